This design comes from an exercise in tuning for small area, a short achievable clock period and few clock cycles per item on the open sky130 flow, not from production work.
In this exercise RTL edits were held to simulation tests only and were not proved equivalent to the original.
The runs stand in the order in which they began. Some may have run side by side, so a run need not build on the results above it, and the first need not be the original design.
Some runs may be left out. An edit can pass the tests and still lose a function that they never use.

`design/flow/config.mk`:
```
export PLATFORM = sky130hd
export DESIGN_NAME = boxblur_lane
export DESIGN_NICKNAME = boxblur_lane
export VERILOG_FILES = /design/flow/design.v
export SDC_FILE = /design/flow/constraint.sdc
export NUM_CORES = 4
export LEC_CHECK = 0
export CAP_MARGIN = 20
export CORE_MARGIN = 2
export CORE_UTILIZATION = 40
export PLACE_DENSITY = 0.6
export SLEW_MARGIN = 20
```
`design/flow/run.sh`:
```
#!/bin/bash
# synth_recipe.tcl (not shown) runs the flow's synth.tcl, then flattens the netlist and writes it again
# the make line also repeats each setting of config.mk as NAME=value (left out here)
make -C /OpenROAD-flow-scripts/flow DESIGN_CONFIG=/design/flow/config.mk WORK_HOME=/design/flow/orfs CLKGATE_MAP_FILE= SYNTH_SCRIPT=/design/flow/synth_recipe.tcl finish
```
`design/flow/design.v`:
```
module fp32_add (
    input  wire [31:0] a,
    input  wire [31:0] b,
    output reg  [31:0] y
);
    localparam [31:0] QNAN = 32'h7FC00000;
    wire       sa = a[31];
    wire       sb = b[31];
    wire [7:0] ea = a[30:23];
    wire [7:0] eb = b[30:23];
    wire       a_nan = (ea == 8'hFF) && (a[22:0] != 0);
    wire       b_nan = (eb == 8'hFF) && (b[22:0] != 0);
    wire       a_inf = (ea == 8'hFF) && (a[22:0] == 0);
    wire       b_inf = (eb == 8'hFF) && (b[22:0] == 0);
    reg        s_big, s_small;
    reg  [7:0] e_big, e_small;
    reg [23:0] m_big, m_small;
    reg  [7:0] d;
    reg [26:0] mb_sh;
    reg        sticky;
    reg [27:0] sum;
    reg  [8:0] e;
    reg [26:0] m;
    reg  [4:0] lz;
    reg  [8:0] sh;
    reg [24:0] mr;
    reg        rnd;
    integer    i;
    always @* begin
        if (a[30:0] >= b[30:0]) begin
            s_big = sa; e_big = ea; m_big = {ea != 0, a[22:0]};
            s_small = sb; e_small = eb; m_small = {eb != 0, b[22:0]};
        end else begin
            s_big = sb; e_big = eb; m_big = {eb != 0, b[22:0]};
            s_small = sa; e_small = ea; m_small = {ea != 0, a[22:0]};
        end
        if (e_big == 0)   e_big = 8'd1;
        if (e_small == 0) e_small = 8'd1;
        d = e_big - e_small;
        if (d >= 8'd27) begin
            mb_sh  = 27'd0;
            sticky = (m_small != 0);
        end else begin
            mb_sh  = {m_small, 3'b000} >> d;
            sticky = (({m_small, 3'b000} & ~(27'h7FFFFFF << d)) != 0);
        end
        mb_sh[0] = mb_sh[0] | sticky;
        e = {1'b0, e_big};
        if (s_big == s_small)
            sum = {1'b0, m_big, 3'b000} + {1'b0, mb_sh};
        else
            sum = {1'b0, m_big, 3'b000} - {1'b0, mb_sh};
        if (sum[27]) begin
            m = sum[27:1] | {26'd0, sum[0]};
            e = e + 9'd1;
        end else begin
            m = sum[26:0];
        end
        lz = 5'd27;
        for (i = 0; i < 27; i = i + 1)
            if (m[i]) lz = 26 - i;
        sh = ({4'd0, lz} < e - 9'd1) ? {4'd0, lz} : e - 9'd1;
        m = m << sh;
        e = e - sh;
        rnd = m[2] & (m[1] | m[0] | m[3]);
        mr  = {1'b0, m[26:3]} + {24'd0, rnd};
        if (mr[24]) begin
            mr = mr >> 1;
            e  = e + 8'd1;
        end
        if (a_nan || b_nan || (a_inf && b_inf && (sa != sb)))
            y = QNAN;
        else if (a_inf)
            y = a;
        else if (b_inf)
            y = b;
        else if (sum == 0)
            y = {(sa & sb), 31'd0};
        else if (e >= 9'd255)
            y = {s_big, 8'hFF, 23'd0};
        else
            y = {s_big, (mr[23] ? e[7:0] : 8'd0), mr[22:0]};
    end
endmodule
module fp32_div_int (
    input  wire        clk,
    input  wire        rst,
    input  wire        start,
    input  wire [31:0] a,
    input  wire [4:0]  k,
    output reg         done,
    output reg  [31:0] y
);
    localparam [31:0] QNAN = 32'h7FC00000;
    reg        busy;
    reg  [5:0] bitcnt;
    reg [31:0] dividend;    
    reg [31:0] quo;
    reg  [5:0] rem;
    reg  [4:0] kd;
    reg        sgn;
    reg  [7:0] ex;          
    reg        special;     
    reg [31:0] special_y;
    wire [5:0] rem_sh = {rem[4:0], dividend[31]};
    wire       take   = (rem_sh >= {1'b0, kd});
    reg  [4:0] lead;
    reg  [4:0] sh;
    reg        normal;
    reg [31:0] q_sh;
    reg        guard, stk;
    reg [23:0] mant;
    reg [24:0] mant_r;
    reg [31:0] result_w;
    integer    i;
    always @* begin
        lead = 5'd0;
        for (i = 0; i < 32; i = i + 1)
            if (quo[i]) lead = i[4:0];
        normal = ({3'b000, lead} + {1'b0, ex}) >= 9'd32;
        if (normal) sh = lead - 5'd23;
        else        sh = 5'd9 - ex[4:0];
        q_sh  = quo >> sh;
        guard = quo[sh - 5'd1];
        stk   = ((quo & ~(32'hFFFFFFFF << (sh - 5'd1))) != 0) || (rem != 0);
        mant  = q_sh[23:0];
        mant_r = {1'b0, mant} + {24'd0, guard & (stk | mant[0])};
        if (normal)
            result_w = {sgn, 31'd0} + {1'b0, ({3'b000, lead} + {1'b0, ex} - 9'd32), 23'd0} + {7'd0, mant_r};
        else
            result_w = {sgn, 31'd0} + {7'd0, mant_r};
    end
    always @(posedge clk) begin
        if (rst) begin
            busy <= 1'b0;
            done <= 1'b0;
        end else begin
            done <= 1'b0;
            if (start) begin
                sgn      <= a[31];
                ex       <= (a[30:23] == 8'd0) ? 8'd1 : a[30:23];
                dividend <= {(a[30:23] != 8'd0), a[22:0], 8'd0};
                quo      <= 32'd0;
                rem      <= 6'd0;
                kd       <= k;
                bitcnt   <= 6'd0;
                busy     <= 1'b1;
                special  <= (a[30:0] == 31'd0) || (a[30:23] == 8'hFF);
                if (a[30:23] == 8'hFF && a[22:0] != 0)
                    special_y <= QNAN;
                else
                    special_y <= a;
            end else if (busy) begin
                if (special) begin
                    y    <= special_y;
                    done <= 1'b1;
                    busy <= 1'b0;
                end else if (bitcnt == 6'd32) begin
                    y    <= result_w;
                    done <= 1'b1;
                    busy <= 1'b0;
                end else begin
                    rem      <= take ? rem_sh - {1'b0, kd} : rem_sh;
                    quo      <= {quo[30:0], take};
                    dividend <= {dividend[30:0], 1'b0};
                    bitcnt   <= bitcnt + 6'd1;
                end
            end
        end
    end
endmodule
module boxblur_lane (
    input  wire        clk,
    input  wire        rst,         
    input  wire        start,       
    input  wire [4:0]  ksize,       
    input  wire        in_valid,
    input  wire [31:0] in_data,
    output wire        in_ready,
    output reg         out_valid,
    output reg  [31:0] out_data
);
    localparam MAXK = 29;
    localparam [2:0] S_IDLE = 3'd0,
                     S_SUB  = 3'd1,
                     S_ADD  = 3'd2,
                     S_DIV  = 3'd3,
                     S_WAIT = 3'd4;
    reg  [2:0] state;
    reg  [4:0] k;
    reg  [4:0] count;           
    reg [31:0] acc;             
    reg [31:0] x_in;            
    reg [31:0] x_out;           
    reg [31:0] hist [0:MAXK-1];  
    assign in_ready = (state == S_IDLE);
    wire [31:0] add_b = (state == S_SUB) ? {~x_out[31], x_out[30:0]} : x_in;
    wire [31:0] add_y;
    fp32_add u_add (.a(acc), .b(add_b), .y(add_y));
    reg         div_start;
    wire        div_done;
    wire [31:0] div_y;
    fp32_div_int u_div (
        .clk(clk), .rst(rst), .start(div_start),
        .a(acc), .k(k), .done(div_done), .y(div_y)
    );
    integer i;
    always @(posedge clk) begin
        if (rst) begin
            state     <= S_IDLE;
            k         <= 5'd1;
            count     <= 5'd0;
            acc       <= 32'd0;
            out_valid <= 1'b0;
            div_start <= 1'b0;
        end else begin
            out_valid <= 1'b0;
            div_start <= 1'b0;
            case (state)
                S_IDLE: begin
                    if (start) begin
                        k     <= ksize;
                        count <= 5'd0;
                        acc   <= 32'd0;
                    end else if (in_valid) begin
                        x_in  <= in_data;
                        x_out <= hist[k - 5'd1];
                        for (i = MAXK - 1; i > 0; i = i - 1)
                            hist[i] <= hist[i - 1];
                        hist[0] <= in_data;
                        if (count != 5'd31)
                            count <= count + 5'd1;
                        state <= (count >= k) ? S_SUB : S_ADD;
                    end
                end
                S_SUB: begin
                    acc   <= add_y;
                    state <= S_ADD;
                end
                S_ADD: begin
                    acc <= add_y;
                    if (count >= k) begin
                        div_start <= 1'b1;
                        state     <= S_DIV;
                    end else begin
                        state <= S_IDLE;
                    end
                end
                S_DIV: begin
                    state <= S_WAIT;
                end
                S_WAIT: begin
                    if (div_done) begin
                        out_valid <= 1'b1;
                        out_data  <= div_y;
                        state     <= S_IDLE;
                    end
                end
                default: state <= S_IDLE;
            endcase
        end
    end
endmodule
```
`design/flow/constraint.sdc`:
```
create_clock -name core_clock -period 24.0 [get_ports {clk}]
set_input_delay 4.8000 -clock core_clock [delete_from_list [all_inputs] [get_ports {clk}]]
set_output_delay 4.8000 -clock core_clock [all_outputs]
set_load 0.01 [all_outputs]
```
==> impl_metrics.prom, run 1 <==
# TYPE chip_impl_metric gauge
chip_impl_info{name="outcome",value="timing/DRC/antenna clean"} 1
chip_impl_metric{name="die_h",unit="um"} 391
chip_impl_metric{name="intPower",unit="W"} 0.00387
chip_impl_metric{name="async_set_or_reset_flop_fraction_in_the_synthesized_netlist",unit="%"} 0
chip_impl_metric{name="area_of_the_mapped_netlist",unit="um^2"} 59900
chip_impl_metric{name="per_instance_average_area_after_synthesis",unit="um^2"} 12.1
chip_impl_metric{name="layout_worst_path_cycle_share",unit="%"} 88.6
chip_impl_metric{name="finalMaxSlewViolations",unit=""} 0
chip_impl_metric{name="slowest_delay",unit="ns"} 0.80
chip_impl_metric{name="area_of_the_multi_input_gates",unit="um^2"} 23200
chip_impl_info{name="rsz_0062_raised_after_global_routing",value="no"} 1
chip_impl_metric{name="detailedRoute.firstPassIterationCount",unit=""} 10
chip_impl_metric{name="tightest_slew",unit="ns"} 1.12
chip_impl_metric{name="netlist_instances",unit=""} 4946
chip_impl_metric{name="synth_enable_flop_cells",unit=""} 1139
chip_impl_metric{name="hold_violations",unit=""} 0
chip_impl_metric{name="nFillCells",unit=""} 13500
chip_impl_info{name="highest_delay_cell_along_the_critical_path",value="a21oi_1"} 1
chip_impl_metric{name="sequential_element_share_of_the_synthesized_area",unit="%"} 58.7
chip_impl_info{name="synth_commonest_cells",value="edfxtp_1 (1139), nand2_1 (394), nor2_1 (309), a21oi_1 (254), clkbuf_1 (231)"} 1
chip_impl_metric{name="whs",unit="ns"} 0.375
chip_impl_metric{name="worst_slew_margin_rel",unit="%"} 24.9
chip_impl_metric{name="critical_path.max_fanout",unit=""} 58
chip_impl_metric{name="rows",unit=""} 142
chip_impl_metric{name="globalRoute.totalOverflow",unit=""} 0
chip_impl_metric{name="post-synth-top-area-fraction",unit="%"} 57.1
chip_impl_metric{name="first_global_vias",unit=""} 42300
chip_impl_metric{name="fp.dieW",unit="um"} 391
chip_impl_metric{name="p_sw",unit="W"} 0.00203
chip_impl_metric{name="setup_viol_count_final",unit=""} 0
chip_impl_metric{name="ff_latch_area",unit="um^2"} 35200
chip_impl_metric{name="path_clk_slew",unit="ns"} 0.07
chip_impl_metric{name="power_frac_clock",unit="%"} 30.9
chip_impl_metric{name="clock_latency_late_sink",unit="ns"} 0.76
chip_impl_info{name="critPathLaunchType",value="register"} 1
chip_impl_metric{name="timing.critical_path.required",unit="ns"} 24.64
chip_impl_metric{name="wl_per_cell",unit="um"} 28.3
chip_impl_metric{name="starting_density",unit="%"} 40.2
chip_impl_metric{name="layout-drive-gt1-share",unit="%"} 10.5
chip_impl_metric{name="final_antenna_net_count",unit=""} 0
chip_impl_metric{name="power.density",unit="nW/um^2"} 88.5
chip_impl_info{name="cts_tree",value="done"} 1
chip_impl_metric{name="utilization_of_the_core_after_routing",unit="%"} 44.7
chip_impl_metric{name="route.final.wire_length",unit="um"} 197000
chip_impl_metric{name="postCtsSetupBuffers",unit=""} 0
chip_impl_metric{name="design.die.area",unit="um^2"} 153000
chip_impl_metric{name="power.ir.vdd_worst",unit="uV"} 65.0
chip_impl_info{name="post-synth-top-count-cell",value="edfxtp_1"} 1
chip_impl_info{name="synth_top_cell_by_area",value="edfxtp_1"} 1
chip_impl_metric{name="netSwitchingFraction",unit="%"} 34.4
chip_impl_metric{name="ctsResizeCount",unit=""} 0
chip_impl_metric{name="synth.yosys.warnings",unit=""} 4
chip_impl_info{name="criticalPathCategory",value="reg2reg"} 1
chip_impl_metric{name="postCtsHoldBufs",unit=""} 0
chip_impl_metric{name="clock_sinks",unit=""} 1188
chip_impl_metric{name="place_hpwl",unit="um"} 126000
chip_impl_info{name="clock-root-buffer",value="clkbuf_16"} 1
chip_impl_metric{name="grt_antenna_before_repair",unit=""} 4
chip_impl_metric{name="clock_tree.buffer_depth",unit=""} 3
chip_impl_info{name="yosys-top-cells-area",value="edfxtp_1 (57%), ha_1 (2.6%), a22oi_1 (2.5%)"} 1
chip_impl_metric{name="finalPower",unit="W"} 0.00591
chip_impl_metric{name="grt_use_total",unit="%"} 25.1
chip_impl_metric{name="post_drt_via_cell_ratio",unit=""} 6.40
chip_impl_metric{name="part_of_the_power_in_registers",unit="%"} 40.6
chip_impl_info{name="path_common_cell",value="a21oi_1"} 1
chip_impl_metric{name="core",unit="um^2"} 149000
chip_impl_metric{name="grt_first_pass_wirelength",unit="um"} 288000
chip_impl_metric{name="route.detailed.drc",unit=""} 0
chip_impl_metric{name="maxCapViolations",unit=""} 0
chip_impl_metric{name="total_leakage_power",unit="nW"} 22.3
chip_impl_metric{name="drt_iter0_markers",unit=""} 6280
chip_impl_metric{name="synth-seq-cells",unit=""} 1188
chip_impl_metric{name="gp_weighted_congestion",unit=""} 0.983
chip_impl_metric{name="cts.htree.levels",unit=""} 3
chip_impl_info{name="hold_class",value="reg2reg"} 1
chip_impl_metric{name="achievable-frequency",unit="GHz"} 0.0470
chip_impl_info{name="synthFlopType",value="edfxtp_1"} 1
chip_impl_metric{name="boundaryPins",unit=""} 75
chip_impl_metric{name="numPortBuffers",unit=""} 74
chip_impl_metric{name="clock_skew",unit="ns"} 0.0683
chip_impl_metric{name="totalNegativeSetupSlack",unit="ns"} 0
chip_impl_metric{name="synth_cell_types",unit=""} 131
chip_impl_metric{name="via_count",unit=""} 44600
chip_impl_metric{name="flow.area_growth_from_synthesis",unit="%"} 11.3
chip_impl_metric{name="grt_start_max_net_pins",unit=""} 84
chip_impl_metric{name="crit_arrival",unit="ns"} 21.90
chip_impl_metric{name="power.share.combinational",unit="%"} 28.5
chip_impl_metric{name="cts_buffers",unit=""} 119
chip_impl_info{name="worstSetupEndpointType",value="register"} 1
chip_impl_metric{name="nets",unit=""} 5105
chip_impl_metric{name="layout_min_cycle_time",unit="ns"} 21.26
[logic make-up after synthesis]
group                    share of synthesized area [%]
AO/OA/AOI/OAI                                     16.9
XOR/XNOR                                          1.84
adder cells (fa/ha/maj)                           2.84
buffers and inverters                             3.24
flip-flops                                        58.7
multiplexers                                      4.80
other                                          0.00626
AND/OR/NAND/NOR                                   11.6
[state kept, by name, summed over array words and instances (netlist names), 3 cells and up]
register / flops
u_div.kd: 5
x_out: 32
out_data: 32
k: 5
u_div.y: 32
count: 5
u_div.rem: 6
u_div.quo: 32
state: 3
u_div.dividend: 24
acc: 32
u_div.special_y: 32
u_div.ex: 8
hist: 928
u_div.bitcnt: 6
[critical path: cells and delay by family, from the launching register on]
| family | cells | cell delay, ns |
|---|---|---|
| DFF | 1 | 0.49 |
| AOI/OAI and AO/OA | 33 | 8.20 |
| muxes | 3 | 1.13 |
| buffers and inverters | 10 | 2.55 |
| adders and majority gates | 8 | 2.65 |
| and+or+nand+nor | 24 | 6.04 |
[power groups by stage]
stage | Combinational (W) | Clock [W] | Sequential (W)
after floorplan | 0.00112 | 0 | 0.00247
after global placement | 0.00164 | 0 | 0.00244
after detailed placement | 0.00162 | 0 | 0.00244
after CTS | 0.00163 | 0.00185 | 0.00240
after global routing | 0.00179 | 0.00193 | 0.00240
final | 0.00168 | 0.00183 | 0.00240
[cells in the final DEF, fill, tap and decap left out, types with 44 or more instances in the layout]
cell,n
mux2i_1,130
dfxtp_1,48
inv_1,141
nor2_1,281
a221oi_1,112
nand2_1,394
clkdlybuf4s50_1,74
a21oi_1,253
o21ai_0,174
nand3_1,141
a21o_1,45
nand2b_1,44
nand4_1,109
buf_4,113
a22o_1,100
a22oi_1,203
clkbuf_16,119
ha_1,123
mux2_2,61
xnor2_1,80
a211oi_1,60
edfxtp_1,1139
nor2b_1,70
nor3_1,98
[routing by layer]
layer  vias up  global-route usage [%]  wire, um
li1      19400                       -         -
met1     22300                    37.3     85300
met2      2602                    37.2     85400
met3       358                    4.83     20700
met4         2                    7.33      5920
met5         -                       0        13
[layout make-up]
| type | count | area share (%) |
|---|---|---|
| antenna | 2 | 0.00750 |
| clock buffer | 143 | 4.60 |
| clock inverter | 74 | 1.05 |
| inverter | 150 | 0.855 |
| multi-input combinational | 3289 | 34.7 |
| sequential | 1188 | 52.7 |
| tap | 1944 | 3.65 |
| timing repair buffer | 187 | 2.38 |
[through the flow]
| step | instances | worst slack [ns] | area [um^2] |
|---|---|---|---|
| 6_report | 6977 | 2.74 | 66700 |
| 5_1_grt | 6976 | 0.935 | 66700 |
| 4_1_cts | 6975 | 3.08 | 66700 |
| 3_5_place_dp | 6758 | 3.11 | 62900 |
| 3_3_place_gp | 6758 | 3.68 | 62900 |
| 2_1_floorplan | 4947 | -5.57 | 60000 |
[final timing paths]
kind | start | endpoint | slack [ns] | cells after the start
max | state[0]$_SDFFE_PP0P_ | acc[21]$_SDFFE_PP0P_ | 2.74 | 78
min | u_div.y[31]$_DFFE_PP_ | out_data[31]$_DFFE_PP_ | 0.38 | 0
max reg2reg | state[0]$_SDFFE_PP0P_ | acc[21]$_SDFFE_PP0P_ | 2.74 | 78
min reg2reg | u_div.y[31]$_DFFE_PP_ | out_data[31]$_DFFE_PP_ | 0.38 | 0
Testbench counts, summed over its fixed seeds: cycles 660,690, items 17,185.
==> run 2, diff against run 1 <==
==> design/flow/design.v (replaced) <==
module fp32_add (
    input  wire [31:0] a,
    input  wire [31:0] b,
    output reg  [31:0] y
);
    localparam [31:0] QNAN = 32'h7FC00000;
    wire       sa = a[31];
    wire       sb = b[31];
    wire [7:0] ea = a[30:23];
    wire [7:0] eb = b[30:23];
    wire       ha = (ea != 8'd0);
    wire       hb = (eb != 8'd0);
    wire [7:0] ea1 = {ea[7:1], ea[0] | ~ha};      
    wire [7:0] eb1 = {eb[7:1], eb[0] | ~hb};
    wire [23:0] ma = {ha, a[22:0]};
    wire [23:0] mb = {hb, b[22:0]};
    wire a_max = (ea == 8'hFF);
    wire b_max = (eb == 8'hFF);
    wire a_nan = a_max && (a[22:0] != 0);
    wire b_nan = b_max && (b[22:0] != 0);
    wire a_inf = a_max && (a[22:0] == 0);
    wire b_inf = b_max && (b[22:0] == 0);
    wire eff_sub = sa ^ sb;
    wire [8:0] dab = {1'b0, ea1} - {1'b0, eb1};
    wire [8:0] dba = {1'b0, eb1} - {1'b0, ea1};
    wire       a_ge = ~dab[8];                  
    wire [7:0] d   = a_ge ? dab[7:0] : dba[7:0];
    wire       d0  = (ea1 == eb1);
    wire       d1a = (dab[7:0] == 8'd1) & ~dab[8];
    wire       d1b = (dba[7:0] == 8'd1) & ~dba[8];
    wire        sx  = a_ge ? sa  : sb;
    wire [7:0]  ex  = a_ge ? ea1 : eb1;
    wire [23:0] mx  = a_ge ? ma  : mb;
    wire [23:0] my  = a_ge ? mb  : ma;
    reg  [26:0] yal;
    reg         stk;
    reg  [53:0] ysh;
    always @* begin
        ysh = {my, 3'b000, 27'd0} >> ((d > 8'd27) ? 5'd27 : d[4:0]);
        yal = ysh[53:27];
        stk = (ysh[26:0] != 27'd0) | ((d > 8'd27) & (my != 24'd0));
        yal[0] = yal[0] | stk;
    end
    wire [27:0] fs = eff_sub ? ({1'b0, mx, 3'b000} - {1'b0, yal})
                             : ({1'b0, mx, 3'b000} + {1'b0, yal});
    reg  [23:0] fm;
    reg         fg, fst;
    reg  [8:0]  fe;           
    always @* begin
        if (fs[27]) begin
            fm = fs[27:4]; fg = fs[3]; fst = |fs[2:0]; fe = {1'b0, ex};
        end else if (fs[26] | ~eff_sub) begin
            fm = fs[26:3]; fg = fs[2]; fst = |fs[1:0]; fe = {1'b0, ex} - 9'd1;
        end else begin
            fm = fs[25:2]; fg = fs[1]; fst = fs[0];    fe = {1'b0, ex} - 9'd2;
        end
    end
    wire        frnd = fg & (fst | fm[0]);
    wire [30:0] fr   = {fe[7:0], 23'd0} + {7'd0, fm} + {30'd0, frnd};
    wire        fovf = (fr[30:23] == 8'hFF) | fe[8];
    wire [31:0] far_y = fovf ? {sx, 8'hFF, 23'd0} : {sx, fr};
    wire [24:0] n0a, n0b;
    wire        n0neg;                              
    assign {n0neg, n0a} = {1'b0, ma, 1'b0} - {1'b0, mb, 1'b0};
    assign n0b = {mb, 1'b0} - {ma, 1'b0};
    wire [24:0] n1a = {ma, 1'b0} - {1'b0, mb};
    wire [24:0] n1b = {mb, 1'b0} - {1'b0, ma};
    wire        n_eq  = (ma == mb);
    reg  [24:0] nd;
    reg         ns;
    always @* begin
        if (d0) begin
            if (~n0neg) begin nd = n0a; ns = sa; end    
            else                 begin nd = n0b; ns = sb; end
        end else if (a_ge) begin
            nd = n1a; ns = sa;
        end else begin
            nd = n1b; ns = sb;
        end
    end
    wire [7:0]  lim   = ex - 8'd1;
    reg  [24:0] ndm;
    reg  [4:0]  nlz;
    integer     i;
    always @* begin
        ndm = nd;
        if (lim < 8'd25) ndm[24 - lim] = 1'b1;
        nlz = 5'd24;
        for (i = 0; i < 25; i = i + 1)
            if (ndm[i]) nlz = 24 - i;
    end
    wire [24:0] nn = nd << nlz;
    wire [30:0] nr = {(ex - 8'd1 - {3'd0, nlz}), 23'd0} + {7'd0, nn[24:1]};
    wire        near_zero = d0 & n_eq;
    wire [31:0] near_y = near_zero ? 32'd0 : {ns, nr};
    wire use_near = eff_sub & (d0 | ((d1a | d1b) & (nd[24:23] == 2'b00)));
    always @* begin
        if (a_nan || b_nan || (a_inf && b_inf && (sa != sb)))
            y = QNAN;
        else if (a_inf)
            y = a;
        else if (b_inf)
            y = b;
        else if (use_near)
            y = near_y;
        else
            y = far_y;
    end
endmodule
module fp32_div_int (
    input  wire        clk,
    input  wire        rst,
    input  wire        start,      
    input  wire [31:0] a,
    input  wire [4:0]  kp,         
    input  wire [2:0]  c,
    output reg         done,
    output reg  [31:0] y
);
    localparam [31:0] QNAN = 32'h7FC00000;
    localparam integer N0 = 6, N1 = 7, N2 = 7, N3 = 7;    
    function automatic [31:0] dsteps;     
        input [4:0]  r_in;
        input [26:0] w_in;
        input [4:0]  kk;
        input integer n;
        reg   [4:0]  r;
        reg   [26:0] w;
        reg   [5:0]  rs, t;
        integer      j;
        begin
            r = r_in; w = w_in;
            for (j = 0; j < n; j = j + 1) begin
                rs = {r, w[26]};
                t  = rs - {1'b0, kk};
                w  = {w[25:0], ~t[5]};
                r  = t[5] ? rs[4:0] : t[4:0];
            end
            dsteps = {r, w};
        end
    endfunction
    wire       a_zero = (a[30:0] == 31'd0);
    wire       a_max  = (a[30:23] == 8'hFF);
    wire [1:0] spec0  = a_max ? ((a[22:0] != 0) ? 2'd3 : 2'd2) : (a_zero ? 2'd1 : 2'd0);
    wire [23:0] m0    = {(a[30:23] != 8'd0), a[22:0]};
    wire [8:0] ec0    = {1'b0, a[30:23]} + {8'd0, (a[30:23] == 8'd0)} + {6'd0, c};
    wire [31:0] s0    = dsteps({1'b0, m0[23:20]}, {m0[19:0], 7'd0}, kp, N0);
    reg        v1, v2, v3;
    reg  [4:0] r1, r2, r3;
    reg [26:0] w1, w2, w3;
    reg  [4:0] k1, k2, k3;
    reg  [8:0] e1, e2, e3;
    reg        g1, g2, g3;
    reg  [1:0] p1, p2, p3;
    wire [31:0] s1 = dsteps(r1, w1, k1, N1);
    wire [31:0] s2 = dsteps(r2, w2, k2, N2);
    wire [31:0] s3 = dsteps(r3, w3, k3, N3);
    wire [26:0] q   = s3[26:0];
    wire        rnz = (s3[31:27] != 5'd0);
    wire        l26 = q[26];
    wire        normal = l26 ? (e3 >= 9'd5) : (e3 >= 9'd6);
    reg  [2:0]  sh;
    reg  [23:0] mant;
    reg         guard, stk;
    reg  [7:0]  em1;
    reg  [31:0] res;
    always @* begin
        if (normal) sh = l26 ? 3'd3 : 3'd2;
        else        sh = 3'd0 - e3[2:0];           
        mant  = q >> sh;
        guard = q[sh - 3'd1];
        stk   = ((q & ~(27'h7FFFFFF << (sh - 3'd1))) != 27'd0) | rnz;
        em1   = normal ? (e3[7:0] + (l26 ? 8'd26 : 8'd25) - 8'd31) : 8'd0;
        res   = {g3, ({em1, 23'd0} + {7'd0, mant} + {30'd0, guard & (stk | mant[0])})};
        case (p3)
            2'd1: res = {g3, 31'd0};
            2'd2: res = {g3, 8'hFF, 23'd0};
            2'd3: res = QNAN;
            default: ;
        endcase
    end
    always @(posedge clk) begin
        r1 <= s0[31:27]; w1 <= s0[26:0]; k1 <= kp; e1 <= ec0; g1 <= a[31]; p1 <= spec0;
        r2 <= s1[31:27]; w2 <= s1[26:0]; k2 <= k1; e2 <= e1;  g2 <= g1;   p2 <= p1;
        r3 <= s2[31:27]; w3 <= s2[26:0]; k3 <= k2; e3 <= e2;  g3 <= g2;   p3 <= p2;
        y  <= res;
        if (rst) begin
            v1 <= 1'b0; v2 <= 1'b0; v3 <= 1'b0; done <= 1'b0;
        end else begin
            v1 <= start; v2 <= v1; v3 <= v2; done <= v3;
        end
    end
endmodule
module boxblur_lane (
    input  wire        clk,
    input  wire        rst,         
    input  wire        start,       
    input  wire [4:0]  ksize,       
    input  wire        in_valid,
    input  wire [31:0] in_data,
    output wire        in_ready,
    output wire        out_valid,
    output wire [31:0] out_data
);
    localparam MAXK = 29;
    reg        rdy;
    reg  [4:0] k;               
    reg  [4:0] cnt;             
    reg        f_v;             
    reg [31:0] f_data;
    reg        f_sub, f_emit, f_first;
    assign in_ready = rdy;
    wire take = in_valid & rdy;
    wire sub_now = (cnt >= k);
    always @(posedge clk) begin
        f_data  <= in_data;
        f_sub   <= sub_now;
        f_emit  <= ({1'b0, cnt} + 6'd1 >= {1'b0, k});
        f_first <= (cnt == 5'd0);
        if (rst) begin
            rdy <= 1'b1;
            f_v <= 1'b0;
            cnt <= 5'd0;
        end else begin
            f_v <= take;
            rdy <= ~(take & sub_now);
            if (start & rdy) begin
                k   <= ksize;
                cnt <= 5'd0;
            end else if (take && cnt != 5'd31) begin
                cnt <= cnt + 5'd1;
            end
        end
    end
    reg [31:0] hist [0:MAXK-1];    
    reg [31:0] acc;                
    reg [31:0] opb;                
    reg        a_sub;              
    reg        a_emit;             
    reg        d_v;                
    reg  [4:0] kdp;                
    reg  [2:0] kdc;
    integer i;
    wire [31:0] x_old = hist[k - 5'd1];
    wire [31:0] sum;
    fp32_add u_add (.a(acc), .b(opb), .y(sum));
    always @(posedge clk) begin
        if (f_v) begin
            for (i = MAXK - 1; i > 0; i = i - 1)
                hist[i] <= hist[i - 1];
            hist[0] <= f_data;
        end
        acc <= (f_v & f_first) ? 32'd0 : sum;
        if (f_v & f_sub)
            opb <= {~x_old[31], x_old[30:0]};
        else if (f_v)
            opb <= f_data;
        else if (a_sub)
            opb <= hist[0];
        else
            opb <= 32'h80000000;
        if (f_v & f_first) begin
            if (k[4])      begin kdp <= k;               kdc <= 3'd0; end
            else if (k[3]) begin kdp <= {k[3:0], 1'b0};  kdc <= 3'd1; end
            else if (k[2]) begin kdp <= {k[2:0], 2'b00}; kdc <= 3'd2; end
            else if (k[1]) begin kdp <= {k[1:0], 3'b000}; kdc <= 3'd3; end
            else           begin kdp <= {k[0], 4'b0000}; kdc <= 3'd4; end
        end
        if (rst) begin
            a_sub  <= 1'b0;
            a_emit <= 1'b0;
            d_v    <= 1'b0;
        end else begin
            a_sub  <= f_v & f_sub;
            a_emit <= f_v ? (f_emit & ~f_sub) : a_sub;
            d_v    <= a_emit;
        end
    end
    fp32_div_int u_div (
        .clk(clk), .rst(rst), .start(d_v),
        .a(acc), .kp(kdp), .c(kdc), .done(out_valid), .y(out_data)
    );
endmodule
==> run 2 against run 1 <==
Net effect:
- largest cell class unchanged
- still clean on timing, DRC and antenna
- sequential share of layout area fell by 7.9 points
- die area grew 12%
- utilization up 0.28 points
- critical path depth is 7 lower
- worst hold slack lost 0.057 ns
- setup slack better by 5.9 ns
- via count rose by 21%
- final cell count grew 23%
- routed wire length up 17%
- synthesized area up 12%
==> impl_metrics.prom, run 2 <==
# TYPE chip_impl_metric gauge
chip_impl_info{name="top_register",value="hist"} 1
chip_impl_metric{name="clock_skew",unit="ns"} 0.0380
chip_impl_metric{name="starting_density",unit="%"} 40.3
chip_impl_metric{name="detailedRoute.firstPassIterationCount",unit=""} 6
chip_impl_metric{name="grt_start_max_net_pins",unit=""} 164
chip_impl_metric{name="drt_iter0_markers",unit=""} 6890
chip_impl_metric{name="synth.yosys.warnings",unit=""} 4
chip_impl_metric{name="crit_arrival",unit="ns"} 16.07
chip_impl_metric{name="post_drt_via_cell_ratio",unit=""} 6.27
chip_impl_metric{name="boundaryPins",unit=""} 75
chip_impl_metric{name="timing.critical_path.required",unit="ns"} 24.72
chip_impl_metric{name="per_instance_average_area_after_synthesis",unit="um^2"} 10.7
chip_impl_metric{name="via_count",unit=""} 53900
chip_impl_info{name="layout_commonest_cell",value="edfxtp_1"} 1
chip_impl_metric{name="fp.dieW",unit="um"} 414
chip_impl_metric{name="final_antenna_net_count",unit=""} 0
chip_impl_metric{name="numPortBuffers",unit=""} 74
chip_impl_info{name="leading_cell_types_in_the_layout_fill_and_taps_excluded",value="edfxtp_1 (941), nand2_1 (429), nor2_1 (400)"} 1
chip_impl_metric{name="synth-seq-cells",unit=""} 1212
chip_impl_metric{name="layout_min_cycle_time",unit="ns"} 15.35
chip_impl_metric{name="gp_weighted_congestion",unit=""} 0.985
chip_impl_metric{name="postCtsSetupBuffers",unit=""} 0
chip_impl_info{name="rsz_0062_raised_after_global_routing",value="no"} 1
chip_impl_metric{name="slowest_delay",unit="ns"} 0.59
chip_impl_info{name="synth_top_cell_by_area",value="edfxtp_1"} 1
chip_impl_metric{name="flow.area_growth_from_synthesis",unit="%"} 11.7
chip_impl_info{name="synthFlopType",value="edfxtp_1"} 1
chip_impl_metric{name="globalRoute.totalOverflow",unit=""} 0
chip_impl_info{name="clock-root-buffer",value="clkbuf_16"} 1
chip_impl_metric{name="place_hpwl",unit="um"} 157000
chip_impl_metric{name="critical_path.max_fanout",unit=""} 11
chip_impl_metric{name="route.final.wire_length",unit="um"} 231000
chip_impl_metric{name="placedInstanceArea",unit="um^2"} 70600
chip_impl_metric{name="dp_cells",unit=""} 8356
chip_impl_metric{name="nets",unit=""} 6694
chip_impl_metric{name="sequential_element_share_of_the_synthesized_area",unit="%"} 50.1
chip_impl_metric{name="grt_first_pass_wirelength",unit="um"} 337000
chip_impl_info{name="cts_tree",value="done"} 1
chip_impl_metric{name="layout-drive-gt1-share",unit="%"} 8.85
chip_impl_info{name="hold_class",value="reg2reg"} 1
chip_impl_metric{name="area_of_the_mapped_netlist",unit="um^2"} 67300
chip_impl_metric{name="netlist_instances",unit=""} 6270
chip_impl_metric{name="synth_enable_flop_cells",unit=""} 941
chip_impl_metric{name="grt_use_total",unit="%"} 25.9
chip_impl_metric{name="finalMaxSlewViolations",unit=""} 0
chip_impl_metric{name="number_of_flip_flops_under_the_largest_register_name",unit=""} 928
chip_impl_metric{name="setup_viol_count_final",unit=""} 0
chip_impl_metric{name="maxCapViolations",unit=""} 0
chip_impl_metric{name="cts_buffers",unit=""} 132
chip_impl_metric{name="postCtsHoldBufs",unit=""} 0
chip_impl_metric{name="clock_sinks",unit=""} 1212
chip_impl_metric{name="post-synth-top-area-fraction",unit="%"} 42.0
chip_impl_metric{name="route.detailed.drc",unit=""} 0
chip_impl_info{name="highest_delay_cell_along_the_critical_path",value="o41ai_1"} 1
chip_impl_metric{name="async_set_or_reset_flop_fraction_in_the_synthesized_netlist",unit="%"} 0
chip_impl_metric{name="cts.htree.levels",unit=""} 4
chip_impl_metric{name="stdcell_count",unit=""} 8603
chip_impl_metric{name="reg2reg_depth",unit=""} 71
chip_impl_metric{name="worst_slew_margin_rel",unit="%"} 22.4
chip_impl_metric{name="achievable-frequency",unit="GHz"} 0.0652
chip_impl_metric{name="post-route-cell-area",unit="um^2"} 75100
chip_impl_info{name="outcome",value="timing/DRC/antenna clean"} 1
chip_impl_info{name="worstReg2RegStart",value="u_div.k3[1]$_DFF_P_"} 1
chip_impl_info{name="post-synth-top-count-cell",value="edfxtp_1"} 1
chip_impl_info{name="path_common_cell",value="a21o_1"} 1
chip_impl_metric{name="ctsResizeCount",unit=""} 0
chip_impl_metric{name="grt_antenna_before_repair",unit=""} 6
chip_impl_metric{name="wl_per_cell",unit="um"} 26.9
chip_impl_info{name="criticalPathCategory",value="reg2reg"} 1
chip_impl_metric{name="first_global_vias",unit=""} 50500
chip_impl_metric{name="r2r_slack",unit="ns"} 8.65
chip_impl_metric{name="totalNegativeSetupSlack",unit="ns"} 0
chip_impl_metric{name="core",unit="um^2"} 167000
chip_impl_metric{name="synth_cell_types",unit=""} 130
chip_impl_metric{name="rows",unit=""} 150
chip_impl_metric{name="clock_tree.buffer_depth",unit=""} 3
chip_impl_metric{name="clock_latency_late_sink",unit="ns"} 0.82
chip_impl_info{name="worst_hold_end",value="u_div.w2[22]$_DFF_P_"} 1
chip_impl_metric{name="layout_worst_path_cycle_share",unit="%"} 63.9
chip_impl_info{name="synth_commonest_cells",value="edfxtp_1 (941), nand2_1 (430), nor2_1 (425), a21oi_1 (377), ha_1 (334)"} 1
chip_impl_info{name="holdCritStartpoint",value="u_div.w1[15]$_DFF_P_"} 1
chip_impl_metric{name="tightest_slew",unit="ns"} 1.15
chip_impl_info{name="yosys-top-cells-area",value="edfxtp_1 (42%), dfxtp_1 (8.1%), ha_1 (6.2%)"} 1
chip_impl_info{name="critPathLaunchType",value="register"} 1
chip_impl_info{name="worstSetupEndpointType",value="register"} 1
chip_impl_metric{name="die_h",unit="um"} 414
chip_impl_info{name="regToRegEndpoint",value="u_div.y[30]$_DFF_P_"} 1
chip_impl_metric{name="path_clk_slew",unit="ns"} 0.06
chip_impl_metric{name="hold_path_depth",unit=""} 0
chip_impl_metric{name="design.die.area",unit="um^2"} 171000
chip_impl_metric{name="hold_violations",unit=""} 0
run 2: cell families (layout without fill, tap and decap cells):
| kind of cell | Yosys count | in the layout | synth area share, % |
|---|---|---|---|
| compound gates | 1956 | 1956 | 20.5 |
| xor+xnor | 251 | 251 | 3.29 |
| fa+ha+maj | 367 | 367 | 7.19 |
| buf+inv | 592 | 716 | 3.52 |
| flops | 1212 | 1212 | 50.1 |
| mux | 204 | 204 | 3.19 |
| other cells | 0 | 5 | 0 |
| simple gates | 1688 | 1688 | 12.2 |
run 2: metal layers:
metal | global-route usage [%] | share of wire, %
met2 | 39.3 | 44
met3 | 5.48 | 9.8
met1 | 36.6 | 43
met4 | 8.90 | 3.6
met5 | 0 | 0.0030
run 2: area by class of cell:
class                   count  area, um^2
fillers                 15600       91900
diodes                      5        12.5
multi-input cells        4466       31500
clock inverters            61         766
flip-flops and latches   1212       33700
clock buffers             181        3720
well taps                2204        2760
repair buffers            184        1580
inverters                 290        1090
run 2: how the worst max path moves through the flow:
stage	start	to	slack, ns	cells after the start
after detailed placement	u_div.k3[1]$_DFF_P_	u_div.y[28]$_DFF_P_	8.71	71
after floorplan	f_v$_SDFF_PP0_	acc[19]$_SDFFE_PP0N_	1.20	8
after global placement	u_div.k3[1]$_DFF_P_	u_div.y[28]$_DFF_P_	8.78	71
after CTS	u_div.k3[1]$_DFF_P_	u_div.y[28]$_DFF_P_	8.65	71
final	u_div.k3[1]$_DFF_P_	u_div.y[30]$_DFF_P_	8.65	71
after global routing	u_div.k3[1]$_DFF_P_	u_div.y[26]$_DFF_P_	7.05	71
run 2: metrics by stage:
| stage | util [%] | hold WS [ns] | setup WS [ns] |
|---|---|---|---|
| floorplan | - | 0.310 | 1.20 |
| global placement | 42.3 | 0.311 | 8.78 |
| detailed placement | 42.3 | 0.312 | 8.71 |
| CTS | 45.0 | 0.318 | 8.65 |
| global route | 45.0 | 0.322 | 7.05 |
| finish | 45.0 | 0.319 | 8.65 |
run 2: worst max-delay path, delay by kind of cell (launching register included):
family / cells / cell delay (ns)
AO/OA/AOI/OAI: 30 / 5.74
AND/OR/NAND/NOR: 25 / 5.18
adder cells (fa/ha/maj): 8 / 2.52
multiplexers: 2 / 0.73
buffers and inverters: 5 / 0.62
flip-flops: 1 / 0.30
XOR/XNOR: 1 / 0.17
Testbench counts for the RTL of run 2, summed over its fixed seeds: cycles 38,860, items 17,185.
Power of run 2 is left out: the tool's default activity adds up to more than one toggle a clock period on the data nets, which glitch-free logic cannot reach.
==> run 3, diff against run 2 <==
==> design/flow/design.v (replaced) <==
module fp32_add (
    input  wire [31:0] a,
    input  wire        ha,
    input  wire [31:0] b,
    input  wire        hb,
    output reg  [31:0] y,
    output reg         hy        
);
    localparam [31:0] QNAN = 32'h7FC00000;
    wire       sa = a[31];
    wire       sb = b[31];
    wire [7:0] ea = a[30:23];
    wire [7:0] eb = b[30:23];
    wire [7:0] ea1 = {ea[7:1], ea[0] | ~ha};      
    wire [7:0] eb1 = {eb[7:1], eb[0] | ~hb};
    wire [23:0] ma = {ha, a[22:0]};
    wire [23:0] mb = {hb, b[22:0]};
    wire a_max = (ea == 8'hFF);
    wire b_max = (eb == 8'hFF);
    wire a_fz  = (a[22:0] == 23'd0);
    wire b_fz  = (b[22:0] == 23'd0);
    wire a_nan = a_max & ~a_fz;
    wire b_nan = b_max & ~b_fz;
    wire a_inf = a_max & a_fz;
    wire b_inf = b_max & b_fz;
    wire eff_sub = sa ^ sb;
    wire [8:0] dab = {1'b0, ea1} - {1'b0, eb1};
    wire [8:0] dba = {1'b0, eb1} - {1'b0, ea1};
    wire       a_ge = ~dab[8];                  
    wire       d0  = (ea1 == eb1);
    wire       d1a = (dab == 9'd1);
    wire       d1b = (dba == 9'd1);
    function automatic [26:0] align;
        input [23:0] m;
        input [8:0]  d;           
        reg   [26:0] v;
        reg          s;
        begin
            v = {m, 3'b000};
            s = 1'b0;
            if (d[0]) begin s = s | v[0];        v = {1'b0, v[26:1]}; end
            if (d[1]) begin s = s | (|v[1:0]);   v = {2'b0, v[26:2]}; end
            if (d[2]) begin s = s | (|v[3:0]);   v = {4'b0, v[26:4]}; end
            if (d[3]) begin s = s | (|v[7:0]);   v = {8'b0, v[26:8]}; end
            if (d[4]) begin s = s | (|v[15:0]);  v = {16'b0, v[26:16]}; end
            if (d[7:5] != 3'd0) begin s = (m != 24'd0); v = 27'd0; end
            align = {v[26:1], v[0] | s};
        end
    endfunction
    wire [26:0] alb = align(mb, dab);
    wire [26:0] ala = align(ma, dba);
    wire [26:0] yal = a_ge ? alb : ala;
    wire        sx  = a_ge ? sa  : sb;
    wire [7:0]  ex  = a_ge ? ea1 : eb1;
    wire [23:0] mx  = a_ge ? ma  : mb;
    wire [24:0] mx1 = {1'b0, mx} + 25'd1;
    wire [28:0] yc  = eff_sub ? {2'b11, ~yal} : {2'b00, yal};    
    wire [27:0] fs  = {1'b0, mx, 3'b000} + yc[27:0] + {27'd0, eff_sub};
    wire [27:0] fta = {1'b0, mx, 3'b100} + yc[27:0] + {27'd0, eff_sub};
    wire [28:0] ftb = eff_sub ? ({2'b0, mx, 3'b010} + yc + 29'd1)
                              : ({1'b0, mx1, 3'b000} + yc);
    wire [2:0]  lo  = eff_sub ? (3'd0 - yal[2:0]) : yal[2:0];
    reg  [24:0] fm;
    reg  [8:0]  fe;
    always @* begin
        if (~eff_sub & fs[27]) begin            
            fm = ftb[28:4];
            if (lo == 3'b000 && fs[3]) fm[0] = 1'b0;
            fe = {1'b0, ex};
        end else if (~eff_sub | fs[26]) begin   
            fm = {fta[27:3]};
            if (lo == 3'b100) fm[0] = 1'b0;
            fe = {1'b0, ex} - 9'd1;
        end else begin                          
            fm = ftb[26:2];
            if (lo[1:0] == 2'b10) fm[0] = 1'b0;
            fe = {1'b0, ex} - 9'd2;
        end
    end
    wire [8:0]  fe1  = fe + 9'd1;
    wire [8:0]  fe2  = fe + 9'd2;
    wire [8:0]  fex  = fm[24] ? fe2 : (fm[23] ? fe1 : fe);
    wire        fovf = fm[24] ? (fe2 >= 9'd255) : (fm[23] ? (fe1 >= 9'd255) : (fe >= 9'd255));
    wire [31:0] far_y = fovf ? {sx, 8'hFF, 23'd0} : {sx, fex[7:0], fm[22:0]};
    wire        far_h = (fex[7:0] != 8'd0);
    wire [24:0] n0a, n0b;
    wire        n0neg;                              
    assign {n0neg, n0a} = {1'b0, ma, 1'b0} - {1'b0, mb, 1'b0};
    assign n0b = {mb, 1'b0} - {ma, 1'b0};
    wire [24:0] n1a = {ma, 1'b0} - {1'b0, mb};
    wire [24:0] n1b = {mb, 1'b0} - {1'b0, ma};
    wire        n_eq  = (a[22:0] == b[22:0]) & (ha == hb);
    reg  [24:0] nd;
    reg         ns;
    always @* begin
        if (d0) begin
            if (~n0neg) begin nd = n0a; ns = sa; end    
            else        begin nd = n0b; ns = sb; end
        end else if (a_ge) begin
            nd = n1a; ns = sa;
        end else begin
            nd = n1b; ns = sb;
        end
    end
    function automatic [24:0] lza;
        input [24:0] x, y;
        reg   [24:0] g, z;
        begin
            g = x & ~y;
            z = ~x & y;
            lza = (g | z) & ~{z[23:0], 1'b0};
        end
    endfunction
    function automatic [4:0] lzc25;
        input [24:0] v;
        integer k;
        begin
            lzc25 = 5'd24;
            for (k = 0; k < 25; k = k + 1)
                if (v[k]) lzc25 = 24 - k;
        end
    endfunction
    function automatic [24:0] marker;
        input [7:0] e;
        integer k;
        begin
            marker = 25'd0;
            for (k = 1; k <= 25; k = k + 1)
                if (e == k) marker[25 - k] = 1'b1;
        end
    endfunction
    wire [24:0] mka = marker(ea1);
    wire [24:0] mkb = marker(eb1);
    wire [4:0]  cab = lzc25(lza({ma, 1'b0}, {mb, 1'b0}) | mka);    
    wire [4:0]  cba = lzc25(lza({mb, 1'b0}, {ma, 1'b0}) | mka);    
    wire [4:0]  c1a = lzc25(lza({ma, 1'b0}, {1'b0, mb}) | mka);    
    wire [4:0]  c1b = lzc25(lza({mb, 1'b0}, {1'b0, ma}) | mkb);    
    wire [7:0]  ea1m = ea1 - 8'd1;
    wire [7:0]  eb1m = eb1 - 8'd1;
    wire        lab = ({3'd0, cab} == ea1m);       
    wire        lba = ({3'd0, cba} == ea1m);
    wire        l1a = ({3'd0, c1a} == ea1m);
    wire        l1b = ({3'd0, c1b} == eb1m);
    reg  [4:0]  nlz;
    reg         nlim;
    always @* begin
        if (d0) begin
            if (n0neg) begin nlz = cba; nlim = lba; end
            else       begin nlz = cab; nlim = lab; end
        end else if (a_ge) begin nlz = c1a; nlim = l1a; end
        else               begin nlz = c1b; nlim = l1b; end
    end
    wire [24:0] nn0 = nd << nlz;
    wire        fix = ~nn0[24] & ~nlim;           
    wire [24:0] nn  = fix ? {nn0[23:0], 1'b0} : nn0;
    wire [7:0]  nx0 = ex - {3'd0, nlz};
    wire [7:0]  nx1 = ex + {3'b111, ~nlz};        
    wire [7:0]  nex = fix ? nx1 : nx0;
    wire        near_zero = d0 & n_eq;
    wire [31:0] near_y = near_zero ? 32'd0 : {ns, (nn[24] ? nex : 8'd0), nn[23:1]};
    wire        near_h = ~near_zero & nn[24];
    wire use_near = eff_sub & (d0 | ((d1a | d1b) & (nd[24:23] == 2'b00)));
    always @* begin
        hy = 1'b1;
        if (a_nan || b_nan || (a_inf && b_inf && (sa != sb)))
            y = QNAN;
        else if (a_inf)
            y = a;
        else if (b_inf)
            y = b;
        else if (use_near) begin
            y = near_y; hy = near_h;
        end else begin
            y = far_y; hy = far_h | fovf;
        end
    end
endmodule
module fp32_div_int (
    input  wire        clk,
    input  wire        rst,
    input  wire        start,      
    input  wire [31:0] a,
    input  wire [4:0]  kp,         
    input  wire [6:0]  kp3,        
    input  wire [2:0]  c,
    output reg         done,
    output reg  [31:0] y
);
    localparam [31:0] QNAN = 32'h7FC00000;
    localparam integer N0 = 4, N1 = 4, N2 = 4, N3 = 2;    
    function automatic [32:0] dsteps;     
        input [4:0]  r_in;
        input [27:0] w_in;
        input [4:0]  k1;
        input [6:0]  k3;
        input integer n;
        reg   [4:0]  r;
        reg   [27:0] w;
        reg   [6:0]  rs;
        reg   [7:0]  t1, t2, t3;
        integer      j;
        begin
            r = r_in; w = w_in;
            for (j = 0; j < n; j = j + 1) begin
                rs = {r, w[27:26]};
                t1 = {1'b0, rs} - {3'b000, k1};
                t2 = {1'b0, rs} - {2'b00, k1, 1'b0};
                t3 = {1'b0, rs} - {1'b0, k3};
                w  = {w[25:0], 2'b00};
                if (!t3[7])      begin w[1:0] = 2'd3; r = t3[4:0]; end
                else if (!t2[7]) begin w[1:0] = 2'd2; r = t2[4:0]; end
                else if (!t1[7]) begin w[1:0] = 2'd1; r = t1[4:0]; end
                else             begin w[1:0] = 2'd0; r = rs[4:0]; end
            end
            dsteps = {r, w};
        end
    endfunction
    wire       a_zero = (a[30:0] == 31'd0);
    wire       a_max  = (a[30:23] == 8'hFF);
    wire [1:0] spec0  = a_max ? ((a[22:0] != 0) ? 2'd3 : 2'd2) : (a_zero ? 2'd1 : 2'd0);
    wire [23:0] m0    = {(a[30:23] != 8'd0), a[22:0]};
    wire [8:0] ec0    = {1'b0, a[30:23]} + {8'd0, (a[30:23] == 8'd0)} + {6'd0, c};
    wire [32:0] s0    = dsteps({1'b0, m0[23:20]}, {m0[19:0], 8'd0}, kp, kp3, N0);
    reg        v1, v2, v3;
    reg  [4:0] r1, r2, r3;
    reg [27:0] w1, w2, w3;
    reg  [4:0] k1, k2, k3;
    reg  [6:0] t1, t2, t3;
    reg  [8:0] e1, e2, e3;
    reg        g1, g2, g3;
    reg  [1:0] p1, p2, p3;
    wire [32:0] s1 = dsteps(r1, w1, k1, t1, N1);
    wire [32:0] s2 = dsteps(r2, w2, k2, t2, N2);
    wire [32:0] s3 = dsteps(r3, w3, k3, t3, N3);
    wire [27:0] q   = s3[27:0];
    wire        rnz = (s3[32:28] != 5'd0);
    wire        l27 = q[27];
    wire        normal = l27 ? (e3 >= 9'd5) : (e3 >= 9'd6);
    reg  [3:0]  sh;
    reg  [23:0] mant;
    reg         guard, stk;
    reg  [7:0]  em1;
    reg  [31:0] res;
    always @* begin
        if (normal) sh = l27 ? 4'd4 : 4'd3;
        else        sh = 4'd9 - {1'b0, e3[2:0]};      
        mant  = q >> sh;
        guard = q[sh - 4'd1];
        stk   = ((q & ~(28'hFFFFFFF << (sh - 4'd1))) != 28'd0) | rnz;
        em1   = normal ? (e3[7:0] + (l27 ? 8'd27 : 8'd26) - 8'd32) : 8'd0;
        res   = {g3, ({em1, 23'd0} + {7'd0, mant} + {30'd0, guard & (stk | mant[0])})};
        case (p3)
            2'd1: res = {g3, 31'd0};
            2'd2: res = {g3, 8'hFF, 23'd0};
            2'd3: res = QNAN;
            default: ;
        endcase
    end
    always @(posedge clk) begin
        r1 <= s0[32:28]; w1 <= s0[27:0]; k1 <= kp; t1 <= kp3; e1 <= ec0; g1 <= a[31]; p1 <= spec0;
        r2 <= s1[32:28]; w2 <= s1[27:0]; k2 <= k1; t2 <= t1;  e2 <= e1;  g2 <= g1;   p2 <= p1;
        r3 <= s2[32:28]; w3 <= s2[27:0]; k3 <= k2; t3 <= t2;  e3 <= e2;  g3 <= g2;   p3 <= p2;
        y  <= res;
        if (rst) begin
            v1 <= 1'b0; v2 <= 1'b0; v3 <= 1'b0; done <= 1'b0;
        end else begin
            v1 <= start; v2 <= v1; v3 <= v2; done <= v3;
        end
    end
endmodule
module boxblur_lane (
    input  wire        clk,
    input  wire        rst,         
    input  wire        start,       
    input  wire [4:0]  ksize,       
    input  wire        in_valid,
    input  wire [31:0] in_data,
    output wire        in_ready,
    output wire        out_valid,
    output wire [31:0] out_data
);
    localparam MAXK = 29;
    reg        rdy;
    reg  [4:0] k;               
    reg  [4:0] cnt;             
    reg        f_v;             
    reg [31:0] f_data;
    reg        f_sub, f_emit, f_first;
    assign in_ready = rdy;
    wire take = in_valid & rdy;
    wire sub_now = (cnt >= k);
    always @(posedge clk) begin
        f_data  <= in_data;
        f_sub   <= sub_now;
        f_emit  <= ({1'b0, cnt} + 6'd1 >= {1'b0, k});
        f_first <= (cnt == 5'd0);
        if (rst) begin
            rdy <= 1'b1;
            f_v <= 1'b0;
            cnt <= 5'd0;
        end else begin
            f_v <= take;
            rdy <= ~(take & sub_now);
            if (start & rdy) begin
                k   <= ksize;
                cnt <= 5'd0;
            end else if (take && cnt != 5'd31) begin
                cnt <= cnt + 5'd1;
            end
        end
    end
    reg [31:0] hist [0:MAXK-1];    
    reg [31:0] acc;                
    reg [31:0] opb;                
    reg        acc_h, opb_h;       
    reg        a_sub;              
    reg        a_emit;             
    reg        d_v;                
    reg  [4:0] kdp;                
    reg  [2:0] kdc;
    reg  [6:0] kdp3;               
    integer i;
    reg  [4:0] kn;
    reg  [2:0] kc;
    always @* begin
        if (k[4])      begin kn = k;                kc = 3'd0; end
        else if (k[3]) begin kn = {k[3:0], 1'b0};   kc = 3'd1; end
        else if (k[2]) begin kn = {k[2:0], 2'b00};  kc = 3'd2; end
        else if (k[1]) begin kn = {k[1:0], 3'b000}; kc = 3'd3; end
        else           begin kn = {k[0], 4'b0000};  kc = 3'd4; end
    end
    wire [31:0] x_old = hist[k - 5'd1];
    wire [31:0] sum;
    wire        sum_h;
    fp32_add u_add (.a(acc), .ha(acc_h), .b(opb), .hb(opb_h), .y(sum), .hy(sum_h));
    reg  [31:0] opb_n;
    always @* begin
        if (f_v & f_sub)
            opb_n = {~x_old[31], x_old[30:0]};
        else if (f_v)
            opb_n = f_data;
        else if (a_sub)
            opb_n = hist[0];
        else
            opb_n = 32'h80000000;
    end
    always @(posedge clk) begin
        if (f_v) begin
            for (i = MAXK - 1; i > 0; i = i - 1)
                hist[i] <= hist[i - 1];
            hist[0] <= f_data;
        end
        acc   <= (f_v & f_first) ? 32'd0 : sum;
        acc_h <= (f_v & f_first) ? 1'b0 : sum_h;
        opb   <= opb_n;
        opb_h <= (opb_n[30:23] != 8'd0);
        if (f_v & f_first) begin
            kdp  <= kn;
            kdc  <= kc;
            kdp3 <= {2'b00, kn} + {1'b0, kn, 1'b0};
        end
        if (rst) begin
            a_sub  <= 1'b0;
            a_emit <= 1'b0;
            d_v    <= 1'b0;
        end else begin
            a_sub  <= f_v & f_sub;
            a_emit <= f_v ? (f_emit & ~f_sub) : a_sub;
            d_v    <= a_emit;
        end
    end
    fp32_div_int u_div (
        .clk(clk), .rst(rst), .start(d_v),
        .a(acc), .kp(kdp), .kp3(kdp3), .c(kdc), .done(out_valid), .y(out_data)
    );
endmodule
==> run 3 against run 2 <==
Net effect:
- routed wire length up 18%
- setup slack gained 4.2 ns
- synthesized cell count grew 13%
- global-route usage is 1.9 points higher
- synthesized area is 10% higher
- flip-flop and latch count increased by 30
- still clean
- die area is 10% higher
- final cell count increased by 13%
==> impl_metrics.prom, run 3 <==
# TYPE chip_impl_metric gauge
chip_impl_metric{name="die_h",unit="um"} 435
chip_impl_metric{name="nets",unit=""} 7648
chip_impl_metric{name="finalMaxSlewViolations",unit=""} 0
chip_impl_metric{name="timing.critical_path.required",unit="ns"} 24.62
chip_impl_metric{name="fp.dieW",unit="um"} 435
chip_impl_metric{name="cts_buffers",unit=""} 134
chip_impl_info{name="criticalPathCategory",value="reg2reg"} 1
chip_impl_metric{name="core",unit="um^2"} 185000
chip_impl_metric{name="post_drt_via_cell_ratio",unit=""} 6.32
chip_impl_info{name="post-synth-top-count-cell",value="edfxtp_1"} 1
chip_impl_info{name="synth_top_cell_by_area",value="edfxtp_1"} 1
chip_impl_metric{name="grt_start_max_net_pins",unit=""} 170
chip_impl_metric{name="slowest_delay",unit="ns"} 0.86
chip_impl_metric{name="clock_skew",unit="ns"} 0.0700
chip_impl_metric{name="placedInstanceArea",unit="um^2"} 78100
chip_impl_metric{name="gp_weighted_congestion",unit=""} 1.03
chip_impl_metric{name="route.detailed.drc",unit=""} 0
chip_impl_metric{name="via_count",unit=""} 61200
chip_impl_metric{name="clock_latency_late_sink",unit="ns"} 0.81
chip_impl_info{name="yosys-top-cells-area",value="edfxtp_1 (38%), dfxtp_1 (8.0%), ha_1 (7.9%)"} 1
chip_impl_info{name="hold_class",value="reg2reg"} 1
chip_impl_metric{name="design.die.area",unit="um^2"} 189000
chip_impl_metric{name="path_clk_slew",unit="ns"} 0.06
chip_impl_metric{name="ff_latch_area",unit="um^2"} 34300
chip_impl_metric{name="synth_enable_flop_cells",unit=""} 947
chip_impl_metric{name="detailedRoute.firstPassIterationCount",unit=""} 8
chip_impl_metric{name="ctsResizeCount",unit=""} 0
chip_impl_info{name="critPathLaunchType",value="register"} 1
chip_impl_info{name="rsz_0062_raised_after_global_routing",value="no"} 1
chip_impl_metric{name="final_antenna_net_count",unit=""} 0
chip_impl_metric{name="path_buf_inv",unit=""} 4
chip_impl_info{name="cts_tree",value="done"} 1
chip_impl_metric{name="totalNegativeSetupSlack",unit="ns"} 0
chip_impl_metric{name="sequential_element_share_of_the_synthesized_area",unit="%"} 46.3
chip_impl_metric{name="crit_arrival",unit="ns"} 11.73
chip_impl_metric{name="setup_viol_count_final",unit=""} 0
chip_impl_metric{name="boundaryPins",unit=""} 75
chip_impl_metric{name="dp_cells",unit=""} 9439
chip_impl_metric{name="grt_antenna_before_repair",unit=""} 6
chip_impl_metric{name="postCtsHoldBufs",unit=""} 0
chip_impl_metric{name="cts.htree.levels",unit=""} 4
chip_impl_metric{name="per_instance_average_area_after_synthesis",unit="um^2"} 10.5
chip_impl_metric{name="numPortBuffers",unit=""} 74
chip_impl_metric{name="first_global_vias",unit=""} 58100
chip_impl_metric{name="synth_cell_types",unit=""} 115
chip_impl_metric{name="grt_first_pass_wirelength",unit="um"} 396000
chip_impl_metric{name="tightest_slew",unit="ns"} 1.21
chip_impl_metric{name="layout-drive-gt1-share",unit="%"} 8.03
chip_impl_info{name="worstSetupEndpointType",value="register"} 1
chip_impl_metric{name="worst_slew_margin_rel",unit="%"} 19.1
chip_impl_info{name="synth_commonest_cells",value="edfxtp_1 (947), nor2_1 (516), nand2_1 (495), ha_1 (469), a21oi_1 (458)"} 1
chip_impl_metric{name="critical_path.max_fanout",unit=""} 28
chip_impl_info{name="leading_cell_types_in_the_layout_fill_and_taps_excluded",value="edfxtp_1 (947), nor2_1 (495), nand2_1 (494)"} 1
chip_impl_info{name="clock-root-buffer",value="clkbuf_16"} 1
chip_impl_metric{name="starting_density",unit="%"} 40.2
chip_impl_metric{name="synth-seq-cells",unit=""} 1242
chip_impl_metric{name="route.final.wire_length",unit="um"} 273000
chip_impl_info{name="path_common_cell",value="nand2_1"} 1
chip_impl_metric{name="stdcell_count",unit=""} 9690
chip_impl_metric{name="clock_tree.buffer_depth",unit=""} 3
chip_impl_metric{name="netlist_instances",unit=""} 7096
chip_impl_info{name="top_register",value="hist"} 1
chip_impl_info{name="highest_delay_cell_along_the_critical_path",value="a21oi_1"} 1
chip_impl_metric{name="drt_iter0_markers",unit=""} 7750
chip_impl_metric{name="synth.yosys.warnings",unit=""} 4
chip_impl_metric{name="layout_worst_path_cycle_share",unit="%"} 46.3
chip_impl_metric{name="hold_violations",unit=""} 0
chip_impl_metric{name="maxCapViolations",unit=""} 0
chip_impl_metric{name="clock_sinks",unit=""} 1242
chip_impl_metric{name="rows",unit=""} 158
chip_impl_metric{name="number_of_flip_flops_under_the_largest_register_name",unit=""} 928
chip_impl_metric{name="area_of_the_multi_input_gates",unit="um^2"} 37600
chip_impl_metric{name="flow.area_growth_from_synthesis",unit="%"} 11.4
chip_impl_info{name="outcome",value="timing/DRC/antenna clean"} 1
chip_impl_info{name="cp_top_family",value="compound AO/OA/AOI/OAI gates"} 1
chip_impl_metric{name="async_set_or_reset_flop_fraction_in_the_synthesized_netlist",unit="%"} 0
chip_impl_metric{name="globalRoute.totalOverflow",unit=""} 0
chip_impl_metric{name="place_hpwl",unit="um"} 191000
chip_impl_metric{name="layout_min_cycle_time",unit="ns"} 11.10
chip_impl_metric{name="nFillCells",unit=""} 17400
chip_impl_metric{name="achievable-frequency",unit="GHz"} 0.0901
chip_impl_metric{name="postCtsSetupBuffers",unit=""} 0
chip_impl_metric{name="post-route-cell-area",unit="um^2"} 82700
chip_impl_metric{name="area_of_the_mapped_netlist",unit="um^2"} 74200
chip_impl_info{name="layout_commonest_cell",value="edfxtp_1"} 1
chip_impl_metric{name="grt_use_total",unit="%"} 27.8
chip_impl_metric{name="wl_per_cell",unit="um"} 28.2
chip_impl_info{name="synthFlopType",value="edfxtp_1"} 1
chip_impl_metric{name="post-synth-top-area-fraction",unit="%"} 38.3
run 3: cell types whose count changed after synthesis, moves of 65 or more:
| cell | delta |
|---|---|
| mux2i_1 | +119 |
| xnor2_1 | +92 |
| nor2_1 | +91 |
| a22oi_1 | -92 |
| ha_1 | +135 |
| nand2_1 | +65 |
| clkbuf_1 | +73 |
| a21oi_1 | +81 |
run 3: cell type report:
class	count	area share, %
Multi-Input combinational cell	5199	45.5
Tap cell	2480	3.75
Timing Repair Buffer	226	2.32
Clock buffer	179	4.49
Clock inverter	69	1.10
Antenna cell	3	0.00907
Sequential cell	1242	41.5
Inverter	292	1.32
run 3: layer usage:
layer  track usage [%]  wire (um)  part of all wire (%)
met2              42.5     120000                    44
met5                 0         47                 0.017
met3              6.01      25900                   9.5
met4              11.1      12200                   4.5
met1              38.1     114000                    42
run 3: path summary, 6_finish.rpt:
| kind | startpoint | endpoint | slack (ns) | cells past startpoint |
|---|---|---|---|---|
| max | acc_h$_SDFF_PP0_ | acc[6]$_SDFFE_PP0N_ | 12.90 | 33 |
| max reg2reg | acc_h$_SDFF_PP0_ | acc[6]$_SDFFE_PP0N_ | 12.90 | 33 |
| min reg2reg | u_div.w1[1]$_SDFF_PN1_ | u_div.w2[9]$_DFF_P_ | 0.31 | 0 |
| min | u_div.w1[1]$_SDFF_PN1_ | u_div.w2[9]$_DFF_P_ | 0.31 | 0 |
run 3: cells by family (layout without fill, tap and decap cells):
family / count (synthesis) / in the layout / synth area share, %
compound gates: 2124 / 2124 / 19.5
simple gates: 1868 / 1868 / 12.1
flops: 1242 / 1242 / 46.3
buf+inv: 655 / 766 / 3.42
fa+ha+maj: 513 / 513 / 9.08
xor+xnor: 364 / 364 / 4.35
mux: 330 / 330 / 5.30
other cells: 0 / 3 / 0
run 3: worst register-to-register path, delay by kind of cell, from the launching register on:
kind,cells,cell delay [ns]
DFF,1,0.84
adders and majority gates,4,1.60
and+or+nand+nor,14,3.55
AOI/OAI and AO/OA,9,3.65
buffers and inverters,4,0.87
xor gates and xnor gates,2,0.43
run 3: metrics by stage:
| stage | util [%] | worst slack (ns) | hold slack (ns) |
|---|---|---|---|
| floorplan | - | 0.184 | 0.310 |
| global placement | 42.2 | 13.24 | 0.311 |
| detailed placement | 42.3 | 13.23 | 0.312 |
| CTS | 44.8 | 13.21 | 0.306 |
| global route | 44.8 | 12.44 | 0.313 |
| finish | 44.8 | 12.90 | 0.309 |
Testbench counts for the RTL of run 3, summed over its fixed seeds: cycles 38,860, items 17,185.
Power of run 3 is left out for the same reason.
==> run 4, diff against run 3 <==
--- a/design/flow/design.v
+++ b/design/flow/design.v
@@ -33,16 +33,14 @@
     function automatic [26:0] align;
         input [23:0] m;
         input [8:0]  d;           
-        reg   [26:0] v;
+        reg   [26:0] v, msk;
         reg          s;
+        integer      k;
         begin
-            v = {m, 3'b000};
-            s = 1'b0;
-            if (d[0]) begin s = s | v[0];        v = {1'b0, v[26:1]}; end
-            if (d[1]) begin s = s | (|v[1:0]);   v = {2'b0, v[26:2]}; end
-            if (d[2]) begin s = s | (|v[3:0]);   v = {4'b0, v[26:4]}; end
-            if (d[3]) begin s = s | (|v[7:0]);   v = {8'b0, v[26:8]}; end
-            if (d[4]) begin s = s | (|v[15:0]);  v = {16'b0, v[26:16]}; end
+            v = {m, 3'b000} >> d[4:0];
+            for (k = 0; k < 27; k = k + 1)
+                msk[k] = (k < d[4:0]);
+            s = (({m, 3'b000} & msk) != 27'd0);
             if (d[7:5] != 3'd0) begin s = (m != 24'd0); v = 27'd0; end
             align = {v[26:1], v[0] | s};
         end
@@ -60,27 +58,47 @@
     wire [28:0] ftb = eff_sub ? ({2'b0, mx, 3'b010} + yc + 29'd1)
                               : ({1'b0, mx1, 3'b000} + yc);
     wire [2:0]  lo  = eff_sub ? (3'd0 - yal[2:0]) : yal[2:0];
+    wire        c_r = ~eff_sub & fs[27];
+    wire        c_l = eff_sub & ~fs[26];
     reg  [24:0] fm;
-    reg  [8:0]  fe;
     always @* begin
-        if (~eff_sub & fs[27]) begin            
+        if (c_r) begin
             fm = ftb[28:4];
             if (lo == 3'b000 && fs[3]) fm[0] = 1'b0;
-            fe = {1'b0, ex};
-        end else if (~eff_sub | fs[26]) begin   
-            fm = {fta[27:3]};
+        end else if (~c_l) begin
+            fm = fta[27:3];
             if (lo == 3'b100) fm[0] = 1'b0;
-            fe = {1'b0, ex} - 9'd1;
-        end else begin                          
+        end else begin
             fm = ftb[26:2];
             if (lo[1:0] == 2'b10) fm[0] = 1'b0;
-            fe = {1'b0, ex} - 9'd2;
         end
     end
-    wire [8:0]  fe1  = fe + 9'd1;
-    wire [8:0]  fe2  = fe + 9'd2;
-    wire [8:0]  fex  = fm[24] ? fe2 : (fm[23] ? fe1 : fe);
-    wire        fovf = fm[24] ? (fe2 >= 9'd255) : (fm[23] ? (fe1 >= 9'd255) : (fe >= 9'd255));
+    wire [8:0]  xm1 = {1'b0, ex} - 9'd1;
+    wire [8:0]  xp0 = {1'b0, ex};
+    wire [8:0]  xp1 = {1'b0, ex} + 9'd1;
+    wire [8:0]  xp2 = {1'b0, ex} + 9'd2;
+    reg  [8:0]  fex;
+    always @* begin
+        case ({c_r, c_l, fm[24], fm[23]})
+            4'b1010: fex = xp2;
+            4'b1001: fex = xp1;
+            4'b0010: fex = xp1;
+            4'b0001: fex = xp0;
+            4'b0110: fex = xp0;
+            4'b0101: fex = xm1;
+            default: fex = 9'd0;             
+        endcase
+    end
+    reg         fovf;
+    always @* begin
+        case ({c_r, c_l, fm[24], fm[23]})
+            4'b1010: fovf = (xp2 >= 9'd255);
+            4'b1001: fovf = (xp1 >= 9'd255);
+            4'b0010: fovf = (xp1 >= 9'd255);
+            4'b0001: fovf = (xp0 >= 9'd255);
+            default: fovf = 1'b0;
+        endcase
+    end
     wire [31:0] far_y = fovf ? {sx, 8'hFF, 23'd0} : {sx, fex[7:0], fm[22:0]};
     wire        far_h = (fex[7:0] != 8'd0);
     wire [24:0] n0a, n0b;
==> design/flow/flow/run.sh (new file) <==
#!/bin/bash
# Standard layout, with timing repair aimed well below the clock period
# (repair_timing setup margin 16 ns), so that resizing and buffering shorten
# the critical paths of the design. Constraints and clock are unchanged.
set -euo pipefail
bash standard.sh SETUP_SLACK_MARGIN=16 finish > make_finish.log 2>&1
==> design/flow/standard.sh (new file) <==
#!/bin/bash
# synth_recipe.tcl (not shown) runs the flow's synth.tcl, then flattens the netlist and writes it again
# the make line also repeats each setting of config.mk as NAME=value (left out here)
make -C /OpenROAD-flow-scripts/flow DESIGN_CONFIG=/design/flow/config.mk WORK_HOME=/design/flow/orfs CLKGATE_MAP_FILE= SYNTH_SCRIPT=/design/flow/synth_recipe.tcl "${@:-finish}"
removed: design/flow/run.sh
==> run 4 against run 3 <==
Net effect:
- utilization increased by 1.6 points
- largest cell class unchanged
- sequential share of layout area decreased by 1.4 points
- flip-flop and latch count unchanged
==> impl_metrics.prom, run 4 <==
# TYPE chip_impl_metric gauge
chip_impl_info{name="worst_hold_end",value="u_div.e2[4]$_DFF_P_"} 1
chip_impl_metric{name="route.final.wire_length",unit="um"} 283000
chip_impl_metric{name="grt_first_pass_wirelength",unit="um"} 406000
chip_impl_metric{name="starting_density",unit="%"} 40.1
chip_impl_metric{name="netlist_instances",unit=""} 7038
chip_impl_metric{name="nFillCells",unit=""} 17100
chip_impl_metric{name="globalRoute.totalOverflow",unit=""} 0
chip_impl_metric{name="numPortBuffers",unit=""} 74
chip_impl_metric{name="route.detailed.drc",unit=""} 0
chip_impl_metric{name="wl_per_cell",unit="um"} 28.9
chip_impl_metric{name="grt_met1_use",unit="%"} 39.0
chip_impl_info{name="holdCritStartpoint",value="u_div.e1[4]$_DFF_P_"} 1
chip_impl_metric{name="clock_latency_late_sink",unit="ns"} 0.80
chip_impl_metric{name="postCtsHoldBufs",unit=""} 0
chip_impl_metric{name="layout-drive-gt1-share",unit="%"} 14.3
chip_impl_metric{name="number_of_flip_flops_under_the_largest_register_name",unit=""} 928
chip_impl_metric{name="maxCapViolations",unit=""} 0
chip_impl_metric{name="finalMaxSlewViolations",unit=""} 0
chip_impl_info{name="criticalPathCategory",value="reg2reg"} 1
chip_impl_info{name="worstSetupEndpointType",value="register"} 1
chip_impl_metric{name="ff_latch_area",unit="um^2"} 34400
chip_impl_info{name="synthFlopType",value="edfxtp_1"} 1
chip_impl_metric{name="async_set_or_reset_flop_fraction_in_the_synthesized_netlist",unit="%"} 0
chip_impl_metric{name="per_instance_average_area_after_synthesis",unit="um^2"} 10.5
chip_impl_metric{name="gp_weighted_congestion",unit=""} 1.09
chip_impl_metric{name="grt_use_total",unit="%"} 28.6
chip_impl_info{name="highest_delay_cell_along_the_critical_path",value="dfxtp_1"} 1
chip_impl_metric{name="drt_iter0_markers",unit=""} 8632
chip_impl_metric{name="core",unit="um^2"} 185000
chip_impl_metric{name="synth-seq-cells",unit=""} 1242
chip_impl_metric{name="layout_worst_path_cycle_share",unit="%"} 32.8
chip_impl_info{name="rsz_0062_raised_after_global_routing",value="yes"} 1
chip_impl_metric{name="path_clk_slew",unit="ns"} 0.06
chip_impl_metric{name="hold_path_depth",unit=""} 0
chip_impl_metric{name="via_count",unit=""} 62900
chip_impl_metric{name="layout_min_cycle_time",unit="ns"} 7.88
chip_impl_metric{name="nets",unit=""} 7760
chip_impl_metric{name="tightest_slew",unit="ns"} 1.18
chip_impl_metric{name="reg2reg_depth",unit=""} 29
chip_impl_info{name="critPathLaunchType",value="register"} 1
chip_impl_metric{name="clock_skew",unit="ns"} 0.0626
chip_impl_metric{name="final_antenna_net_count",unit=""} 0
chip_impl_metric{name="cts_buffers",unit=""} 133
chip_impl_metric{name="grt_start_max_net_pins",unit=""} 179
chip_impl_metric{name="critical_path.max_fanout",unit=""} 40
chip_impl_metric{name="synth.yosys.warnings",unit=""} 4
chip_impl_metric{name="setup_viol_count_final",unit=""} 0
chip_impl_metric{name="totalNegativeSetupSlack",unit="ns"} 0
chip_impl_metric{name="detailedRoute.firstPassIterationCount",unit=""} 6
chip_impl_info{name="cts_tree",value="done"} 1
chip_impl_metric{name="hold_violations",unit=""} 0
chip_impl_metric{name="grt_antenna_before_repair",unit=""} 5
chip_impl_metric{name="fp.dieW",unit="um"} 435
chip_impl_info{name="synth_commonest_cells",value="edfxtp_1 (947), nor2_1 (531), nand2_1 (470), a21oi_1 (468), ha_1 (468)"} 1
chip_impl_metric{name="timing.critical_path.required",unit="ns"} 24.66
chip_impl_info{name="synth_top_cell_by_area",value="edfxtp_1"} 1
chip_impl_metric{name="area_of_the_mapped_netlist",unit="um^2"} 74200
chip_impl_info{name="top_register",value="hist"} 1
chip_impl_info{name="outcome",value="timing/DRC/antenna clean"} 1
chip_impl_info{name="layout_commonest_cell",value="edfxtp_1"} 1
chip_impl_metric{name="stdcell_count",unit=""} 9802
chip_impl_metric{name="area_of_the_multi_input_gates",unit="um^2"} 39500
chip_impl_metric{name="utilization_of_the_core_after_routing",unit="%"} 46.4
chip_impl_metric{name="rows",unit=""} 158
chip_impl_metric{name="achievable-frequency",unit="GHz"} 0.127
chip_impl_info{name="regToRegEndpoint",value="acc[30]$_SDFFE_PP0P_"} 1
chip_impl_info{name="hold_class",value="reg2reg"} 1
chip_impl_metric{name="worst_slew_margin_rel",unit="%"} 20.7
chip_impl_metric{name="place_hpwl",unit="um"} 193000
chip_impl_metric{name="synth_cell_types",unit=""} 112
chip_impl_info{name="busiest_layer_in_global_routing",value="met2"} 1
chip_impl_info{name="leading_cell_types_in_the_layout_fill_and_taps_excluded",value="edfxtp_1 (947), nor2_1 (493), nand2_1 (459)"} 1
chip_impl_metric{name="post_drt_via_cell_ratio",unit=""} 6.42
chip_impl_metric{name="first_global_vias",unit=""} 59500
chip_impl_metric{name="use_met2",unit="%"} 42.7
chip_impl_metric{name="die_h",unit="um"} 435
chip_impl_metric{name="sequential_element_share_of_the_synthesized_area",unit="%"} 46.3
chip_impl_info{name="yosys-top-cells-area",value="edfxtp_1 (38%), dfxtp_1 (8.0%), ha_1 (7.9%)"} 1
chip_impl_metric{name="synth_enable_flop_cells",unit=""} 947
chip_impl_metric{name="grt_use_met3",unit="%"} 7.12
chip_impl_metric{name="dp_cells",unit=""} 9392
chip_impl_metric{name="cts.htree.levels",unit=""} 4
chip_impl_metric{name="flow.area_growth_from_synthesis",unit="%"} 15.6
chip_impl_metric{name="crit_arrival",unit="ns"} 8.54
chip_impl_metric{name="slowest_delay",unit="ns"} 0.86
chip_impl_metric{name="boundaryPins",unit=""} 75
chip_impl_info{name="path_common_cell",value="a21oi_1"} 1
chip_impl_metric{name="r2r_slack",unit="ns"} 16.12
chip_impl_metric{name="clock_tree.buffer_depth",unit=""} 3
chip_impl_info{name="worstReg2RegStart",value="opb[8]$_DFF_P_"} 1
chip_impl_info{name="post-synth-top-count-cell",value="edfxtp_1"} 1
chip_impl_metric{name="post-synth-top-area-fraction",unit="%"} 38.3
chip_impl_metric{name="clock_sinks",unit=""} 1242
chip_impl_metric{name="design.die.area",unit="um^2"} 189000
chip_impl_info{name="clock-root-buffer",value="clkbuf_16"} 1
## run 4: cell count changes after synthesis, sizes merged, moves of 24 or more
cell | previous run | this run
clkbuf | 287 | 253
a22o | 71 | 115
a31oi | 73 | 97
xnor2 | 254 | 225
nor3 | 183 | 156
nand2 | 495 | 470
mux2i | 244 | 174
o21ai | 376 | 286
a221oi | 114 | 155
a221o | 11 | 42
## run 4: cell families after synthesis
family	count (synthesis)	share of synthesized area [%]
AO/OA/AOI/OAI	2178	20.5
AND/OR/NAND/NOR	1862	12.2
flip-flops	1242	46.3
buffers and inverters	636	3.35
adder cells (fa/ha/maj)	511	9.05
XOR/XNOR	337	3.99
multiplexers	272	4.56
## run 4: worst max path at each step
| stage | start | to | slack, ns | depth (start not counted) |
|---|---|---|---|---|
| finish | opb[8]$_DFF_P_ | acc[30]$_SDFFE_PP0P_ | 16.12 | 29 |
| global route | u_div.k1[1]$_DFF_P_ | u_div.r2[1]$_DFF_P_ | 15.92 | 39 |
| CTS | kdp[2]$_DFFE_PP_ | u_div.r1[2]$_DFF_P_ | 15.99 | 32 |
| detailed placement | acc[24]$_SDFFE_PP0P_ | u_div.r1[2]$_DFF_P_ | 13.97 | 34 |
| global placement | acc[26]$_SDFFE_PP0P_ | u_div.r1[2]$_DFF_P_ | 13.94 | 33 |
| floorplan | f_v$_SDFF_PP0_ | opb_h$_DFF_P_ | 15.74 | 9 |
## run 4: per-layer routing
metal	share of wire [%]	vias to the layer above
met4	4.9	2
met3	11	715
met5	0.0046	-
met1	41	31000
li1	-	27500
met2	43	3735
## run 4: final cells by class
class,count,area share (%)
multi-input cells,5165,46.1
inverters,294,1.40
flip-flops and latches,1242,40.1
well taps,2480,3.62
repair buffers,370,3.66
clock buffers,174,4.13
clock inverters,70,0.953
diodes,5,0.0146
repair inverters,2,0.0160
## run 4: repair_timing
item / 4_1_cts / 5_1_grt
gates cloned: 6 / 2
hold endpoints to repair: 0 / 0
setup endpoints to repair: 53 / 53
gates resized for setup: 173 / 241
pin swaps: 25 / 69
setup buffers: 58 / 95
## run 4: per-stage QoR
| stage | setup WS, ns | hold WS (ns) | instance area, um^2 |
|---|---|---|---|
| finish | 16.12 | 0.323 | 85800 |
| global route | 15.92 | 0.330 | 85800 |
| CTS | 15.99 | 0.325 | 84000 |
| detailed placement | 13.97 | 0.312 | 78500 |
| global placement | 13.94 | 0.310 | 78400 |
| floorplan | 15.74 | 0.310 | 74700 |
## run 4: critical path, delay by kind of cell, from the launching register on
kind | cells | cell delay, ns
AO/OA/AOI/OAI | 14 | 2.47
AND/OR/NAND/NOR | 5 | 1.42
XOR/XNOR | 3 | 0.95
buffers and inverters | 3 | 0.91
flip-flops | 1 | 0.86
adder cells (fa/ha/maj) | 2 | 0.69
multiplexers | 2 | 0.41
Testbench counts for the RTL of run 4, summed over its fixed seeds: cycles 38,860, items 17,185.
Power of run 4 is left out for the same reason.
==> run 5, diff against run 4 <==
--- a/design/flow/design.v
+++ b/design/flow/design.v
@@ -205,7 +205,7 @@
     output reg  [31:0] y
 );
     localparam [31:0] QNAN = 32'h7FC00000;
-    localparam integer N0 = 4, N1 = 4, N2 = 4, N3 = 2;    
+    localparam integer N0 = 4, N1 = 3;    
     function automatic [32:0] dsteps;     
         input [4:0]  r_in;
         input [27:0] w_in;
@@ -238,20 +238,19 @@
     wire [1:0] spec0  = a_max ? ((a[22:0] != 0) ? 2'd3 : 2'd2) : (a_zero ? 2'd1 : 2'd0);
     wire [23:0] m0    = {(a[30:23] != 8'd0), a[22:0]};
     wire [8:0] ec0    = {1'b0, a[30:23]} + {8'd0, (a[30:23] == 8'd0)} + {6'd0, c};
-    wire [32:0] s0    = dsteps({1'b0, m0[23:20]}, {m0[19:0], 8'd0}, kp, kp3, N0);
-    reg        v1, v2, v3;
-    reg  [4:0] r1, r2, r3;
-    reg [27:0] w1, w2, w3;
-    reg  [4:0] k1, k2, k3;
-    reg  [6:0] t1, t2, t3;
-    reg  [8:0] e1, e2, e3;
-    reg        g1, g2, g3;
-    reg  [1:0] p1, p2, p3;
-    wire [32:0] s1 = dsteps(r1, w1, k1, t1, N1);
-    wire [32:0] s2 = dsteps(r2, w2, k2, t2, N2);
-    wire [32:0] s3 = dsteps(r3, w3, k3, t3, N3);
-    wire [27:0] q   = s3[27:0];
-    wire        rnz = (s3[32:28] != 5'd0);
+    reg        v1, v2, v3, v4;    
+    reg  [4:0] r1, r3;
+    reg [27:0] w1, w3;
+    reg  [4:0] k1, k3;
+    reg  [6:0] t1, t3;
+    reg  [8:0] e1, e3;
+    reg        g1, g3;
+    reg  [1:0] p1, p3;
+    wire [32:0] s1 = start ? dsteps({1'b0, m0[23:20]}, {m0[19:0], 8'd0}, kp, kp3, N0)
+                           : dsteps(r1, w1, k1, t1, N0);
+    wire [32:0] s3 = v2 ? dsteps(r1, w1, k1, t1, N1) : dsteps(r3, w3, k3, t3, N1);
+    wire [27:0] q   = w3;
+    wire        rnz = (r3 != 5'd0);
     wire        l27 = q[27];
     wire        normal = l27 ? (e3 >= 9'd5) : (e3 >= 9'd6);
     reg  [3:0]  sh;
@@ -275,14 +274,19 @@
         endcase
     end
     always @(posedge clk) begin
-        r1 <= s0[32:28]; w1 <= s0[27:0]; k1 <= kp; t1 <= kp3; e1 <= ec0; g1 <= a[31]; p1 <= spec0;
-        r2 <= s1[32:28]; w2 <= s1[27:0]; k2 <= k1; t2 <= t1;  e2 <= e1;  g2 <= g1;   p2 <= p1;
-        r3 <= s2[32:28]; w3 <= s2[27:0]; k3 <= k2; t3 <= t2;  e3 <= e2;  g3 <= g2;   p3 <= p2;
+        r1 <= s1[32:28]; w1 <= s1[27:0];
+        r3 <= s3[32:28]; w3 <= s3[27:0];
+        if (start) begin
+            k1 <= kp; t1 <= kp3; e1 <= ec0; g1 <= a[31]; p1 <= spec0;
+        end
+        if (v2) begin
+            k3 <= k1; t3 <= t1; e3 <= e1; g3 <= g1; p3 <= p1;
+        end
         y  <= res;
         if (rst) begin
-            v1 <= 1'b0; v2 <= 1'b0; v3 <= 1'b0; done <= 1'b0;
+            v1 <= 1'b0; v2 <= 1'b0; v3 <= 1'b0; v4 <= 1'b0; done <= 1'b0;
         end else begin
-            v1 <= start; v2 <= v1; v3 <= v2; done <= v3;
+            v1 <= start; v2 <= v1; v3 <= v2; v4 <= v3; done <= v4;
         end
     end
 endmodule
==> design/flow/flow/run.sh (replaced) <==
#!/bin/bash
# Standard layout, with timing repair aimed well below the clock period
# (repair_timing setup margin 17 ns), so that resizing and buffering shorten
# the critical paths of the design. Constraints and clock are unchanged.
set -euo pipefail
bash standard.sh SETUP_SLACK_MARGIN=17 finish > make_finish.log 2>&1
--- a/design/flow/config.mk
+++ b/design/flow/config.mk
@@ -5,6 +5,7 @@
 export SDC_FILE = /design/flow/constraint.sdc
 export NUM_CORES = 4
 export LEC_CHECK = 0
+export ABC_AREA = 1
 export CAP_MARGIN = 20
 export CORE_MARGIN = 2
 export CORE_UTILIZATION = 40
==> run 5 against run 4 <==
Net effect:
- synthesized area is 2.6% lower
- via count is 1.7% higher
- count of clock-buffer cells in the layout is 2 higher
- flip-flop and latch count is 35 lower
- worst hold slack better by 0.063 ns
- die area is 2.6% lower
- sequential share of layout area is 0.078 points lower
- utilization is 0.99 points higher
- final area is 0.45% lower
- synthesized cell count is 17% higher
==> impl_metrics.prom, run 5 <==
# TYPE chip_impl_metric gauge
chip_impl_metric{name="netlist_instances",unit=""} 8227
chip_impl_metric{name="rows",unit=""} 156
chip_impl_metric{name="crit_arrival",unit="ns"} 7.67
chip_impl_metric{name="route.final.wire_length",unit="um"} 275000
chip_impl_info{name="criticalPathCategory",value="reg2reg"} 1
chip_impl_metric{name="use_met2",unit="%"} 45.4
chip_impl_metric{name="die_h",unit="um"} 429
chip_impl_info{name="hold_class",value="reg2reg"} 1
chip_impl_info{name="highest_delay_cell_along_the_critical_path",value="edfxtp_1"} 1
chip_impl_metric{name="ff_latch_area",unit="um^2"} 34200
chip_impl_metric{name="nFillCells",unit=""} 17200
chip_impl_metric{name="area_of_the_multi_input_gates",unit="um^2"} 36000
chip_impl_metric{name="totalNegativeSetupSlack",unit="ns"} 0
chip_impl_metric{name="detailedRoute.firstPassIterationCount",unit=""} 6
chip_impl_metric{name="fp.dieW",unit="um"} 429
chip_impl_metric{name="maxCapViolations",unit=""} 0
chip_impl_metric{name="place_hpwl",unit="um"} 190000
chip_impl_metric{name="route.detailed.drc",unit=""} 0
chip_impl_metric{name="hold_violations",unit=""} 0
chip_impl_metric{name="post_drt_via_cell_ratio",unit=""} 5.80
chip_impl_metric{name="clock_tree.buffer_depth",unit=""} 3
chip_impl_metric{name="flow.area_growth_from_synthesis",unit="%"} 18.1
chip_impl_metric{name="grt_use_total",unit="%"} 28.5
chip_impl_metric{name="first_global_vias",unit=""} 59800
chip_impl_metric{name="timing.critical_path.required",unit="ns"} 24.66
chip_impl_metric{name="async_set_or_reset_flop_fraction_in_the_synthesized_netlist",unit="%"} 0
chip_impl_info{name="cts_tree",value="done"} 1
chip_impl_info{name="clock-root-buffer",value="clkbuf_16"} 1
chip_impl_metric{name="grt_antenna_before_repair",unit=""} 16
chip_impl_metric{name="nets",unit=""} 9065
chip_impl_metric{name="clock_sinks",unit=""} 1207
chip_impl_metric{name="tightest_slew",unit="ns"} 1.14
chip_impl_metric{name="worst_slew_margin_rel",unit="%"} 23.3
chip_impl_info{name="top_register",value="hist"} 1
chip_impl_info{name="yosys-top-cells-area",value="edfxtp_1 (41%), nand2_1 (9.3%), ha_1 (7.5%)"} 1
chip_impl_metric{name="via_count",unit=""} 64000
chip_impl_metric{name="cts.htree.levels",unit=""} 4
chip_impl_metric{name="final_antenna_net_count",unit=""} 0
chip_impl_metric{name="grt_use_met3",unit="%"} 6.08
chip_impl_metric{name="cts_buffers",unit=""} 133
chip_impl_metric{name="post-synth-top-area-fraction",unit="%"} 41.2
chip_impl_info{name="leading_cell_types_in_the_layout_fill_and_taps_excluded",value="nand2_1 (1744), edfxtp_1 (993), inv_1 (851)"} 1
chip_impl_info{name="critPathLaunchType",value="register"} 1
chip_impl_metric{name="layout-drive-gt1-share",unit="%"} 14.1
chip_impl_info{name="synth_commonest_cells",value="nand2_1 (1800), edfxtp_1 (993), inv_1 (927), o21ai_0 (633), nor2_1 (622)"} 1
chip_impl_metric{name="number_of_flip_flops_under_the_largest_register_name",unit=""} 928
chip_impl_metric{name="path_clk_slew",unit="ns"} 0.06
chip_impl_metric{name="numPortBuffers",unit=""} 74
chip_impl_metric{name="critical_path.max_fanout",unit=""} 6
chip_impl_metric{name="grt_met1_use",unit="%"} 38.1
chip_impl_info{name="busiest_layer_in_global_routing",value="met2"} 1
chip_impl_info{name="outcome",value="timing/DRC/antenna clean"} 1
chip_impl_info{name="layout_commonest_cell",value="nand2_1"} 1
chip_impl_metric{name="core",unit="um^2"} 180000
chip_impl_info{name="synthFlopType",value="edfxtp_1"} 1
chip_impl_metric{name="starting_density",unit="%"} 40.1
chip_impl_metric{name="boundaryPins",unit=""} 75
chip_impl_info{name="synth_top_cell_by_area",value="edfxtp_1"} 1
chip_impl_info{name="post-synth-top-count-cell",value="nand2_1"} 1
chip_impl_metric{name="clock_latency_late_sink",unit="ns"} 0.79
chip_impl_metric{name="globalRoute.totalOverflow",unit=""} 0
chip_impl_metric{name="sequential_element_share_of_the_synthesized_area",unit="%"} 47.2
chip_impl_metric{name="design.die.area",unit="um^2"} 184000
chip_impl_info{name="worstSetupEndpointType",value="register"} 1
chip_impl_metric{name="finalMaxSlewViolations",unit=""} 0
chip_impl_metric{name="achievable-frequency",unit="GHz"} 0.143
chip_impl_metric{name="drt_iter0_markers",unit=""} 7470
chip_impl_metric{name="synth_cell_types",unit=""} 82
chip_impl_metric{name="layout_min_cycle_time",unit="ns"} 7.01
chip_impl_metric{name="synth.yosys.warnings",unit=""} 4
chip_impl_metric{name="wl_per_cell",unit="um"} 24.9
chip_impl_metric{name="area_of_the_mapped_netlist",unit="um^2"} 72300
chip_impl_metric{name="grt_start_max_net_pins",unit=""} 173
chip_impl_metric{name="layout_worst_path_cycle_share",unit="%"} 29.2
chip_impl_metric{name="clock_skew",unit="ns"} 0.0349
chip_impl_metric{name="setup_viol_count_final",unit=""} 0
chip_impl_metric{name="grt_first_pass_wirelength",unit="um"} 394000
chip_impl_metric{name="synth-seq-cells",unit=""} 1207
chip_impl_info{name="path_common_cell",value="nand2_1"} 1
chip_impl_metric{name="slowest_delay",unit="ns"} 0.46
chip_impl_metric{name="gp_weighted_congestion",unit=""} 1.06
chip_impl_info{name="rsz_0062_raised_after_global_routing",value="yes"} 1
chip_impl_metric{name="per_instance_average_area_after_synthesis",unit="um^2"} 8.79
chip_impl_metric{name="synth_enable_flop_cells",unit=""} 993
[run 5: worst paths after layout]
| path | start | endpoint | slack (ns) | cells after the start |
|---|---|---|---|---|
| setup / recovery | u_div.t1[0]$_DFFE_PP_ | u_div.r1[2]$_DFF_P_ | 16.99 | 46 |
| hold / removal | u_div.e1[2]$_DFFE_PP_ | u_div.e3[2]$_DFFE_PP_ | 0.39 | 0 |
| setup reg to reg | u_div.t1[0]$_DFFE_PP_ | u_div.r1[2]$_DFF_P_ | 16.99 | 46 |
| hold reg to reg | u_div.e1[2]$_DFFE_PP_ | u_div.e3[2]$_DFFE_PP_ | 0.39 | 0 |
[run 5: metal layers]
layer	share of wire, %	routed length (um)	up-vias
li1	-	-	29400
met1	41	112000	30900
met2	45	125000	3128
met3	9.7	26600	582
met4	4.2	11500	6
met5	0.014	38	-
[run 5: kinds of logic (layout without fill, tap and decap cells)]
| family | count (synthesis) | in the layout | share of synthesized area, % |
|---|---|---|---|
| DFF | 1207 | 1207 | 47.2 |
| AOI/OAI and AO/OA | 1890 | 1890 | 15.9 |
| adders and majority gates | 476 | 476 | 8.69 |
| other | 0 | 4 | 0 |
| and+or+nand+nor | 3144 | 3156 | 18.3 |
| muxes | 31 | 31 | 0.429 |
| xor gates and xnor gates | 235 | 235 | 2.86 |
| buffers and inverters | 1244 | 1666 | 6.64 |
[run 5: through the flow]
step	worst slack, ns	cells	util (%)	hold slack (ns)	instance area [um^2]
2_1_floorplan	16.15	8227	-	0.388	72400
4_1_cts	16.97	10900	45.8	0.387	82400
6_report	16.99	11000	47.4	0.386	85400
3_3_place_gp	14.68	10500	42.2	0.385	75900
3_5_place_dp	14.52	10500	42.2	0.387	76000
5_1_grt	16.54	11000	47.4	0.411	85400
[run 5: critical path, delay by kind of cell (launching register included)]
family | cells | cell delay (ns)
simple gates | 15 | 1.56
flops | 1 | 0.46
fa+ha+maj | 5 | 1.50
buf+inv | 9 | 1.00
compound gates | 17 | 2.38
[run 5: what timing repair did]
action | in CTS | in global routing
endpoints found under the setup margin | 48 | 46
hold buffers | 0 | 0
resized for setup | 289 | 450
setup buffers | 118 | 140
endpoints found under the hold margin | 0 | 0
cloned | 11 | 11
pin swaps | 48 | 161
[run 5: final cells by class]
class                      instances  area share (%)
sequential                      1207            40.0
clock buffer                     176            4.19
clock inverter                    72           0.903
tap                             2370            3.47
timing repair buffer             442            4.68
inverter                         973            4.51
antenna                            4          0.0117
multi-input combinational       5788            42.2
timing repair inverter             3          0.0205
Testbench counts for the RTL of run 5, summed over its fixed seeds: cycles 38,868, items 17,185.
Power of run 5 is left out for the same reason.
==> run 6, diff against run 5 <==
--- a/design/flow/design.v
+++ b/design/flow/design.v
@@ -205,7 +205,7 @@
     output reg  [31:0] y
 );
     localparam [31:0] QNAN = 32'h7FC00000;
-    localparam integer N0 = 4, N1 = 3;    
+    localparam integer N0 = 3, N1 = 4;    
     function automatic [32:0] dsteps;     
         input [4:0]  r_in;
         input [27:0] w_in;
@@ -302,28 +302,27 @@
     output wire [31:0] out_data
 );
     localparam MAXK = 29;
-    reg        rdy;
+    reg        rdy;             
+    reg        busy;            
     reg  [4:0] k;               
     reg  [4:0] cnt;             
-    reg        f_v;             
-    reg [31:0] f_data;
-    reg        f_sub, f_emit, f_first;
     assign in_ready = rdy;
-    wire take = in_valid & rdy;
+    wire take = in_valid & ~busy;
     wire sub_now = (cnt >= k);
+    wire        f_v     = take;
+    wire [31:0] f_data  = in_data;
+    wire        f_sub   = sub_now;
+    wire        f_emit  = ({1'b0, cnt} + 6'd1 >= {1'b0, k});
+    wire        f_first = (cnt == 5'd0);
     always @(posedge clk) begin
-        f_data  <= in_data;
-        f_sub   <= sub_now;
-        f_emit  <= ({1'b0, cnt} + 6'd1 >= {1'b0, k});
-        f_first <= (cnt == 5'd0);
         if (rst) begin
             rdy <= 1'b1;
-            f_v <= 1'b0;
+            busy <= 1'b0;
             cnt <= 5'd0;
         end else begin
-            f_v <= take;
             rdy <= ~(take & sub_now);
-            if (start & rdy) begin
+            busy <= take & sub_now;
+            if (start & ~busy) begin
                 k   <= ksize;
                 cnt <= 5'd0;
             end else if (take && cnt != 5'd31) begin
==> run 6 against run 5 <==
Net effect:
- non-clock buffer count is 12 higher
- routed wire length shrank 0.87%
- highest routed layer unchanged
- fmax up 1.1%
- flip-flop and latch count fell by 36
- still clean
- worst hold slack gained 0.014 ns
- critical endpoint is now opb[8]$_DFF_P_
- clock skew is 0.032 ns higher
- via count shrank 0.98%
==> impl_metrics.prom, run 6 <==
# TYPE chip_impl_metric gauge
chip_impl_info{name="post-synth-top-count-cell",value="nand2_1"} 1
chip_impl_metric{name="grt_use_total",unit="%"} 28.8
chip_impl_metric{name="fp.dieW",unit="um"} 427
chip_impl_metric{name="async_set_or_reset_flop_fraction_in_the_synthesized_netlist",unit="%"} 0
chip_impl_metric{name="crit_arrival",unit="ns"} 7.51
chip_impl_metric{name="post-synth-top-area-fraction",unit="%"} 41.7
chip_impl_metric{name="rows",unit=""} 155
chip_impl_metric{name="maxCapViolations",unit=""} 0
chip_impl_metric{name="synth_cell_types",unit=""} 83
chip_impl_metric{name="place_hpwl",unit="um"} 189000
chip_impl_metric{name="sequential_element_share_of_the_synthesized_area",unit="%"} 46.7
chip_impl_metric{name="wl_per_cell",unit="um"} 24.9
chip_impl_metric{name="via_count",unit=""} 63400
chip_impl_metric{name="finalMaxSlewViolations",unit=""} 0
chip_impl_info{name="synth_top_cell_by_area",value="edfxtp_1"} 1
chip_impl_metric{name="clock_sinks",unit=""} 1171
chip_impl_info{name="layout_commonest_cell",value="nand2_1"} 1
chip_impl_metric{name="final_antenna_net_count",unit=""} 0
chip_impl_metric{name="worst_slew_margin_rel",unit="%"} 29.5
chip_impl_metric{name="grt_antenna_before_repair",unit=""} 13
chip_impl_metric{name="totalNegativeSetupSlack",unit="ns"} 0
chip_impl_metric{name="per_instance_average_area_after_synthesis",unit="um^2"} 8.75
chip_impl_metric{name="netlist_instances",unit=""} 8179
chip_impl_metric{name="number_of_flip_flops_under_the_largest_register_name",unit=""} 928
chip_impl_metric{name="path_buf_inv",unit=""} 4
chip_impl_info{name="rsz_0062_raised_after_global_routing",value="yes"} 1
chip_impl_metric{name="grt_first_pass_wirelength",unit="um"} 391000
chip_impl_metric{name="hold_violations",unit=""} 0
chip_impl_info{name="hold_class",value="reg2reg"} 1
chip_impl_metric{name="setup_viol_count_final",unit=""} 0
chip_impl_info{name="cts_tree",value="done"} 1
chip_impl_metric{name="gp_weighted_congestion",unit=""} 1.02
chip_impl_info{name="clock-root-buffer",value="clkbuf_16"} 1
chip_impl_metric{name="first_global_vias",unit=""} 59000
chip_impl_metric{name="layout_min_cycle_time",unit="ns"} 6.93
chip_impl_metric{name="synth-seq-cells",unit=""} 1171
chip_impl_metric{name="slowest_delay",unit="ns"} 0.61
chip_impl_metric{name="detailedRoute.firstPassIterationCount",unit=""} 6
chip_impl_metric{name="drt_iter0_markers",unit=""} 6912
chip_impl_metric{name="design.die.area",unit="um^2"} 182000
chip_impl_info{name="cp_top_family",value="buffers and inverters"} 1
chip_impl_metric{name="layout_worst_path_cycle_share",unit="%"} 28.9
chip_impl_metric{name="core",unit="um^2"} 178000
chip_impl_metric{name="cts.htree.levels",unit=""} 3
chip_impl_metric{name="tightest_slew",unit="ns"} 1.04
chip_impl_metric{name="achievable-frequency",unit="GHz"} 0.144
chip_impl_metric{name="critical_path.max_fanout",unit=""} 82
chip_impl_metric{name="clock_skew",unit="ns"} 0.0670
chip_impl_info{name="synthFlopType",value="edfxtp_1"} 1
chip_impl_metric{name="clock_tree.buffer_depth",unit=""} 3
chip_impl_metric{name="path_clk_slew",unit="ns"} 0.06
chip_impl_metric{name="numPortBuffers",unit=""} 74
chip_impl_info{name="leading_cell_types_in_the_layout_fill_and_taps_excluded",value="nand2_1 (1766), edfxtp_1 (993), inv_1 (848)"} 1
chip_impl_metric{name="timing.critical_path.required",unit="ns"} 24.58
chip_impl_metric{name="utilization_of_the_core_after_routing",unit="%"} 47.2
chip_impl_metric{name="clock_latency_late_sink",unit="ns"} 0.79
chip_impl_metric{name="globalRoute.totalOverflow",unit=""} 0
chip_impl_metric{name="grt_start_max_net_pins",unit=""} 117
chip_impl_metric{name="synth.yosys.warnings",unit=""} 4
chip_impl_metric{name="synth_enable_flop_cells",unit=""} 993
chip_impl_metric{name="layout-drive-gt1-share",unit="%"} 14.2
chip_impl_info{name="top_register",value="hist"} 1
chip_impl_metric{name="boundaryPins",unit=""} 75
chip_impl_info{name="worstSetupEndpointType",value="register"} 1
chip_impl_metric{name="die_h",unit="um"} 427
chip_impl_info{name="criticalPathCategory",value="in2reg"} 1
chip_impl_metric{name="area_of_the_mapped_netlist",unit="um^2"} 71500
chip_impl_info{name="highest_delay_cell_along_the_critical_path",value="a31oi_1"} 1
chip_impl_metric{name="starting_density",unit="%"} 40.2
chip_impl_info{name="cp_cell_sequence",value="clkdlybuf4s50_1 > nand2_8 > clkinv_16 > buf_8 > buf_16 > nand2_1 > a31oi_1"} 1
chip_impl_metric{name="route.final.wire_length",unit="um"} 273000
chip_impl_metric{name="post_drt_via_cell_ratio",unit=""} 5.78
chip_impl_metric{name="cts_buffers",unit=""} 117
chip_impl_metric{name="flow.area_growth_from_synthesis",unit="%"} 17.4
chip_impl_info{name="synth_commonest_cells",value="nand2_1 (1816), edfxtp_1 (993), inv_1 (929), nor2_1 (626), o21ai_0 (588)"} 1
chip_impl_metric{name="route.detailed.drc",unit=""} 0
chip_impl_info{name="outcome",value="timing/DRC/antenna clean"} 1
chip_impl_metric{name="nets",unit=""} 9019
chip_impl_info{name="yosys-top-cells-area",value="edfxtp_1 (42%), nand2_1 (9.5%), ha_1 (7.6%)"} 1
chip_impl_info{name="critPathLaunchType",value="input port"} 1
[run 6: final timing paths]
| path | slack (ns) | cells past startpoint | end | start |
|---|---|---|---|---|
| worst min-delay path | 0.40 | 2 | u_div.v2$_SDFF_PP0_ | u_div.v1$_SDFF_PP0_ |
| worst min register to register | 0.40 | 2 | u_div.v2$_SDFF_PP0_ | u_div.v1$_SDFF_PP0_ |
| worst max-delay path | 17.07 | 7 | opb[8]$_DFF_P_ | in_valid |
| worst max register to register | 17.12 | 43 | u_div.r3[0]$_DFF_P_ | u_div.t3[0]$_DFFE_PP_ |
[run 6: cells by family after synthesis]
| logic type | share of synthesized area, % |
|---|---|
| adder cells (fa/ha/maj) | 8.79 |
| XOR/XNOR | 2.84 |
| multiplexers | 0.392 |
| buffers and inverters | 6.72 |
| flip-flops | 46.7 |
| AO/OA/AOI/OAI | 16.2 |
| AND/OR/NAND/NOR | 18.4 |
[run 6: tightest hold or removal path, stage by stage, from the launching register on]
cell,delay [ns]
dfxtp_1,0.30
inv_1,0.04
nor2_1,0.03
[run 6: routing by layer]
layer	track usage (%)	part of all wire (%)	routed length, um	up-vias
met2	46.3	45	124000	2856
li1	-	-	-	29100
met3	4.42	7.9	21700	591
met4	10.6	4.3	11700	10
met1	39.1	42	115000	30800
met5	0	0.022	59	-
[run 6: repair_timing]
item	CTS	global route
pin swaps	42	186
setup buffers	94	165
gates resized for setup	278	427
endpoints found under the setup margin	319	308
hold buffers	0	0
gates cloned	11	6
[run 6: final cells by class]
cell class                 instances  area (um^2)
tap                             2355         2950
clock inverter                    62          676
clock buffer                     160         3270
timing repair inverter             8         58.8
fill                           17100        94100
multi-input combinational       5766        35600
sequential                      1171        33500
antenna                            8         20.0
timing repair buffer             454         3970
inverter                         984         3950
[run 6: metrics by stage]
| step | area (um^2) | instances | hold WS [ns] | setup WS [ns] |
|---|---|---|---|---|
| 2_1_floorplan | 71600 | 8179 | 0.388 | 16.21 |
| 3_3_place_gp | 75300 | 10500 | 0.384 | 13.95 |
| 3_5_place_dp | 75300 | 10500 | 0.396 | 13.93 |
| 5_1_grt | 83900 | 11000 | 0.416 | 16.77 |
| 4_1_cts | 81100 | 10800 | 0.401 | 17.00 |
| 6_report | 84000 | 11000 | 0.401 | 17.07 |
Testbench counts for the RTL of run 6, summed over its fixed seeds: cycles 38,860, items 17,185.
Power of run 6 is left out for the same reason.
==> run 7, diff against run 6 <==
==> design/flow/flow/run.sh (replaced) <==
#!/bin/bash
# Standard layout, with timing repair aimed well below the clock period
# (repair_timing setup margin 18 ns), so that resizing and buffering shorten
# the critical paths of the design. Constraints and clock are unchanged.
set -euo pipefail
bash standard.sh SETUP_SLACK_MARGIN=18 finish > make_finish.log 2>&1
==> run 7 against run 6 <==
Net effect:
- die area did not move
- setup slack worse by 0.16 ns
- global-route usage is 0.55 points higher
- routed wire length increased by 1.4%
- highest routed layer unchanged
==> impl_metrics.prom, run 7 <==
# TYPE chip_impl_metric gauge
chip_impl_metric{name="route.final.wire_length",unit="um"} 276000
chip_impl_metric{name="achievable-frequency",unit="GHz"} 0.141
chip_impl_metric{name="yosys.area_share.simple",unit="%"} 18.4
chip_impl_metric{name="worst_slew_margin_rel",unit="%"} 29.4
chip_impl_metric{name="boundaryPins",unit=""} 75
chip_impl_info{name="synth_commonest_cells",value="nand2_1 (1816), edfxtp_1 (993), inv_1 (929), nor2_1 (626), o21ai_0 (588)"} 1
chip_impl_metric{name="synth_enable_flop_cells",unit=""} 993
chip_impl_info{name="leading_cell_types_in_the_layout_fill_and_taps_excluded",value="nand2_1 (1755), edfxtp_1 (993), inv_1 (844)"} 1
chip_impl_metric{name="tightest_slew",unit="ns"} 1.05
chip_impl_metric{name="detailedRoute.firstPassIterationCount",unit=""} 7
chip_impl_metric{name="synthAdderAreaFrac",unit="%"} 8.79
chip_impl_metric{name="numPortBuffers",unit=""} 74
chip_impl_metric{name="async_set_or_reset_flop_fraction_in_the_synthesized_netlist",unit="%"} 0
chip_impl_metric{name="first_global_vias",unit=""} 60200
chip_impl_info{name="largest_family_of_logic_cells_by_synthesized_area",value="simple AND/OR/NAND/NOR gates"} 1
chip_impl_metric{name="globalRoute.totalOverflow",unit=""} 0
chip_impl_metric{name="timing.critical_path.required",unit="ns"} 24.71
chip_impl_info{name="criticalPathCategory",value="reg2reg"} 1
chip_impl_metric{name="sequential_element_share_of_the_synthesized_area",unit="%"} 46.7
chip_impl_metric{name="die_h",unit="um"} 427
chip_impl_info{name="worstSetupEndpointType",value="register"} 1
chip_impl_metric{name="layout-drive-gt1-share",unit="%"} 16.9
chip_impl_metric{name="starting_density",unit="%"} 40.2
chip_impl_info{name="post-synth-top-count-cell",value="nand2_1"} 1
chip_impl_metric{name="synth.yosys.warnings",unit=""} 4
chip_impl_metric{name="synth_xor_area_share",unit="%"} 2.84
chip_impl_metric{name="hold_violations",unit=""} 0
chip_impl_metric{name="grt_met1_use",unit="%"} 39.8
chip_impl_metric{name="clock_sinks",unit=""} 1171
chip_impl_metric{name="slowest_delay",unit="ns"} 0.62
chip_impl_metric{name="final_antenna_net_count",unit=""} 0
chip_impl_metric{name="finalMaxSlewViolations",unit=""} 0
chip_impl_metric{name="grt_first_pass_wirelength",unit="um"} 398000
chip_impl_metric{name="gp_weighted_congestion",unit=""} 1.03
chip_impl_metric{name="synth_cell_types",unit=""} 83
chip_impl_info{name="cts_tree",value="done"} 1
chip_impl_metric{name="via_count",unit=""} 64300
chip_impl_metric{name="wl_per_cell",unit="um"} 25.0
chip_impl_metric{name="synthMuxAreaShare",unit="%"} 0.392
chip_impl_metric{name="grt_antenna_before_repair",unit=""} 5
chip_impl_info{name="synth_top_cell_by_area",value="edfxtp_1"} 1
chip_impl_metric{name="netlist_instances",unit=""} 8179
chip_impl_info{name="outcome",value="timing/DRC/antenna clean"} 1
chip_impl_info{name="hold_class",value="reg2reg"} 1
chip_impl_metric{name="use_met2",unit="%"} 47.0
chip_impl_info{name="layout_commonest_cell",value="nand2_1"} 1
chip_impl_metric{name="fraction_of_the_mapped_netlist_area_in_compound_gates",unit="%"} 16.2
chip_impl_info{name="clock-root-buffer",value="clkbuf_16"} 1
chip_impl_metric{name="drt_iter0_markers",unit=""} 7836
chip_impl_metric{name="grt_use_total",unit="%"} 29.3
chip_impl_metric{name="nets",unit=""} 9134
chip_impl_info{name="synthFlopType",value="edfxtp_1"} 1
chip_impl_metric{name="clock_skew",unit="ns"} 0.0651
chip_impl_metric{name="post_drt_via_cell_ratio",unit=""} 5.81
chip_impl_info{name="path_common_cell",value="buf_4"} 1
chip_impl_metric{name="cts.htree.levels",unit=""} 3
chip_impl_metric{name="setup_viol_count_final",unit=""} 0
chip_impl_metric{name="number_of_flip_flops_under_the_largest_register_name",unit=""} 928
chip_impl_metric{name="area_of_the_mapped_netlist",unit="um^2"} 71500
chip_impl_metric{name="grt_start_max_net_pins",unit=""} 91
chip_impl_info{name="yosys-top-cells-area",value="edfxtp_1 (42%), nand2_1 (9.5%), ha_1 (7.6%)"} 1
chip_impl_metric{name="layout_min_cycle_time",unit="ns"} 7.09
chip_impl_metric{name="synth-seq-cells",unit=""} 1171
chip_impl_info{name="busiest_layer_in_global_routing",value="met2"} 1
chip_impl_metric{name="core",unit="um^2"} 178000
chip_impl_metric{name="clock_tree.buffer_depth",unit=""} 3
chip_impl_metric{name="flow.area_growth_from_synthesis",unit="%"} 20.1
chip_impl_metric{name="cts_buffers",unit=""} 116
chip_impl_metric{name="path_clk_slew",unit="ns"} 0.07
chip_impl_info{name="highest_delay_cell_along_the_critical_path",value="fa_2"} 1
chip_impl_metric{name="maxCapViolations",unit=""} 0
chip_impl_info{name="rsz_0062_raised_after_global_routing",value="yes"} 1
chip_impl_metric{name="crit_arrival",unit="ns"} 7.80
chip_impl_metric{name="grt_use_met3",unit="%"} 4.67
chip_impl_metric{name="layout_worst_path_cycle_share",unit="%"} 29.5
chip_impl_metric{name="rows",unit=""} 155
chip_impl_metric{name="post-synth-top-area-fraction",unit="%"} 41.7
chip_impl_metric{name="totalNegativeSetupSlack",unit="ns"} 0
chip_impl_metric{name="place_hpwl",unit="um"} 189000
chip_impl_metric{name="clock_latency_late_sink",unit="ns"} 0.79
chip_impl_metric{name="fp.dieW",unit="um"} 427
chip_impl_metric{name="critical_path.max_fanout",unit=""} 5
chip_impl_metric{name="design.die.area",unit="um^2"} 182000
chip_impl_metric{name="route.detailed.drc",unit=""} 0
chip_impl_metric{name="per_instance_average_area_after_synthesis",unit="um^2"} 8.75
chip_impl_info{name="top_register",value="hist"} 1
chip_impl_info{name="critPathLaunchType",value="register"} 1
run 7: worst paths after layout:
kind | startpoint | endpoint | slack [ns] | cells past startpoint
setup / recovery | acc_h$_SDFF_PP0_ | acc[4]$_SDFFE_PP0N_ | 16.91 | 45
hold / removal | a_emit$_SDFF_PP0_ | d_v$_SDFF_PP0_ | 0.39 | 2
setup reg to reg | acc_h$_SDFF_PP0_ | acc[4]$_SDFFE_PP0N_ | 16.91 | 45
hold reg to reg | a_emit$_SDFF_PP0_ | d_v$_SDFF_PP0_ | 0.39 | 2
run 7: logic make-up (layout without fill, tap and decap cells):
logic type	after synthesis	in the layout
simple gates	3132	3136
fa+ha+maj	476	476
compound gates	1898	1899
mux	28	28
xor+xnor	228	228
buf+inv	1246	1780
other cells	0	1
flops	1171	1171
run 7: area by class of cell:
cell class,count,area [um^2]
Antenna cell,1,2.50
Clock buffer,154,3180
Clock inverter,65,621
Fill cell,16800,92100
Inverter,984,3920
Multi-Input combinational cell,5767,36400
Sequential cell,1171,33500
Tap cell,2355,2950
Timing Repair Buffer,566,5180
Timing Repair inverter,11,139
run 7: critical path: cells and delay by family (launching register included):
family	cells	cell delay (ns)
compound gates	5	0.95
fa+ha+maj	3	1.02
xor+xnor	2	0.30
buf+inv	26	3.09
flops	1	0.36
simple gates	7	0.91
mux	2	0.42
run 7: per-stage QoR:
stage                     cells  setup slack (ns)  hold slack [ns]  area (um^2)  util, %
after floorplan            8179             16.21            0.388        72000        -
after global placement    10400             15.21            0.387        75400     42.4
after detailed placement  10400             15.12            0.390        75500     42.4
after CTS                 11000             17.27            0.399        83800     47.1
after global routing      11100             16.61            0.416        85900     48.2
final                     11100             16.91            0.393        85900     48.2
run 7: metal layers:
| metal | up-vias | share of wire, % |
|---|---|---|
| met3 | 608 | 8.5 |
| met4 | 2 | 4.4 |
| met5 | - | 0.0069 |
| li1 | 29400 | - |
| met2 | 3059 | 45 |
| met1 | 31200 | 42 |
run 7: repair_timing:
item / 4_1_cts / 5_1_grt
resized for setup: 663 / 315
hold buffers: 0 / 0
setup endpoints to repair: 920 / 74
gates cloned: 30 / 4
pin swaps: 165 / 154
setup buffers: 275 / 105
Power of run 7 is left out for the same reason.

## what the ideal ports hide
In the flow no input, the clock included, has a driving cell. The finished layouts below were timed again as built, in two steps. Step 1 sets driving cells, clkbuf_16 on the clock port and buf_2 on the other inputs (assumed; they add their load-dependent delay and slew). Step 2, shift: input delay + t, output delay - t, t = (earliest + latest rising clock arrival at the registers) / 2. This alone moves slack from input paths to output paths. Three values: no drivers, after step 1, after step 2; two values: the first two.
run	t (ns)	slack for setup (ns)	worst slew at a driven data input, ns
run 1	0.802	2.735 / 2.735 / 2.735	0.16
run 2	0.875	8.653 / 8.653 / 8.653	0.08
run 3	0.863	12.897 / 12.897 / 12.897	0.07
run 4	0.859	16.123 / 16.123 / 16.123	0.06
run 5	0.855	16.994 / 16.994 / 16.994	0.07
run 6	0.847	17.071 / 17.121 / 16.286	0.07
run 7	0.834	16.911 / 16.911 / 16.911	0.07
After both steps every run listed still meets setup and hold. The setup slack of run 6, which loses most, moves by +0.050 ns with the drivers and by -0.785 ns with both steps.
